From an optimization exercise on the open Yosys and OpenROAD flow, aimed at small area; shortcuts taken in it are not production practice. Function was checked by simulation only, so behaviour that the tests miss may differ from the original. The runs stand in the order in which they began. Some may have run side by side, so a run need not build on the results above it, and the first need not be the original design. Not every run is shown, and edits may drop behaviour that the tests do not exercise. No activity file was given, so power comes from the tool's default toggle rates.

### config.mk
export PLATFORM = sky130hd
export DESIGN_NAME = as7343_ctrl
export DESIGN_NICKNAME = as7343_ctrl
export VERILOG_FILES = /design/flow/design.v
export SDC_FILE = /design/flow/constraint.sdc
export NUM_CORES = 4
export LEC_CHECK = 0
export CAP_MARGIN = 20
export CORE_MARGIN = 2
export CORE_UTILIZATION = 30
export SLEW_MARGIN = 20
### constraint.sdc
create_clock -name core_clock -period 12.0 [get_ports {clk}]
set_input_delay 2.4000 -clock core_clock [delete_from_list [all_inputs] [get_ports {clk}]]
set_output_delay 2.4000 -clock core_clock [all_outputs]
set_load 0.01 [all_outputs]
### design.v
module as7343_ctrl (
    input  wire        clk,
    input  wire        rst,           
    input  wire        csr_we,
    input  wire [7:0]  csr_addr,
    input  wire [31:0] csr_wdata,
    output reg  [31:0] csr_rdata,
    input  wire        ms_tick,
    output reg         bus_req,
    output reg         bus_rd,
    output reg  [6:0]  bus_addr,
    output reg  [7:0]  bus_reg,
    output reg  [5:0]  bus_len,
    output wire [7:0]  bus_wdata,
    input  wire        bus_wnext,
    input  wire        bus_rvalid,
    input  wire [7:0]  bus_rdata,
    input  wire        bus_done,
    input  wire        bus_nack
);
    localparam [6:0]  DEV_ADDR      = 7'h39;
    localparam [7:0]  EXPECTED_ID   = 8'h81;
    localparam [7:0]  ID_REG        = 8'h5A;
    localparam [7:0]  CFG0_REG      = 8'hBF;
    localparam        BANK_BIT      = 4;
    localparam [7:0]  ENABLE_REG    = 8'h80;
    localparam        PON_BIT       = 0;
    localparam        SPEN_BIT      = 1;
    localparam [7:0]  ATIME_REG     = 8'h81;
    localparam [7:0]  ASTEP_REG     = 8'hD4;
    localparam [7:0]  GAIN_REG      = 8'hC6;
    localparam [7:0]  SMUX_REG      = 8'hD6;
    localparam        SMUX_LSB      = 5;
    localparam [1:0]  SMUX_18CH     = 2'b11;
    localparam [7:0]  STATUS_REG    = 8'h90;
    localparam        AVALID_BIT    = 6;
    localparam [7:0]  DATA_BASE     = 8'h95;
    localparam [4:0]  DEFAULT_GAIN  = 5'd9;
    localparam [31:0] STAB_DELAY_MS = 32'd5;
    localparam [7:0] OP_WRITE    = 8'h01;
    localparam [7:0] OP_READ     = 8'h02;
    localparam [7:0] OP_SET_BANK = 8'h03;
    localparam [7:0] OP_IS_CONN  = 8'h04;
    localparam [7:0] OP_INIT     = 8'h05;
    localparam [7:0] OP_SET_GAIN = 8'h06;
    localparam [7:0] OP_SET_ITIM = 8'h07;
    localparam [7:0] OP_SET_TMO  = 8'h08;
    localparam [7:0] OP_WAIT     = 8'h09;
    localparam [7:0] OP_READ_ALL = 8'h0A;
    localparam [7:0] OP_GET_SORT = 8'h0B;
    localparam [3:0] E_NONE    = 4'd0;
    localparam [3:0] E_NACK    = 4'd1;
    localparam [3:0] E_SHORT   = 4'd2;
    localparam [3:0] E_TIMEOUT = 4'd3;
    localparam [3:0] E_ILLEGAL = 4'd4;
    localparam [3:0] E_BADARG  = 4'd5;
    localparam [3:0] E_BANK    = 4'd6;
    localparam [3:0] E_IDMIS   = 4'd7;
    localparam [1:0] PH_IDLE   = 2'd0;
    localparam [1:0] PH_DECODE = 2'd1;
    localparam [1:0] PH_EXEC   = 2'd2;
    localparam [1:0] PH_BUS    = 2'd3;
    reg [31:0] cmd;
    reg [31:0] arg;
    reg        st_busy, st_done, st_ok, st_ch_valid, st_sorted_valid, st_werr;
    reg [1:0]  st_bank;
    reg [3:0]  st_err;
    reg [31:0] timeout;
    reg [31:0] now_ms;
    reg [7:0]  id_value;
    reg [7:0]  rcount;
    reg [15:0] txcount;
    reg [7:0]  buff   [0:31];
    reg [15:0] ch     [0:17];
    reg [15:0] sorted [0:11];
    reg [1:0]  phase;
    reg [3:0]  step;
    reg [31:0] t0;
    reg [3:0]  ctx_e;
    reg [7:0]  ctx_v;
    reg [15:0] stg;
    reg [4:0]  chidx;
    reg [5:0]  bptr;         
    wire [7:0] op    = cmd[7:0];
    wire [6:0] taddr = cmd[14:8];
    wire [7:0] creg  = cmd[23:16];
    wire [5:0] clen  = cmd[29:24];
    wire [31:0] status_word = {20'd0, st_err, st_bank, st_werr, st_sorted_valid,
                               st_ch_valid, st_ok, st_done, st_busy};
    wire [31:0] result_word = {txcount, rcount, id_value};
    always @(*) begin
        csr_rdata = 32'd0;
        case (csr_addr[7:2])
            6'h00: csr_rdata = cmd;
            6'h01: csr_rdata = arg;
            6'h02: csr_rdata = status_word;
            6'h03: csr_rdata = timeout;
            6'h04: csr_rdata = now_ms;
            6'h05: csr_rdata = result_word;
            6'h08, 6'h09, 6'h0A, 6'h0B, 6'h0C, 6'h0D, 6'h0E, 6'h0F: begin
                csr_rdata = {buff[{csr_addr[4:2], 2'd3}], buff[{csr_addr[4:2], 2'd2}],
                             buff[{csr_addr[4:2], 2'd1}], buff[{csr_addr[4:2], 2'd0}]};
            end
            6'h10, 6'h11, 6'h12, 6'h13, 6'h14, 6'h15, 6'h16, 6'h17, 6'h18: begin
                csr_rdata = {ch[2 * (csr_addr[7:2] - 6'h10) + 1], ch[2 * (csr_addr[7:2] - 6'h10)]};
            end
            6'h19, 6'h1A, 6'h1B, 6'h1C, 6'h1D, 6'h1E: begin
                csr_rdata = {sorted[2 * (csr_addr[7:2] - 6'h19) + 1], sorted[2 * (csr_addr[7:2] - 6'h19)]};
            end
            default: csr_rdata = 32'd0;
        endcase
    end
    wire is_rw       = (op == OP_WRITE) || (op == OP_READ);
    wire op_known    = (op >= OP_WRITE) && (op <= OP_GET_SORT);
    wire rsv_bad     = is_rw ? (cmd[31:30] != 2'b00 || cmd[15])
                             : (cmd[31:8] != 24'd0);
    wire illegal     = !op_known || rsv_bad;
    wire [8:0] rw_end = {1'b0, creg} + {3'b000, clen} - 9'd1;
    wire rw_badarg   = (clen == 6'd0) || (clen > 6'd32) || (rw_end > 9'h0FF);
    wire gain_badarg = (arg[4:0] > 5'd12);
    wire [31:0] elapsed  = now_ms - t0;
    wire [8:0] cfg_off     = {1'b0, CFG0_REG} - {1'b0, creg};
    wire       snoop_hit   = (taddr == DEV_ADDR) && (creg <= CFG0_REG) && (cfg_off < {3'b000, clen});
    wire [7:0] snoop_byte  = buff[cfg_off[4:0]];
    wire short_rd = ({2'b00, bptr} != {2'b00, bus_len});
    reg [7:0] wbyte;
    assign bus_wdata = (op == OP_WRITE) ? buff[bptr[4:0]] : wbyte;
    function [7:0] rmw;
        input [7:0] val;
        input [7:0] clr;
        input [7:0] set;
        begin
            rmw = (val & ~clr) | set;
        end
    endfunction
    integer i;
    task launch;
        input       rd;
        input [6:0] a;
        input [7:0] r;
        input [5:0] n;
        input [7:0] b;
        begin
            bus_req  <= 1'b1;
            bus_rd   <= rd;
            bus_addr <= a;
            bus_reg  <= r;
            bus_len  <= n;
            wbyte    <= b;
            bptr     <= 6'd0;
            if (txcount != 16'hFFFF)
                txcount <= txcount + 16'd1;
            phase    <= PH_BUS;
        end
    endtask
    task complete;
        input       okv;
        input [3:0] code;
        begin
            st_busy <= 1'b0;
            st_done <= 1'b1;
            st_ok   <= okv;
            st_err  <= code;
            phase   <= PH_IDLE;
        end
    endtask
    wire [3:0] rd_code = bus_nack ? E_NACK : (short_rd ? E_SHORT : E_NONE);
    always @(posedge clk) begin
        if (rst) begin
            cmd             <= 32'd0;
            arg             <= 32'd0;
            st_busy         <= 1'b0;
            st_done         <= 1'b0;
            st_ok           <= 1'b0;
            st_ch_valid     <= 1'b0;
            st_sorted_valid <= 1'b0;
            st_werr         <= 1'b0;
            st_bank         <= 2'b11;
            st_err          <= E_NONE;
            timeout         <= 32'd0;
            now_ms          <= 32'd0;
            id_value        <= 8'd0;
            rcount          <= 8'd0;
            txcount         <= 16'd0;
            for (i = 0; i < 32; i = i + 1) buff[i] <= 8'd0;
            for (i = 0; i < 18; i = i + 1) ch[i] <= 16'd0;
            for (i = 0; i < 12; i = i + 1) sorted[i] <= 16'd0;
            phase           <= PH_IDLE;
            step            <= 4'd0;
            bus_req         <= 1'b0;
        end else begin
            if (ms_tick)
                now_ms <= now_ms + 32'd1;
            if (csr_we) begin
                if (st_busy) begin
                    if (csr_addr[7:2] == 6'h00 || csr_addr[7:2] == 6'h01 ||
                        (csr_addr[7:2] >= 6'h08 && csr_addr[7:2] <= 6'h0F))
                        st_werr <= 1'b1;
                end else begin
                    case (csr_addr[7:2])
                        6'h00: begin
                            cmd     <= csr_wdata;
                            st_busy <= 1'b1;
                            st_done <= 1'b0;
                            st_ok   <= 1'b0;
                            st_err  <= E_NONE;
                            st_werr <= 1'b0;
                            rcount  <= 8'd0;
                            txcount <= 16'd0;
                            phase   <= PH_DECODE;
                            step    <= 4'd0;
                        end
                        6'h01: arg <= csr_wdata;
                        6'h08, 6'h09, 6'h0A, 6'h0B, 6'h0C, 6'h0D, 6'h0E, 6'h0F: begin
                            buff[{csr_addr[4:2], 2'd0}] <= csr_wdata[7:0];
                            buff[{csr_addr[4:2], 2'd1}] <= csr_wdata[15:8];
                            buff[{csr_addr[4:2], 2'd2}] <= csr_wdata[23:16];
                            buff[{csr_addr[4:2], 2'd3}] <= csr_wdata[31:24];
                        end
                        default: ;
                    endcase
                end
            end
            case (phase)
                PH_IDLE: ;
                PH_DECODE: begin
                    if (illegal)
                        complete(1'b0, E_ILLEGAL);
                    else if (is_rw && rw_badarg)
                        complete(1'b0, E_BADARG);
                    else if (op == OP_SET_GAIN && gain_badarg)
                        complete(1'b0, E_BADARG);
                    else if ((op == OP_SET_GAIN || op == OP_SET_ITIM) && st_bank != 2'b00)
                        complete(1'b0, E_BANK);
                    else if (op == OP_SET_TMO) begin
                        timeout <= arg;
                        complete(1'b1, E_NONE);
                    end else begin
                        if (op == OP_READ_ALL || op == OP_GET_SORT) begin
                            st_ch_valid     <= 1'b0;
                            st_sorted_valid <= 1'b0;
                        end
                        ctx_e <= E_NONE;
                        chidx <= 5'd0;
                        step  <= (op == OP_WAIT) ? 4'd2 : 4'd0;
                        phase <= PH_EXEC;
                    end
                end
                PH_EXEC: begin
                    case (op)
                        OP_WRITE: launch(1'b0, taddr, creg, clen, 8'd0);
                        OP_READ:  launch(1'b1, taddr, creg, clen, 8'd0);
                        OP_SET_BANK, OP_IS_CONN: begin
                            case (step)
                                4'd0, 4'd3: launch(1'b1, DEV_ADDR, CFG0_REG, 6'd1, 8'd0);
                                4'd1: launch(1'b0, DEV_ADDR, CFG0_REG, 6'd1,
                                             rmw(ctx_v, 8'd1 << BANK_BIT,
                                                 (op == OP_SET_BANK ? {7'd0, arg[0]} : 8'd1) << BANK_BIT));
                                4'd2: launch(1'b1, DEV_ADDR, ID_REG, 6'd1, 8'd0);
                                default: launch(1'b0, DEV_ADDR, CFG0_REG, 6'd1,
                                                rmw(ctx_v, 8'd1 << BANK_BIT, 8'd0));
                            endcase
                        end
                        OP_INIT: begin
                            case (step)
                                4'd0:  launch(1'b1, DEV_ADDR, CFG0_REG, 6'd1, 8'd0);
                                4'd1:  launch(1'b0, DEV_ADDR, CFG0_REG, 6'd1,
                                              rmw(ctx_v, 8'd1 << BANK_BIT, 8'd0));
                                4'd2:  launch(1'b1, DEV_ADDR, ENABLE_REG, 6'd1, 8'd0);
                                4'd3:  launch(1'b0, DEV_ADDR, ENABLE_REG, 6'd1,
                                              rmw(ctx_v, 8'd0, 8'd1 << PON_BIT));
                                4'd4: begin
                                    t0   <= now_ms;
                                    step <= 4'd5;
                                end
                                4'd5: begin
                                    if (elapsed >= STAB_DELAY_MS)
                                        step <= 4'd6;
                                end
                                4'd6:  launch(1'b1, DEV_ADDR, SMUX_REG, 6'd1, 8'd0);
                                4'd7:  launch(1'b0, DEV_ADDR, SMUX_REG, 6'd1,
                                              rmw(ctx_v, 8'd3 << SMUX_LSB, {6'd0, SMUX_18CH} << SMUX_LSB));
                                4'd8:  launch(1'b1, DEV_ADDR, GAIN_REG, 6'd1, 8'd0);
                                4'd9:  launch(1'b0, DEV_ADDR, GAIN_REG, 6'd1,
                                              rmw(ctx_v, 8'h1F, {3'd0, DEFAULT_GAIN}));
                                4'd10: launch(1'b1, DEV_ADDR, ENABLE_REG, 6'd1, 8'd0);
                                default: launch(1'b0, DEV_ADDR, ENABLE_REG, 6'd1,
                                                rmw(ctx_v, 8'd0, 8'd1 << SPEN_BIT));
                            endcase
                        end
                        OP_SET_GAIN: begin
                            if (step == 4'd0)
                                launch(1'b1, DEV_ADDR, GAIN_REG, 6'd1, 8'd0);
                            else
                                launch(1'b0, DEV_ADDR, GAIN_REG, 6'd1,
                                       rmw(ctx_v, 8'h1F, {3'd0, arg[4:0]}));
                        end
                        OP_SET_ITIM: begin
                            case (step)
                                4'd0: launch(1'b0, DEV_ADDR, ATIME_REG, 6'd1, arg[7:0]);
                                4'd1: launch(1'b0, DEV_ADDR, ASTEP_REG, 6'd1, arg[15:8]);
                                default: launch(1'b0, DEV_ADDR, ASTEP_REG + 8'd1, 6'd1, arg[23:16]);
                            endcase
                        end
                        default: begin
                            case (step)
                                4'd0: launch(1'b1, DEV_ADDR, CFG0_REG, 6'd1, 8'd0);
                                4'd1: launch(1'b0, DEV_ADDR, CFG0_REG, 6'd1,
                                             rmw(ctx_v, 8'd1 << BANK_BIT, 8'd0));
                                4'd2: begin
                                    t0   <= now_ms;
                                    step <= 4'd3;
                                end
                                4'd3: begin
                                    if (elapsed >= timeout)
                                        complete(1'b0, E_TIMEOUT);
                                    else
                                        step <= 4'd4;
                                end
                                4'd4: launch(1'b1, DEV_ADDR, STATUS_REG, 6'd1, 8'd0);
                                default: launch(1'b1, DEV_ADDR, DATA_BASE + {2'b00, chidx, 1'b0}, 6'd2, 8'd0);
                            endcase
                        end
                    endcase
                end
                PH_BUS: begin
                    if (bus_wnext)
                        bptr <= bptr + 6'd1;
                    if (bus_rvalid) begin
                        bptr <= bptr + 6'd1;
                        if (op == OP_READ)
                            buff[bptr[4:0]] <= bus_rdata;
                        if (bptr[0] == 1'b0)
                            stg[7:0] <= bus_rdata;
                        else
                            stg[15:8] <= bus_rdata;
                    end
                    if (bus_done) begin
                        bus_req <= 1'b0;
                        if (bus_rd)
                            rcount <= bus_nack ? 8'd0 : {2'b00, bptr};
                        phase <= PH_EXEC;
                        step  <= step + 4'd1;
                        ctx_v <= stg[7:0];
                        case (op)
                            OP_WRITE: begin
                                if (snoop_hit)
                                    st_bank <= bus_nack ? 2'b11 : {1'b0, snoop_byte[BANK_BIT]};
                                complete(!bus_nack, bus_nack ? E_NACK : E_NONE);
                            end
                            OP_READ:
                                complete(rd_code == E_NONE, rd_code);
                            OP_SET_BANK: begin
                                if (step == 4'd0) begin
                                    if (rd_code != E_NONE) complete(1'b0, rd_code);
                                end else begin
                                    st_bank <= bus_nack ? 2'b11 : {1'b0, arg[0]};
                                    complete(!bus_nack, bus_nack ? E_NACK : E_NONE);
                                end
                            end
                            OP_IS_CONN: begin
                                case (step)
                                    4'd0: begin
                                        if (rd_code != E_NONE) begin
                                            ctx_e <= rd_code;
                                            step  <= 4'd3;
                                        end
                                    end
                                    4'd1: begin
                                        st_bank <= bus_nack ? 2'b11 : 2'b01;
                                        if (bus_nack) begin
                                            ctx_e <= E_NACK;
                                            step  <= 4'd3;
                                        end
                                    end
                                    4'd2: begin
                                        if (rd_code != E_NONE)
                                            ctx_e <= rd_code;
                                        else begin
                                            id_value <= stg[7:0];
                                            if (stg[7:0] != EXPECTED_ID) ctx_e <= E_IDMIS;
                                        end
                                    end
                                    4'd3: begin
                                        if (rd_code != E_NONE)
                                            complete(1'b0, (ctx_e != E_NONE) ? ctx_e : rd_code);
                                    end
                                    default: begin
                                        st_bank <= bus_nack ? 2'b11 : 2'b00;
                                        if (ctx_e != E_NONE)
                                            complete(1'b0, ctx_e);
                                        else
                                            complete(!bus_nack, bus_nack ? E_NACK : E_NONE);
                                    end
                                endcase
                            end
                            OP_INIT: begin
                                if (!bus_rd && step == 4'd1)
                                    st_bank <= bus_nack ? 2'b11 : 2'b00;
                                if (bus_rd ? (rd_code != E_NONE) : bus_nack)
                                    complete(1'b0, bus_rd ? rd_code : E_NACK);
                                else if (step == 4'd11)
                                    complete(1'b1, E_NONE);
                            end
                            OP_SET_GAIN: begin
                                if (bus_rd ? (rd_code != E_NONE) : bus_nack)
                                    complete(1'b0, bus_rd ? rd_code : E_NACK);
                                else if (step == 4'd1)
                                    complete(1'b1, E_NONE);
                            end
                            OP_SET_ITIM: begin
                                if (bus_nack)
                                    complete(1'b0, E_NACK);
                                else if (step == 4'd2)
                                    complete(1'b1, E_NONE);
                            end
                            default: begin
                                if (step == 4'd1)
                                    st_bank <= bus_nack ? 2'b11 : 2'b00;
                                if (bus_rd ? (rd_code != E_NONE) : bus_nack)
                                    complete(1'b0, bus_rd ? rd_code : E_NACK);
                                else if (step == 4'd4) begin
                                    if (!stg[AVALID_BIT])
                                        step <= 4'd3;
                                    else if (op == OP_WAIT)
                                        complete(1'b1, E_NONE);
                                end else if (step >= 4'd5) begin
                                    ch[chidx] <= stg;
                                    step  <= 4'd5;
                                    chidx <= chidx + 5'd1;
                                    if (chidx == 5'd17) begin
                                        st_ch_valid <= 1'b1;
                                        if (op == OP_GET_SORT) begin
                                            sorted[0]  <= ch[12];
                                            sorted[1]  <= ch[6];
                                            sorted[2]  <= ch[0];
                                            sorted[3]  <= ch[7];
                                            sorted[4]  <= ch[8];
                                            sorted[5]  <= ch[15];
                                            sorted[6]  <= ch[1];
                                            sorted[7]  <= ch[2];
                                            sorted[8]  <= ch[9];
                                            sorted[9]  <= ch[13];
                                            sorted[10] <= ch[14];
                                            sorted[11] <= ch[3];
                                            st_sorted_valid <= 1'b1;
                                        end
                                        complete(1'b1, E_NONE);
                                    end
                                end
                            end
                        endcase
                    end
                end
            endcase
        end
    end
endmodule
### run.sh
#!/bin/bash
# synth_recipe.tcl (not shown) runs the flow's synth.tcl, then flattens the netlist and writes it again
# the make line also repeats each setting of config.mk as NAME=value (left out here)
make -C /OpenROAD-flow-scripts/flow DESIGN_CONFIG=/design/flow/config.mk WORK_HOME=/design/flow/orfs CLKGATE_MAP_FILE= SYNTH_SCRIPT=/design/flow/synth_recipe.tcl finish
==> results.sh, run 1 <==
export IMPL_finalHoldViolations=0
export IMPL_via_count_of_the_first_global_routing_pass=44400
export IMPL_power_per_cell_area_nw_per_um2=131
export IMPL_setup_tns_final_ps=0
export IMPL_required_ps=9600
export IMPL_ctsResizeCount=0
export IMPL_total_internal_power_mw=6.63
export IMPL_ys_async_sr_fraction_pct=0
export IMPL_clock_insertion_delay_worst_skew_ps=820
export IMPL_crit_end_category="output port"
export IMPL_drv_max_cap_violation_count=0
export IMPL_htree_num_levels=3
export IMPL_worstPathMaxFanout=45
export IMPL_io_pins=119
export IMPL_placement_setup_worst_slack_ps=2470
export IMPL_drtPass1Iterations=8
export IMPL_worst_slew_pin_slew_ps=1380
export IMPL_cts_inserted_buffers=116
export IMPL_final_nets=5916
export IMPL_die_y_um=448
export IMPL_via_per_inst=5.65
export IMPL_layout_area_overhead_vs_synth_pct=13.2
export IMPL_fillers=19600
export IMPL_rows=163
export IMPL_tritoncts="done"
export IMPL_setup_viol=0
export IMPL_clockPowerShare_pct=43.6
export IMPL_synthTopCellsByCount="1,358 x nand2_1, 772 x edfxtp_1, 581 x nor2_1, 437 x a21oi_1, 428 x o21ai_0"
export IMPL_synthDominantAreaCellType="edfxtp_1"
export IMPL_setup_repair_after_global_routing_missed_its_margin="no"
export IMPL_combPwrFrac_pct=6.5
export IMPL_post_synth_main_area_contributors="edfxtp_1 39%, dfxtp_1 13%, mux4_2 10%"
export IMPL_clockBufferDepth=3
export IMPL_largest_reg_flops=416
export IMPL_drc_errors=0
export IMPL_max_flop_register="ch"
export IMPL_core_um2=197000
export IMPL_yosysWarnings=2
export IMPL_grt_first_pass_wirelength_um=326000
export IMPL_timing_hold_ws_ps=451
export IMPL_minimum_setup_slack_in_the_final_design_ps=2250
export IMPL_syn_mean_instance_area_um2=10.1
export IMPL_switching_share_pct=24.5
export IMPL_track_usage_pct=22.4
export IMPL_drt_initial_drc_count=7222
export IMPL_synthesis_instances=5849
export IMPL_switching_power_mw=2.15
export IMPL_slew_headroom_pct=8.19
export IMPL_start_kind="primary input"
export IMPL_cts_reportedPaths_clkPinSlew_ps=70
export IMPL_cts_root_buf="clkbuf_16"
export IMPL_num_vias=48100
export IMPL_overflow=0
export IMPL_avgRoutedWirePerCell_um=27.3
export IMPL_power_sequential_fraction_pct=49.9
export IMPL_synth_cell_area_um2=59200
export IMPL_cts_sinks=1148
export IMPL_static_leakage_power_nw=21.5
export IMPL_criticalPathCategory="primary input to output port"
export IMPL_yosysMostFrequentCell="nand2_1"
export IMPL_synth_enable_flop_cells=772
export IMPL_ys_ff_latch=1148
export IMPL_period_utilisation_layout_pct=81.3
export IMPL_fmax_mhz=103
export IMPL_start_util_pct=30.1
export IMPL_synth_ff_type="edfxtp_1"
export IMPL_timing_max_transition_violations_final=0
export IMPL_clock_skew_final_ps=106
export IMPL_die_width_um=448
export IMPL_min_delay_path_class="register to register"
export IMPL_cp_data_arrival_time_ps=7350
export IMPL_drive_gt1_share_pct=11.4
export IMPL_antenna_found_initial=10
export IMPL_die_area_um2=201000
export IMPL_finalCriticalPeriod_ps=9750
export IMPL_synth_top_area_share_pct=39.2
export IMPL_status="finished clean"
export IMPL_placement_io_buffers=116
export IMPL_seq_area_frac_synth_pct=51.9
export IMPL_routed_wl_um=232000
export IMPL_dpl_hpwl_um=161000
export IMPL_power_ir_vdd_worst_uv=145
export IMPL_grt_max_degree=193
export IMPL_biggestRegsByFlops="ch (416), buff (256), sorted (192)"
export IMPL_place_congestion=0.994
export IMPL_final_antenna_net_count=0
export IMPL_holdBufCountCts=0
export IMPL_post_cts_setup_buffers=0
export IMPL_synth_cell_types=87
-- final timing paths --
kind | start | to | slack, ps | cells past startpoint
setup reg to reg | bptr[3]$_DFFE_PP_ | ch[5][5]$_SDFFCE_PN0P_ | 5830 | 11
setup / recovery | csr_addr[2] | csr_rdata[14] | 2250 | 13
hold / removal | sorted[11][8]$_SDFFE_PP0P_ | sorted[11][8]$_SDFFE_PP0P_ | 450 | 2
hold reg to reg | sorted[11][8]$_SDFFE_PP0P_ | sorted[11][8]$_SDFFE_PP0P_ | 450 | 2
-- kinds of logic after synthesis --
family / after synthesis / synth area share, %
xor gates and xnor gates: 62 / 0.917
adders and majority gates: 101 / 2.17
AOI/OAI and AO/OA: 1257 / 12.7
and+or+nand+nor: 2305 / 16.2
muxes: 390 / 12.4
DFF: 1148 / 51.9
buffers and inverters: 586 / 3.80
-- power groups by stage --
stage	clock, mW	sequential, mW	combinational [mW]
after global routing	3.98	4.38	0.574
after global placement	0	4.45	0.549
after CTS	3.83	4.37	0.555
after floorplan	0	4.41	0.314
after detailed placement	0	4.46	0.554
final	3.83	4.38	0.569
-- final cells by class --
cell class | instances | area, um^2 | share of cell area [%]
antenna | 11 | 27.5 | 0.0411
clock buffer | 151 | 3120 | 4.65
clock inverter | 68 | 832 | 1.24
inverter | 134 | 503 | 0.751
multi-input combinational | 4115 | 26400 | 39.3
sequential | 1148 | 30700 | 45.8
tap | 2640 | 3300 | 4.93
timing repair buffer | 244 | 2150 | 3.21
-- critical path, cell delays in order --
cell and delay [ps]:
buf_8 330, or2_2 340, inv_1 230, ha_4 790, nand2_1 280, and2_1 270
nor3_2 510, buf_4 330, a222oi_1 90, a21oi_1 420, nor2_1 160, o211ai_1 350
clkdlybuf4s50_1 660
-- routing by layer --
layer	global-route usage [%]	routed length (um)	vias to the layer above
li1	-	-	21000
met1	28.2	85500	23400
met2	33.7	102000	3096
met3	4.33	24100	643
met4	17.6	20800	0
met5	0	0	-
-- cells in the final DEF, fill, tap and decap left out, types with 44 or more instances in the layout --
cell type,Yosys,layout
a21oi_1,437,435
a22oi_1,73,73
buf_4,0,125
clkbuf_16,0,117
clkdlybuf4s50_1,0,107
dfxtp_1,376,374
edfxtp_1,772,772
ha_1,98,97
inv_1,131,131
mux2i_1,107,107
mux4_2,272,272
nand2_1,1358,1356
nand3_1,62,62
nor2_1,581,561
nor3_1,49,44
o21ai_0,428,428
or3_1,55,55
-- per-stage QoR --
step / util, % / total power, mW / instances / area (um^2)
floorplan: - / 4.72 / 5849 / 59200
global placement: 32.0 / 5.00 / 8277 / 63000
detailed placement: 32.0 / 5.01 / 8279 / 63000
CTS: 34.0 / 8.76 / 8498 / 67000
global route: 34.0 / 8.93 / 8506 / 67000
finish: 34.1 / 8.77 / 8511 / 67000
==> run 2: changes to the inputs <==
==> design.v (replaced) <==
module as7343_ctrl (
    input  wire        clk,
    input  wire        rst,           
    input  wire        csr_we,
    input  wire [7:0]  csr_addr,
    input  wire [31:0] csr_wdata,
    output reg  [31:0] csr_rdata,
    input  wire        ms_tick,
    output wire        bus_req,
    output reg         bus_rd,
    output wire [6:0]  bus_addr,
    output reg  [7:0]  bus_reg,
    output wire [5:0]  bus_len,
    output wire [7:0]  bus_wdata,
    input  wire        bus_wnext,
    input  wire        bus_rvalid,
    input  wire [7:0]  bus_rdata,
    input  wire        bus_done,
    input  wire        bus_nack
);
    localparam [6:0]  DEV_ADDR    = 7'h39;
    localparam [7:0]  EXPECTED_ID = 8'h81;
    localparam [2:0] E_NONE    = 3'd0;
    localparam [2:0] E_NACK    = 3'd1;
    localparam [2:0] E_SHORT   = 3'd2;
    localparam [2:0] E_TIMEOUT = 3'd3;
    localparam [2:0] E_ILLEGAL = 3'd4;
    localparam [2:0] E_BADARG  = 3'd5;
    localparam [2:0] E_BANK    = 3'd6;
    localparam [2:0] E_IDMIS   = 3'd7;
    localparam [1:0] PH_IDLE   = 2'd0;
    localparam [1:0] PH_DECODE = 2'd1;
    localparam [1:0] PH_EXEC   = 2'd2;
    localparam [1:0] PH_BUS    = 2'd3;
    reg [31:0] cmd;
    reg [31:0] arg;
    reg        st_done, st_ch_valid, st_sorted_valid, st_werr;
    reg [1:0]  st_bank;
    reg [2:0]  st_err;
    reg [31:0] timeout;
    reg        tmo_zero;      
    reg [31:0] now_ms;
    reg [7:0]  id_value;
    reg [5:0]  rcount;
    reg [15:0] txcount;
    reg [7:0]  buff   [0:31];
    reg [15:0] ch     [0:17];
    reg [15:0] sorted [0:11];
    reg        srt_zero;      
    reg [1:0]  phase;
    reg [4:0]  pc;            
    reg [31:0] elapsed;       
    reg [2:0]  ctx_e;
    reg [15:0] stg;
    reg [5:0]  bptr;
    reg        snoop_bit;     
    wire       busy = (phase != PH_IDLE);
    wire [7:0] op   = cmd[7:0];
    wire [3:0] op4  = cmd[3:0];    
    wire [6:0] taddr = cmd[14:8];
    wire [7:0] creg  = cmd[23:16];
    wire [5:0] clen  = cmd[29:24];
    wire o_write = (op4 == 4'd1);
    wire o_read  = (op4 == 4'd2);
    wire o_rw    = o_write | o_read;
    wire o_sbank = (op4 == 4'd3);
    wire o_conn  = (op4 == 4'd4);
    wire o_init  = (op4 == 4'd5);
    wire o_gain  = (op4 == 4'd6);
    wire o_itim  = (op4 == 4'd7);
    wire o_dflt  = op4[3];         
    wire o_wait  = (op4 == 4'd9);
    wire o_gs    = (op4 == 4'd11);
    wire [7:0] sbyte = stg[7:0];
    wire       ch_step = (pc >= 5'd5);
    assign bus_req  = (phase == PH_BUS);
    assign bus_addr = o_rw ? taddr : DEV_ADDR;
    assign bus_len  = o_rw ? clen : {4'd0, o_dflt & ch_step, ~(o_dflt & ch_step)};
    always @(*) begin
        bus_rd = 1'b1;
        case (op4)
            4'd1: bus_rd = 1'b0;
            4'd2: bus_rd = 1'b1;
            4'd3, 4'd4: bus_rd = ~(pc == 5'd1 || pc == 5'd4);
            4'd5: bus_rd = ~pc[0];
            4'd6: bus_rd = (pc == 5'd0);
            4'd7: bus_rd = 1'b0;
            default: bus_rd = (pc != 5'd1);
        endcase
    end
    always @(*) begin
        bus_reg = 8'hBF;
        case (op4)
            4'd1, 4'd2: bus_reg = creg;
            4'd3, 4'd4: bus_reg = (pc == 5'd2) ? 8'h5A : 8'hBF;
            4'd5: begin
                case (pc[3:1])
                    3'd0: bus_reg = 8'hBF;
                    3'd3: bus_reg = 8'hD6;
                    3'd4: bus_reg = 8'hC6;
                    default: bus_reg = 8'h80;
                endcase
            end
            4'd6: bus_reg = 8'hC6;
            4'd7: bus_reg = (pc == 5'd0) ? 8'h81 : {7'b1101010, pc[1]};
            default: begin
                if (ch_step)
                    bus_reg = {({2'b0, pc} + 7'h45), 1'b1};
                else if (pc[2])
                    bus_reg = 8'h90;
                else
                    bus_reg = 8'hBF;
            end
        endcase
    end
    reg [7:0] wbyte;
    always @(*) begin
        wbyte = sbyte & 8'hEF;
        case (op4)
            4'd3: wbyte = {sbyte[7:5], arg[0], sbyte[3:0]};
            4'd4: wbyte = {sbyte[7:5], (pc == 5'd1), sbyte[3:0]};
            4'd5: begin
                case (pc[3:1])
                    3'd0: wbyte = sbyte & 8'hEF;
                    3'd1: wbyte = sbyte | 8'h01;
                    3'd3: wbyte = sbyte | 8'h60;
                    3'd4: wbyte = {sbyte[7:5], 5'd9};
                    default: wbyte = sbyte | 8'h02;
                endcase
            end
            4'd6: wbyte = {sbyte[7:5], arg[4:0]};
            4'd7: wbyte = pc[1] ? arg[23:16] : (pc[0] ? arg[15:8] : arg[7:0]);
            default: wbyte = sbyte & 8'hEF;
        endcase
    end
    wire [4:0] bidx  = (phase == PH_BUS) ? bptr[4:0] : ~creg[4:0];
    wire [7:0] bbyte = buff[bidx];
    assign bus_wdata = o_write ? bbyte : wbyte;
    wire        st_ok = st_done & (st_err == E_NONE);
    wire [31:0] status_word = {20'd0, 1'b0, st_err, st_bank, st_werr, st_sorted_valid,
                               st_ch_valid, st_ok, st_done, busy};
    wire [31:0] result_word = {txcount, 2'b00, rcount, id_value};
    wire [5:0]  waddr = csr_addr[7:2];
    always @(*) begin
        csr_rdata = 32'd0;
        case (waddr)
            6'h00: csr_rdata = cmd;
            6'h01: csr_rdata = arg;
            6'h02: csr_rdata = status_word;
            6'h03: csr_rdata = tmo_zero ? 32'd0 : timeout;
            6'h04: csr_rdata = now_ms;
            6'h05: csr_rdata = result_word;
            6'h08, 6'h09, 6'h0A, 6'h0B, 6'h0C, 6'h0D, 6'h0E, 6'h0F:
                csr_rdata = {buff[{waddr[2:0], 2'd3}], buff[{waddr[2:0], 2'd2}],
                             buff[{waddr[2:0], 2'd1}], buff[{waddr[2:0], 2'd0}]};
            6'h10: csr_rdata = {ch[1],  ch[0]};
            6'h11: csr_rdata = {ch[3],  ch[2]};
            6'h12: csr_rdata = {ch[5],  ch[4]};
            6'h13: csr_rdata = {ch[7],  ch[6]};
            6'h14: csr_rdata = {ch[9],  ch[8]};
            6'h15: csr_rdata = {ch[11], ch[10]};
            6'h16: csr_rdata = {ch[13], ch[12]};
            6'h17: csr_rdata = {ch[15], ch[14]};
            6'h18: csr_rdata = {ch[17], ch[16]};
            6'h19: csr_rdata = srt_zero ? 32'd0 : {sorted[1],  sorted[0]};
            6'h1A: csr_rdata = srt_zero ? 32'd0 : {sorted[3],  sorted[2]};
            6'h1B: csr_rdata = srt_zero ? 32'd0 : {sorted[5],  sorted[4]};
            6'h1C: csr_rdata = srt_zero ? 32'd0 : {sorted[7],  sorted[6]};
            6'h1D: csr_rdata = srt_zero ? 32'd0 : {sorted[9],  sorted[8]};
            6'h1E: csr_rdata = srt_zero ? 32'd0 : {sorted[11], sorted[10]};
            default: csr_rdata = 32'd0;
        endcase
    end
    wire is_rw       = (op == 8'h01) || (op == 8'h02);
    wire op_known    = (op >= 8'h01) && (op <= 8'h0B);
    wire rsv_bad     = is_rw ? (cmd[31:30] != 2'b00 || cmd[15])
                             : (cmd[31:8] != 24'd0);
    wire illegal     = !op_known || rsv_bad;
    wire [8:0] rw_end = {1'b0, creg} + {3'b000, clen} - 9'd1;
    wire rw_badarg   = (clen == 6'd0) || (clen > 6'd32) || (rw_end > 9'h0FF);
    wire gain_badarg = (arg[4:0] > 5'd12);
    wire [8:0] cfg_off   = 9'h0BF - {1'b0, creg};
    wire       snoop_hit = (taddr == DEV_ADDR) && (creg <= 8'hBF) && (cfg_off < {3'b000, clen});
    wire host_ok  = csr_we & ~busy;
    wire issue    = host_ok & (waddr == 6'h00);
    wire arg_we   = host_ok & (waddr == 6'h01);
    wire buf_we   = host_ok & (waddr[5:3] == 3'b001);
    wire in_dec   = (phase == PH_DECODE);
    wire in_exec  = (phase == PH_EXEC);
    wire in_bus   = (phase == PH_BUS);
    wire done_ev  = in_bus & bus_done;
    wire dec_go   = in_dec & ~illegal & ~(is_rw & rw_badarg) &
                    ~((op == 8'h06) & gain_badarg) &
                    ~(((op == 8'h06) || (op == 8'h07)) & (st_bank != 2'b00)) &
                    ~(op == 8'h08);
    wire tmo_set  = in_dec & (op == 8'h08) & ~illegal;
    wire ex_load  = in_exec & ((o_init & pc == 5'd4) | (o_dflt & pc == 5'd2));
    wire ex_dly   = in_exec & o_init & (pc == 5'd5);
    wire ex_tchk  = in_exec & o_dflt & (pc == 5'd3);
    wire tmo_hit  = tmo_zero | (elapsed >= timeout);
    wire launch   = in_exec & ~ex_load & ~ex_dly & ~ex_tchk;
    wire       rd_ok   = ~bus_nack & (bptr == bus_len);
    wire [2:0] rd_code = bus_nack ? E_NACK : (rd_ok ? E_NONE : E_SHORT);
    wire       fail    = bus_rd ? ~rd_ok : bus_nack;
    wire [2:0] fcode   = bus_rd ? rd_code : E_NACK;
    wire ch_wr     = done_ev & o_dflt & ch_step & ~fail;
    wire last_ch   = (pc == 5'd22);
    wire srt_wr    = ch_wr & last_ch & o_gs;
    wire [31:0] wd_g  = csr_wdata & {32{~rst}};
    wire [7:0]  rd_g  = bus_rdata & {8{~rst}};
    wire [15:0] stg_g = stg & {16{~rst}};
    integer i;
    always @(posedge clk) begin
        if (rst | issue) cmd <= wd_g;
        if (rst | arg_we) arg <= wd_g;
    end
    wire buf_rd_we = in_bus & bus_rvalid & o_read;
    always @(posedge clk) begin
        for (i = 0; i < 32; i = i + 1) begin
            if (rst | (buf_we & (waddr[2:0] == i[4:2])) | (buf_rd_we & (bptr[4:0] == i[4:0])))
                buff[i] <= buf_we ? wd_g[8 * (i % 4) +: 8] : rd_g;
        end
    end
    always @(posedge clk) begin
        for (i = 0; i < 18; i = i + 1) begin
            if (rst | (ch_wr & (pc == i + 5)))
                ch[i] <= stg_g;
        end
    end
    always @(posedge clk) begin
        if (srt_wr) begin
            sorted[0]  <= ch[12];
            sorted[1]  <= ch[6];
            sorted[2]  <= ch[0];
            sorted[3]  <= ch[7];
            sorted[4]  <= ch[8];
            sorted[5]  <= ch[15];
            sorted[6]  <= ch[1];
            sorted[7]  <= ch[2];
            sorted[8]  <= ch[9];
            sorted[9]  <= ch[13];
            sorted[10] <= ch[14];
            sorted[11] <= ch[3];
        end
        if (rst)
            srt_zero <= 1'b1;
        else if (srt_wr)
            srt_zero <= 1'b0;
    end
    always @(posedge clk) begin
        if (tmo_set)
            timeout <= arg;
        if (rst)
            tmo_zero <= 1'b1;
        else if (tmo_set)
            tmo_zero <= 1'b0;
    end
    always @(posedge clk) begin
        if (rst)
            now_ms <= 32'd0;
        else if (ms_tick)
            now_ms <= now_ms + 32'd1;
        if (ex_load)
            elapsed <= {31'd0, ms_tick};
        else if (ms_tick)
            elapsed <= elapsed + 32'd1;
    end
    always @(posedge clk) begin
        if (launch)
            bptr <= 6'd0;
        else if (in_bus & (bus_wnext | bus_rvalid))
            bptr <= bptr + 6'd1;
        if (in_bus & bus_rvalid) begin
            if (bptr[0]) stg[15:8] <= bus_rdata;
            else         stg[7:0]  <= bus_rdata;
        end
        if (in_dec)
            snoop_bit <= bbyte[4];
    end
    always @(posedge clk) begin
        if (rst | issue)
            txcount <= 16'd0;
        else if (launch & (txcount != 16'hFFFF))
            txcount <= txcount + 16'd1;
        if (rst | issue)
            rcount <= 6'd0;
        else if (done_ev & bus_rd)
            rcount <= bus_nack ? 6'd0 : bptr;
    end
    always @(posedge clk) begin
        if (rst) begin
            phase           <= PH_IDLE;
            st_done         <= 1'b0;
            st_err          <= E_NONE;
            st_werr         <= 1'b0;
            st_bank         <= 2'b11;
            st_ch_valid     <= 1'b0;
            st_sorted_valid <= 1'b0;
            id_value        <= 8'd0;
        end else begin
            if (csr_we & busy & ((waddr[5:1] == 5'd0) | (waddr[5:3] == 3'b001)))
                st_werr <= 1'b1;
            if (issue) begin
                st_done <= 1'b0;
                st_err  <= E_NONE;
                st_werr <= 1'b0;
                phase   <= PH_DECODE;
            end
            case (phase)
                PH_IDLE: ;
                PH_DECODE: begin
                    ctx_e <= E_NONE;
                    pc    <= (op == 8'h09) ? 5'd2 : 5'd0;
                    if (dec_go) begin
                        phase <= PH_EXEC;
                        if (op == 8'h0A || op == 8'h0B) begin
                            st_ch_valid     <= 1'b0;
                            st_sorted_valid <= 1'b0;
                        end
                    end else begin
                        phase   <= PH_IDLE;
                        st_done <= 1'b1;
                        if (illegal)
                            st_err <= E_ILLEGAL;
                        else if ((is_rw & rw_badarg) | ((op == 8'h06) & gain_badarg))
                            st_err <= E_BADARG;
                        else if (op != 8'h08)
                            st_err <= E_BANK;
                        else
                            st_err <= E_NONE;
                    end
                end
                PH_EXEC: begin
                    if (ex_load)
                        pc <= pc + 5'd1;
                    else if (ex_dly) begin
                        if (elapsed >= 32'd5)
                            pc <= 5'd6;
                    end else if (ex_tchk) begin
                        if (tmo_hit) begin
                            phase   <= PH_IDLE;
                            st_done <= 1'b1;
                            st_err  <= E_TIMEOUT;
                        end else
                            pc <= 5'd4;
                    end else
                        phase <= PH_BUS;
                end
                PH_BUS: begin
                    if (bus_done) begin
                        phase <= PH_EXEC;
                        pc    <= pc + 5'd1;
                        if (!bus_rd) begin
                            if (o_write) begin
                                if (snoop_hit)
                                    st_bank <= bus_nack ? 2'b11 : {1'b0, snoop_bit};
                            end else if (o_sbank)
                                st_bank <= bus_nack ? 2'b11 : {1'b0, arg[0]};
                            else if (o_conn)
                                st_bank <= bus_nack ? 2'b11 : {1'b0, (pc == 5'd1)};
                            else if (o_init | o_dflt) begin
                                if (pc == 5'd1)
                                    st_bank <= bus_nack ? 2'b11 : 2'b00;
                            end
                        end
                        if (o_conn) begin
                            case (pc)
                                5'd0: begin
                                    if (!rd_ok) begin
                                        ctx_e <= rd_code;
                                        pc    <= 5'd3;
                                    end
                                end
                                5'd1: begin
                                    if (bus_nack) begin
                                        ctx_e <= E_NACK;
                                        pc    <= 5'd3;
                                    end
                                end
                                5'd2: begin
                                    if (!rd_ok)
                                        ctx_e <= rd_code;
                                    else begin
                                        id_value <= sbyte;
                                        if (sbyte != EXPECTED_ID) ctx_e <= E_IDMIS;
                                    end
                                end
                                5'd3: begin
                                    if (!rd_ok) begin
                                        phase   <= PH_IDLE;
                                        st_done <= 1'b1;
                                        st_err  <= (ctx_e != E_NONE) ? ctx_e : rd_code;
                                    end
                                end
                                default: begin
                                    phase   <= PH_IDLE;
                                    st_done <= 1'b1;
                                    st_err  <= (ctx_e != E_NONE) ? ctx_e : (bus_nack ? E_NACK : E_NONE);
                                end
                            endcase
                        end else if (fail) begin
                            phase   <= PH_IDLE;
                            st_done <= 1'b1;
                            st_err  <= fcode;
                        end else begin
                            if (o_rw | (o_sbank & pc == 5'd1) | (o_init & pc == 5'd11) |
                                (o_gain & pc == 5'd1) | (o_itim & pc == 5'd2) |
                                (o_dflt & ((pc == 5'd4 & sbyte[6] & o_wait) | last_ch))) begin
                                phase   <= PH_IDLE;
                                st_done <= 1'b1;
                                st_err  <= E_NONE;
                            end
                            if (o_dflt & (pc == 5'd4) & ~sbyte[6])
                                pc <= 5'd3;
                            if (o_dflt & last_ch) begin
                                st_ch_valid <= 1'b1;
                                if (o_gs)
                                    st_sorted_valid <= 1'b1;
                            end
                        end
                    end
                end
            endcase
        end
    end
endmodule
==> results.sh, run 2 <==
export IMPL_reg2reg_from="pc[1]$_DFFE_PP_"
export IMPL_largest_reg_flops=288
export IMPL_synth_cell_area_um2=43200
export IMPL_start_kind="primary input"
export IMPL_max_flop_register="ch"
export IMPL_start_util_pct=30.2
export IMPL_status="finished clean"
export IMPL_synthDominantAreaCellType="edfxtp_1"
export IMPL_synthesis_instances=3319
export IMPL_synth_top_area_share_pct=59.7
export IMPL_minimum_setup_slack_in_the_final_design_ps=2880
export IMPL_cts_sinks=970
export IMPL_yosysMostFrequentCell="edfxtp_1"
export IMPL_fmax_mhz=110
export IMPL_worst_slew_pin_slew_ps=1310
export IMPL_drv_max_cap_violation_count=0
export IMPL_finalCriticalPeriod_ps=9120
export IMPL_rows=139
export IMPL_drtPass1Iterations=10
export IMPL_final_antenna_net_count=0
export IMPL_placement_io_buffers=116
export IMPL_worstReg2RegEnd="sorted[3][12]$_DFFE_PP_"
export IMPL_drt_initial_drc_count=6392
export IMPL_htree_num_levels=3
export IMPL_worstPathMaxFanout=22
export IMPL_num_vias=34000
export IMPL_finalHoldViolations=0
export IMPL_avgRoutedWirePerCell_um=34.3
export IMPL_setup_repair_after_global_routing_missed_its_margin="no"
export IMPL_power_ir_vdd_worst_uv=112
export IMPL_synthTopCellsByCount="858 x edfxtp_1, 270 x a22oi_1, 227 x nor2_1, 186 x nand2_1, 135 x clkbuf_1"
export IMPL_fillers=13700
export IMPL_overflow=0
export IMPL_power_per_cell_area_nw_per_um2=152
export IMPL_worst_r2r_path_depth=11
export IMPL_cp_data_arrival_time_ps=6720
export IMPL_whs_endpoint="sorted[8][8]$_DFFE_PP_"
export IMPL_die_width_um=383
export IMPL_setup_viol=0
export IMPL_slew_headroom_pct=12.4
export IMPL_ctsResizeCount=0
export IMPL_crit_end_category="output port"
export IMPL_core_um2=143000
export IMPL_final_cells=5440
export IMPL_yosysWarnings=4
export IMPL_antenna_found_initial=16
export IMPL_synth_enable_flop_cells=858
export IMPL_track_usage_pct=24.5
export IMPL_place_congestion=1.03
export IMPL_tritoncts="done"
export IMPL_drive_gt1_share_pct=11.4
export IMPL_setup_tns_final_ps=0
export IMPL_required_ps=9600
export IMPL_criticalPathCategory="primary input to output port"
export IMPL_timing_hold_ws_ps=425
export IMPL_clock_skew_final_ps=76.0
export IMPL_via_per_inst=6.26
export IMPL_clock_insertion_delay_worst_skew_ps=740
export IMPL_synth_cell_types=94
export IMPL_clockBufferDepth=3
export IMPL_finalPower_mw=7.69
export IMPL_most_frequent_cells_in_the_layout="858 x edfxtp_1, 270 x a22oi_1, 209 x nor2_1"
export IMPL_dpl_hpwl_um=126000
export IMPL_cts_reportedPaths_clkPinSlew_ps=60
export IMPL_syn_mean_instance_area_um2=13.0
export IMPL_post_synth_main_area_contributors="edfxtp_1 60%, dfxtp_1 5.2%, a22oi_1 4.7%"
export IMPL_io_pins=119
export IMPL_cts_inserted_buffers=99
export IMPL_die_y_um=383
export IMPL_holdBufCountCts=0
export IMPL_die_area_um2=147000
export IMPL_final_nets=3574
export IMPL_worstHoldStart="ch[9][8]$_DFFE_PP_"
export IMPL_ys_ff_latch=970
export IMPL_seq_area_frac_synth_pct=64.9
export IMPL_layout_area_overhead_vs_synth_pct=16.8
export IMPL_static_leakage_power_nw=17.0
export IMPL_routed_wl_um=187000
export IMPL_timing_reg2reg_setup_slack_ps=5530
export IMPL_period_utilisation_layout_pct=76.0
export IMPL_post_cts_setup_buffers=0
export IMPL_via_count_of_the_first_global_routing_pass=31000
export IMPL_ys_async_sr_fraction_pct=0
export IMPL_min_delay_path_class="register to register"
export IMPL_grt_max_degree=120
export IMPL_grt_first_pass_wirelength_um=251000
export IMPL_hold_depth=0
export IMPL_mostFrequentLayoutCell="edfxtp_1"
export IMPL_timing_max_transition_violations_final=0
export IMPL_cts_root_buf="clkbuf_16"
export IMPL_biggestRegsByFlops="ch (288), buff (256), sorted (192)"
export IMPL_placement_setup_worst_slack_ps=2880
export IMPL_drc_errors=0
export IMPL_synth_ff_type="edfxtp_1"
export IMPL_cell_count_after_placement=5249
==> run 2: cell count changes after synthesis, sizes merged, moves of 246 or more <==
| cell | before | now |
|---|---|---|
| o21ai | 429 | 131 |
| mux4 | 272 | 17 |
| clkbuf | 382 | 136 |
| nor2 | 582 | 227 |
| a21oi | 438 | 126 |
| dfxtp | 376 | 112 |
| nand2 | 1358 | 187 |
==> run 2: through the flow <==
stage	cell area (um^2)	util (%)
2_1_floorplan	43200	-
3_3_place_gp	47100	32.9
3_5_place_dp	47100	32.9
4_1_cts	50400	35.2
5_1_grt	50400	35.2
6_report	50400	35.2
==> run 2: how the worst max path moves through the flow <==
| stage | start | to | slack, ps |
|---|---|---|---|
| 2_1_floorplan | bus_nack | sorted[0][0]$_DFFE_PP_ | 4730 |
| 3_3_place_gp | csr_addr[5] | csr_rdata[19] | 2920 |
| 3_5_place_dp | csr_addr[5] | csr_rdata[19] | 2880 |
| 4_1_cts | csr_addr[5] | csr_rdata[19] | 2840 |
| 5_1_grt | csr_addr[5] | csr_rdata[19] | 2620 |
| 6_report | csr_addr[5] | csr_rdata[19] | 2880 |
==> run 2: logic make-up (layout without fill, tap and decap cells) <==
| group | after synthesis | after routing | synth area share (%) |
|---|---|---|---|
| adder cells (fa/ha/maj) | 70 | 70 | 2.06 |
| multiplexers | 74 | 74 | 2.28 |
| buffers and inverters | 298 | 512 | 2.74 |
| AO/OA/AOI/OAI | 975 | 975 | 16.5 |
| flip-flops | 970 | 970 | 64.9 |
| XOR/XNOR | 79 | 79 | 1.62 |
| other | 0 | 4 | 0 |
| AND/OR/NAND/NOR | 853 | 853 | 9.90 |
==> run 2: report_power, final <==
part	switching, mW	internal [mW]
registers	0.115	3.81
clock network	1.39	1.77
logic	0.420	0.176
==> run 2: layout make-up <==
class / count / area [um^2] / area share, %
Multi-Input combinational cell: 2051 / 14400 / 28.5
Clock inverter: 54 / 642 / 1.27
Clock buffer: 132 / 2620 / 5.20
Inverter: 95 / 364 / 0.722
Sequential cell: 970 / 28000 / 55.6
Tap cell: 1903 / 2380 / 4.72
Antenna cell: 4 / 10.0 / 0.0199
Timing Repair Buffer: 231 / 2010 / 3.98
==> run 2: per-layer routing <==
metal | GRT usage, % | up-vias | part of all wire [%]
li1 | - | 13500 | -
met1 | 31.0 | 16900 | 36
met2 | 35.7 | 2997 | 42
met3 | 10.9 | 620 | 16
met4 | 11.4 | 20 | 6.0
met5 | 1.36 | - | 0.19
==> run 2: worst max-delay path, cell delays in order <==
cell and delay [ps]:
clkdlybuf4s50_1 810, nand2b_1 520, nor2_4 310, a22o_1 340
a221oi_1 220, nand3_1 120, nor3_1 860, o21ai_0 510
clkdlybuf4s50_1 610
==> run 3: changes to the inputs <==
--- a/design.v
+++ b/design.v
@@ -56,2 +56,4 @@
     reg        snoop_bit;     
+    integer i;
+    genvar gw, gb, gk;
     wire       busy = (phase != PH_IDLE);
@@ -136,3 +138,29 @@
     wire [4:0] bidx  = (phase == PH_BUS) ? bptr[4:0] : ~creg[4:0];
-    wire [7:0] bbyte = buff[bidx];
+    reg [31:0] bdec;
+    always @(*) begin
+        bdec = 32'd0;
+        bdec[bidx] = 1'b1;
+    end
+    wire [7:0] bbyte;
+    generate
+        for (gb = 0; gb < 8; gb = gb + 1) begin : g_wbit
+            wire [10:0] t;
+            for (gk = 0; gk < 11; gk = gk + 1) begin : g_aoi
+                if (gk < 10) begin : g_3
+                    as7343_aoi222 u_aoi (
+                        .a0(buff[3 * gk][gb]),     .s0(bdec[3 * gk]),
+                        .a1(buff[3 * gk + 1][gb]), .s1(bdec[3 * gk + 1]),
+                        .a2(buff[3 * gk + 2][gb]), .s2(bdec[3 * gk + 2]),
+                        .y(t[gk]));
+                end else begin : g_2
+                    as7343_aoi222 u_aoi (
+                        .a0(buff[30][gb]), .s0(bdec[30]),
+                        .a1(buff[31][gb]), .s1(bdec[31]),
+                        .a2(1'b0),         .s2(1'b0),
+                        .y(t[gk]));
+                end
+            end
+            assign bbyte[gb] = ~&t;
+        end
+    endgenerate
     assign bus_wdata = o_write ? bbyte : wbyte;
@@ -143,32 +171,46 @@
     wire [5:0]  waddr = csr_addr[7:2];
+    reg [31:0] wsel;
     always @(*) begin
-        csr_rdata = 32'd0;
-        case (waddr)
-            6'h00: csr_rdata = cmd;
-            6'h01: csr_rdata = arg;
-            6'h02: csr_rdata = status_word;
-            6'h03: csr_rdata = tmo_zero ? 32'd0 : timeout;
-            6'h04: csr_rdata = now_ms;
-            6'h05: csr_rdata = result_word;
-            6'h08, 6'h09, 6'h0A, 6'h0B, 6'h0C, 6'h0D, 6'h0E, 6'h0F:
-                csr_rdata = {buff[{waddr[2:0], 2'd3}], buff[{waddr[2:0], 2'd2}],
-                             buff[{waddr[2:0], 2'd1}], buff[{waddr[2:0], 2'd0}]};
-            6'h10: csr_rdata = {ch[1],  ch[0]};
-            6'h11: csr_rdata = {ch[3],  ch[2]};
-            6'h12: csr_rdata = {ch[5],  ch[4]};
-            6'h13: csr_rdata = {ch[7],  ch[6]};
-            6'h14: csr_rdata = {ch[9],  ch[8]};
-            6'h15: csr_rdata = {ch[11], ch[10]};
-            6'h16: csr_rdata = {ch[13], ch[12]};
-            6'h17: csr_rdata = {ch[15], ch[14]};
-            6'h18: csr_rdata = {ch[17], ch[16]};
-            6'h19: csr_rdata = srt_zero ? 32'd0 : {sorted[1],  sorted[0]};
-            6'h1A: csr_rdata = srt_zero ? 32'd0 : {sorted[3],  sorted[2]};
-            6'h1B: csr_rdata = srt_zero ? 32'd0 : {sorted[5],  sorted[4]};
-            6'h1C: csr_rdata = srt_zero ? 32'd0 : {sorted[7],  sorted[6]};
-            6'h1D: csr_rdata = srt_zero ? 32'd0 : {sorted[9],  sorted[8]};
-            6'h1E: csr_rdata = srt_zero ? 32'd0 : {sorted[11], sorted[10]};
-            default: csr_rdata = 32'd0;
-        endcase
-    end
+        wsel = 32'd0;
+        wsel[waddr[4:0]] = ~waddr[5];
+        wsel[3] = wsel[3] & ~tmo_zero;
+        for (i = 25; i < 31; i = i + 1)
+            wsel[i] = wsel[i] & ~srt_zero;
+    end
+    wire [32 * 30 - 1:0] rsrc;    
+    wire [29:0]          rsel;
+    assign rsrc[32 * 0 +: 32] = cmd;
+    assign rsrc[32 * 1 +: 32] = arg;
+    assign rsrc[32 * 2 +: 32] = status_word;
+    assign rsrc[32 * 3 +: 32] = timeout;
+    assign rsrc[32 * 4 +: 32] = now_ms;
+    assign rsrc[32 * 5 +: 32] = result_word;
+    assign rsel[5:0] = wsel[5:0];
+    generate
+        for (gw = 0; gw < 8; gw = gw + 1) begin : g_rbuf
+            assign rsrc[32 * (6 + gw) +: 32] = {buff[4 * gw + 3], buff[4 * gw + 2], buff[4 * gw + 1], buff[4 * gw]};
+            assign rsel[6 + gw] = wsel[8 + gw];
+        end
+        for (gw = 0; gw < 9; gw = gw + 1) begin : g_rch
+            assign rsrc[32 * (14 + gw) +: 32] = {ch[2 * gw + 1], ch[2 * gw]};
+            assign rsel[14 + gw] = wsel[16 + gw];
+        end
+        for (gw = 0; gw < 6; gw = gw + 1) begin : g_rsrt
+            assign rsrc[32 * (23 + gw) +: 32] = {sorted[2 * gw + 1], sorted[2 * gw]};
+            assign rsel[23 + gw] = wsel[25 + gw];
+        end
+        assign rsrc[32 * 29 +: 32] = 32'd0;
+        assign rsel[29] = 1'b0;
+        for (gb = 0; gb < 32; gb = gb + 1) begin : g_rbit
+            wire [9:0] t;
+            for (gk = 0; gk < 10; gk = gk + 1) begin : g_aoi
+                as7343_aoi222 u_aoi (
+                    .a0(rsrc[32 * (3 * gk) + gb]),     .s0(rsel[3 * gk]),
+                    .a1(rsrc[32 * (3 * gk + 1) + gb]), .s1(rsel[3 * gk + 1]),
+                    .a2(rsrc[32 * (3 * gk + 2) + gb]), .s2(rsel[3 * gk + 2]),
+                    .y(t[gk]));
+            end
+            always @(*) csr_rdata[gb] = ~&t;
+        end
+    endgenerate
     wire is_rw       = (op == 8'h01) || (op == 8'h02);
@@ -211,3 +253,2 @@
     wire [15:0] stg_g = stg & {16{~rst}};
-    integer i;
     always @(posedge clk) begin
@@ -426 +467,9 @@
 endmodule
+module as7343_aoi222 (
+    input  wire a0, input wire s0,
+    input  wire a1, input wire s1,
+    input  wire a2, input wire s2,
+    output wire y
+);
+    assign y = ~((a0 & s0) | (a1 & s1) | (a2 & s2));
+endmodule
--- a/config.mk
+++ b/config.mk
@@ -11 +11,2 @@
 export SLEW_MARGIN = 20
+export SYNTH_HIERARCHICAL = 1
==> results.sh, run 3 <==
export IMPL_cts_root_buf="clkbuf_16"
export IMPL_synth_top_area_share_pct=62.2
export IMPL_final_antenna_net_count=0
export IMPL_seq_area_frac_synth_pct=67.7
export IMPL_synth_ff_type="edfxtp_1"
export IMPL_synth_enable_flop_cells=858
export IMPL_synth_cell_area_um2=41400
export IMPL_cp_data_arrival_time_ps=7900
export IMPL_fmax_mhz=97.1
export IMPL_ctsResizeCount=0
export IMPL_drtPass1Iterations=13
export IMPL_cpMaxStageDelayCell="a222oi_1"
export IMPL_yosysMostFrequentCell="edfxtp_1"
export IMPL_clock_skew_final_ps=59.4
export IMPL_post_cts_setup_buffers=0
export IMPL_max_flop_register="ch"
export IMPL_synth_cell_types=92
export IMPL_setup_tns_final_ps=0
export IMPL_most_frequent_cells_in_the_layout="858 x edfxtp_1, 408 x a222oi_1, 194 x nor2_1"
export IMPL_synthDominantAreaCellType="edfxtp_1"
export IMPL_mostFrequentLayoutCell="edfxtp_1"
export IMPL_worstPathMaxFanout=32
export IMPL_htree_num_levels=3
export IMPL_clockBufferDepth=3
export IMPL_cts_reportedPaths_clkPinSlew_ps=60
export IMPL_rows=136
export IMPL_timing_max_transition_violations_final=0
export IMPL_via_count_of_the_first_global_routing_pass=29400
export IMPL_final_nets=3394
export IMPL_min_delay_path_class="register to register"
export IMPL_finalCriticalPeriod_ps=10300
export IMPL_start_util_pct=30.2
export IMPL_clock_insertion_delay_worst_skew_ps=720
export IMPL_setup_repair_after_global_routing_missed_its_margin="no"
export IMPL_die_area_um2=141000
export IMPL_dpl_cell_area_um2=45800
export IMPL_antenna_found_initial=21
export IMPL_drive_gt1_share_pct=10.1
export IMPL_layout_area_overhead_vs_synth_pct=18.8
export IMPL_routed_wl_um=168000
export IMPL_drt_initial_drc_count=7098
export IMPL_status="finished clean"
export IMPL_start_kind="primary input"
export IMPL_die_width_um=375
export IMPL_via_per_inst=6.11
export IMPL_ys_ff_latch=970
export IMPL_worst_slew_pin_slew_ps=1330
export IMPL_overflow=0
export IMPL_cts_inserted_buffers=101
export IMPL_setup_viol=0
export IMPL_largest_reg_flops=288
export IMPL_max_stage_delay_ps=1180
export IMPL_place_congestion=1.04
export IMPL_yosysWarnings=13
export IMPL_core_um2=137000
export IMPL_die_y_um=375
export IMPL_required_ps=9600
export IMPL_drv_max_cap_violation_count=0
export IMPL_drc_errors=0
export IMPL_synthTopCellsByCount="858 x edfxtp_1, 408 x a222oi_1, 222 x nor2_1, 157 x nand2_1, 112 x dfxtp_1"
export IMPL_post_synth_main_area_contributors="edfxtp_1 62%, a222oi_1 9.9%, dfxtp_1 5.4%"
export IMPL_biggestRegsByFlops="ch (288), buff (256), sorted (192)"
export IMPL_grt_max_degree=178
export IMPL_power_ir_vdd_worst_uv=123
export IMPL_timing_hold_ws_ps=423
export IMPL_crit_end_category="output port"
export IMPL_post_route_cell_area_um2=49200
export IMPL_syn_mean_instance_area_um2=14.2
export IMPL_ys_async_sr_fraction_pct=0
export IMPL_criticalPathCategory="primary input to output port"
export IMPL_synthesis_instances=2925
export IMPL_io_pins=119
export IMPL_avgRoutedWirePerCell_um=32.7
export IMPL_period_utilisation_layout_pct=85.8
export IMPL_finalPower_mw=7.56
export IMPL_power_per_cell_area_nw_per_um2=154
export IMPL_static_leakage_power_nw=16.8
export IMPL_timing_critical_path_cells="clkdlybuf4s50_1 -> inv_1 -> ha_1 -> nor2_1 -> nor2_1 -> nor3_1 -> a21oi_1 -> nor3_2 -> buf_4 -> a222oi_1 -> nand4_1 -> or3_1 -> clkdlybuf4s50_1"
export IMPL_num_vias=31400
export IMPL_placement_io_buffers=116
export IMPL_holdBufCountCts=0
export IMPL_track_usage_pct=23.1
export IMPL_cts_sinks=970
export IMPL_tritoncts="done"
export IMPL_finalHoldViolations=0
export IMPL_dpl_hpwl_um=120000
export IMPL_grt_first_pass_wirelength_um=230000
export IMPL_slew_headroom_pct=11.2
## run 3: worst paths after layout
| check | startpoint | to | slack [ps] | cells past startpoint |
|---|---|---|---|---|
| worst max-delay path | csr_addr[2] | csr_rdata[21] | 1700 | 13 |
| worst min register to register | ch[2][13]$_DFFE_PP_ | sorted[7][13]$_DFFE_PP_ | 420 | 0 |
| worst min-delay path | ch[2][13]$_DFFE_PP_ | sorted[7][13]$_DFFE_PP_ | 420 | 0 |
| worst max register to register | phase[1]$_SDFF_PP0_ | snoop_bit$_DFFE_PP_ | 7020 | 14 |
## run 3: final cells by class
type	count	area, um^2
antenna	7	17.5
clock buffer	125	2710
clock inverter	62	579
fill	13100	88000
inverter	92	345
multi-input combinational	1886	13400
sequential	970	28000
tap	1794	2240
timing repair buffer	209	1890
## run 3: through the flow
step / std cells / setup slack, ps / util (%)
CTS: 5133 / 1990 / 35.8
finish: 5145 / 1700 / 35.9
global route: 5138 / 1800 / 35.8
detailed placement: 4946 / 2000 / 33.4
global placement: 4946 / 2050 / 33.4
floorplan: 3027 / 3350 / -
## run 3: per-module statistics from Yosys (local to each module, per instance)
module / cells inside / flip-flops and latches
as7343_ctrl: 2517 / 970
as7343_aoi222: 1 / 0
## run 3: cell families after synthesis
| group | share of synthesized area (%) |
|---|---|
| other | 0.00906 |
| AOI/OAI and AO/OA | 15.5 |
| and+or+nand+nor | 10.6 |
| buffers and inverters | 1.62 |
| DFF | 67.7 |
| muxes | 0.538 |
| adders and majority gates | 2.39 |
| xor gates and xnor gates | 1.75 |
## run 3: routing by layer
layer  GRT usage (%)  up-vias  wire length, um
met1            31.0    15700            64000
met2            34.7     2256            73000
met4            10.8       28             9320
li1                -    13000                -
met3            6.13      421            21800
met5               0        -              173
## run 3: worst max-delay path, delay by kind of cell
kind | cells | cell delay [ps]
compound gates | 2 | 1880
simple gates | 6 | 1660
buf+inv | 4 | 1540
fa+ha+maj | 1 | 360
## run 3: where the power goes
part / internal, mW / switching [mW] / leakage, nW
Combinational: 0.154 / 0.355 / 5.84
Clock: 1.74 / 1.39 / 1.59
Sequential: 3.81 / 0.107 / 9.40
Total: 5.71 / 1.85 / 16.8
==> run 4: too many edits to list; what changed since run 3 <==
design.v: 475 -> 1240 lines; modules unchanged: 1
  as7343_ctrl: edited, 467 -> 1225 lines, shown in part
  as7343_aoi22: new, 7 lines
==> module as7343_ctrl, changes in run 4, first 48 of 977 lines <==
@@ -52,3 +52,3 @@
     reg [31:0] elapsed;       
-    reg [2:0]  ctx_e;
+    reg        el_ge;
     reg [15:0] stg;
@@ -57,3 +57,2 @@
     integer i;
-    genvar gw, gb, gk;
     wire       busy = (phase != PH_IDLE);
@@ -137,33 +136,195 @@
     end
-    wire [4:0] bidx  = (phase == PH_BUS) ? bptr[4:0] : ~creg[4:0];
-    reg [31:0] bdec;
+    wire [4:0] bidx = (phase == PH_BUS) ? bptr[4:0] : ~creg[4:0];
+    reg  [31:0] bsel;
     always @(*) begin
-        bdec = 32'd0;
-        bdec[bidx] = 1'b1;
+        bsel = 32'd0;
+        bsel[bidx] = o_write;
     end
-    wire [7:0] bbyte;
-    generate
-        for (gb = 0; gb < 8; gb = gb + 1) begin : g_wbit
-            wire [10:0] t;
-            for (gk = 0; gk < 11; gk = gk + 1) begin : g_aoi
-                if (gk < 10) begin : g_3
-                    as7343_aoi222 u_aoi (
-                        .a0(buff[3 * gk][gb]),     .s0(bdec[3 * gk]),
-                        .a1(buff[3 * gk + 1][gb]), .s1(bdec[3 * gk + 1]),
-                        .a2(buff[3 * gk + 2][gb]), .s2(bdec[3 * gk + 2]),
-                        .y(t[gk]));
-                end else begin : g_2
-                    as7343_aoi222 u_aoi (
-                        .a0(buff[30][gb]), .s0(bdec[30]),
-                        .a1(buff[31][gb]), .s1(bdec[31]),
-                        .a2(1'b0),         .s2(1'b0),
-                        .y(t[gk]));
-                end
-            end
-            assign bbyte[gb] = ~&t;
-        end
-    endgenerate
-    assign bus_wdata = o_write ? bbyte : wbyte;
+    wire wsel_int = ~o_write;
+    wire wm0_t0;
+    as7343_aoi222 u_wm0_0 (.a0(buff[0][0]), .s0(bsel[0]), .a1(buff[1][0]), .s1(bsel[1]), .a2(buff[2][0]), .s2(bsel[2]), .y(wm0_t0));
+    wire wm0_t1;
==> module as7343_aoi22 as of run 4 <==
module as7343_aoi22 (
    input  wire a0, input wire s0,
    input  wire a1, input wire s1,
    output wire y
);
    assign y = ~((a0 & s0) | (a1 & s1));
endmodule
--- a/config.mk
+++ b/config.mk
@@ -9,3 +9,5 @@
 export CORE_MARGIN = 2
-export CORE_UTILIZATION = 30
+export CORE_UTILIZATION = 60
+export CTS_CLUSTER_DIAMETER = 100
+export CTS_CLUSTER_SIZE = 20
 export SLEW_MARGIN = 20
==> results.sh, run 4 <==
export IMPL_status="finished clean"
export IMPL_worstHoldStart="arg[28]$_DFFE_PP_"
export IMPL_synthesis_instances=2785
export IMPL_seq_area_frac_synth_pct=69.0
export IMPL_cpMaxStageDelayCell="a222oi_1"
export IMPL_synth_cell_types=84
export IMPL_syn_mean_instance_area_um2=14.5
export IMPL_yosysWarnings=13
export IMPL_crit_end_category="output port"
export IMPL_period_utilisation_layout_pct=82.6
export IMPL_synth_enable_flop_cells=855
export IMPL_synthTopCellsByCount="855 x edfxtp_1, 376 x a222oi_1, 229 x nor2_1, 169 x nand2_1, 113 x dfxtp_1"
export IMPL_power_ir_vdd_worst_uv=163
export IMPL_biggestRegsByFlops="ch (288), buff (256), sorted (192)"
export IMPL_place_congestion=1.07
export IMPL_drv_max_cap_violation_count=0
export IMPL_ctsResizeCount=0
export IMPL_start_kind="primary input"
export IMPL_cell_count_after_placement=3779
export IMPL_post_synth_main_area_contributors="edfxtp_1 63%, a222oi_1 9.3%, dfxtp_1 5.6%"
export IMPL_layout_area_overhead_vs_synth_pct=10.8
export IMPL_drc_errors=0
export IMPL_io_pins=119
export IMPL_die_area_um2=69600
export IMPL_final_nets=3066
export IMPL_drt_initial_drc_count=7699
export IMPL_track_usage_pct=43.8
export IMPL_final_antenna_net_count=0
export IMPL_criticalPathCategory="primary input to output port"
export IMPL_setup_viol=0
export IMPL_clock_skew_final_ps=25.5
export IMPL_worst_path_dominant_cell_family="buffers and inverters"
export IMPL_worst_slew_pin_slew_ps=1410
export IMPL_route_top_layer_used="met5"
export IMPL_placement_io_buffers=116
export IMPL_setup_repair_after_global_routing_missed_its_margin="no"
export IMPL_rows=95
export IMPL_max_stage_delay_ps=960
export IMPL_core_um2=67000
export IMPL_drive_gt1_share_pct=7.70
export IMPL_static_leakage_power_nw=15.1
export IMPL_die_y_um=264
export IMPL_synth_ff_type="edfxtp_1"
export IMPL_clock_insertion_delay_worst_skew_ps=660
export IMPL_timing_max_transition_violations_final=0
export IMPL_most_frequent_cells_in_the_layout="855 x edfxtp_1, 376 x a222oi_1, 201 x nor2_1"
export IMPL_worstPathMaxFanout=21
export IMPL_critPathBufInv=4
export IMPL_setup_tns_final_ps=0
export IMPL_min_delay_path_class="register to register"
export IMPL_cts_reportedPaths_clkPinSlew_ps=90
export IMPL_dpl_hpwl_um=112000
export IMPL_die_width_um=264
export IMPL_mostFrequentLayoutCell="edfxtp_1"
export IMPL_start_util_pct=60.4
export IMPL_minimum_setup_slack_in_the_final_design_ps=2080
export IMPL_placement_setup_worst_slack_ps=2440
export IMPL_required_ps=9600
export IMPL_tritoncts="done"
export IMPL_fmax_mhz=101
export IMPL_routed_wl_um=155000
export IMPL_cts_root_buf="clkbuf_16"
export IMPL_cp_data_arrival_time_ps=7520
export IMPL_overflow=0
export IMPL_grt_first_pass_wirelength_um=216000
export IMPL_slew_headroom_pct=5.98
export IMPL_ys_async_sr_fraction_pct=0
export IMPL_synth_top_area_share_pct=63.4
export IMPL_cts_inserted_buffers=54
export IMPL_fillers=4577
export IMPL_cp_startpoint="csr_addr[2]"
export IMPL_most_used_cell_along_the_critical_path="clkdlybuf4s50_1"
export IMPL_final_cells=3883
export IMPL_num_vias=30700
export IMPL_htree_num_levels=2
export IMPL_post_cts_setup_buffers=0
export IMPL_avgRoutedWirePerCell_um=40.0
export IMPL_antenna_found_initial=13
export IMPL_reg2reg_from="phase[1]$_SDFF_PP0_"
export IMPL_drtPass1Iterations=15
export IMPL_met1_length_um=52300
export IMPL_clockBufferDepth=3
export IMPL_via_per_inst=7.92
export IMPL_max_flop_register="ch"
export IMPL_synth_cell_area_um2=40500
export IMPL_power_per_cell_area_nw_per_um2=141
export IMPL_largest_reg_flops=288
export IMPL_holdBufCountCts=0
export IMPL_cts_sinks=968
export IMPL_finalHoldViolations=0
export IMPL_wire_length_on_met2_um=67800
export IMPL_finalCriticalPeriod_ps=9920
export IMPL_synthDominantAreaCellType="edfxtp_1"
export IMPL_yosysMostFrequentCell="edfxtp_1"
export IMPL_timing_critical_path_cells="clkdlybuf4s50_1 -> inv_1 -> ha_1 -> and2_1 -> xnor2_1 -> nand2_1 -> nor2_4 -> buf_4 -> a222oi_1 -> nand3_1 -> a2111o_1 -> clkdlybuf4s50_1"
export IMPL_ys_ff_latch=968
export IMPL_wl_met3_um=24300
export IMPL_grt_max_degree=193
export IMPL_via_count_of_the_first_global_routing_pass=28600
-- run 4: through the flow --
step	utilization, %	power (mW)	hold WS (ps)	cell area [um^2]
2_1_floorplan	-	4.14	426	40500
3_3_place_gp	64.4	4.41	429	43200
3_5_place_dp	64.5	4.42	434	43200
4_1_cts	66.8	6.30	443	44800
5_1_grt	66.9	6.45	455	44800
6_report	66.9	6.34	442	44800
-- run 4: cell type report --
class                      instances  area, um^2  share of cell area [%]
sequential                       968       27900                    62.3
multi-input combinational       1687       12200                    27.3
timing repair buffer             200        1810                    4.03
clock buffer                      88        1520                    3.39
tap                              873        1090                    2.44
inverter                          54         203                   0.452
clock inverter                     4        40.0                  0.0893
antenna                            9        22.5                  0.0502
-- run 4: worst register-to-register path: stages (launching register included) --
cell	delay, ps
dfxtp_1	630
nand2_1	150
inv_1	560
a21boi_0	390
inv_1	270
ha_1	260
nand3_1	110
xnor2_1	180
a21o_1	210
nand2_1	310
nor2_1	310
a222oi_1	950
nand4_1	180
nor2_1	190
nand4_1	520
-- run 4: cells by family (layout without fill, tap and decap cells) --
kind of cell | Yosys count | count (layout) | share of synthesized area (%)
multiplexers | 26 | 26 | 0.652
flip-flops | 968 | 968 | 69.0
AO/OA/AOI/OAI | 674 | 674 | 14.6
AND/OR/NAND/NOR | 824 | 824 | 10.4
XOR/XNOR | 117 | 117 | 2.60
other | 1 | 10 | 0.00926
adder cells (fa/ha/maj) | 45 | 45 | 1.43
buffers and inverters | 130 | 346 | 1.28
-- run 4: Yosys stat by module, one instance, submodules excluded --
module / flops+latches / copies in the design
as7343_aoi22: 0 / 12
as7343_aoi222: 0 / 376
as7343_ctrl: 968 / 1
-- run 4: worst paths after layout --
path                            cells past startpoint  slack, ps               endpoint
worst max-delay path                               12       2080          csr_rdata[18]
worst min-delay path                                0        440  timeout[28]$_DFFE_PP_
worst max register to register                     14       6330    snoop_bit$_DFFE_PP_
worst min register to register                      0        440  timeout[28]$_DFFE_PP_
-- run 4: per-layer routing --
metal	vias up	GRT usage, %
met5	-	0
met4	10	24.9
met3	502	12.5
met2	3086	65.6
met1	15000	58.0
li1	12100	-
-- run 4: report_power, final --
| part | internal (mW) | switching [mW] | leakage [nW] |
|---|---|---|---|
| sequential | 3.80 | 0.128 | 9.34 |
| clock | 0.874 | 1.09 | 0.751 |
| combinational | 0.138 | 0.308 | 5.03 |
| total | 4.82 | 1.53 | 15.1 |
==> run 5: changes to the inputs <==
==> flow/run.sh (new file) <==
#!/bin/bash
# Layout flow: the standard ORFS flow (standard.sh), run stage by stage
# with two changes to how the layout is made:
#  - the port buffers that global placement inserts are buf_1 cells;
#  - clock tree synthesis uses larger sink clusters and no dummy loads.
# Each stage's full output goes to its own log file in the work folder.
set -euo pipefail
cd "$(dirname "$0")/.."

export BUFFER_PORTS_ARGS="-buffer_cell sky130_fd_sc_hd__buf_1"
export CTS_ARGS="-sink_clustering_enable -repair_clock_nets -dont_use_dummy_load -sink_clustering_size 25 -sink_clustering_max_diameter 100 -buf_list sky130_fd_sc_hd__clkbuf_16"

for stage in synth floorplan place cts route finish; do
  bash standard.sh "$stage" > "flow_${stage}.log" 2>&1
done
test -s out/final.def
==> standard.sh (new file) <==
#!/bin/bash
# synth_recipe.tcl (not shown) runs the flow's synth.tcl, then flattens the netlist and writes it again
# the make line also repeats each setting of config.mk as NAME=value (left out here)
make -C /OpenROAD-flow-scripts/flow DESIGN_CONFIG=/design/flow/config.mk WORK_HOME=/design/flow/orfs CLKGATE_MAP_FILE= SYNTH_SCRIPT=/design/flow/synth_recipe.tcl "${@:-finish}"
--- a/config.mk
+++ b/config.mk
@@ -10,4 +10,2 @@
 export CORE_UTILIZATION = 60
-export CTS_CLUSTER_DIAMETER = 100
-export CTS_CLUSTER_SIZE = 20
 export SLEW_MARGIN = 20
removed: run.sh
==> results.sh, run 5 <==
export IMPL_max_flop_register="ch"
export IMPL_avgRoutedWirePerCell_um=40.6
export IMPL_static_leakage_power_nw=14.7
export IMPL_syn_mean_instance_area_um2=14.5
export IMPL_cp_data_arrival_time_ps=6990
export IMPL_grt_use_met2_pct=65.7
export IMPL_period_utilisation_layout_pct=78.3
export IMPL_ctsResizeCount=0
export IMPL_biggestRegsByFlops="ch (288), buff (256), sorted (192)"
export IMPL_multiInputGateArea_um2=12200
export IMPL_drv_max_cap_violation_count=0
export IMPL_setup_viol=0
export IMPL_setup_repair_after_global_routing_missed_its_margin="no"
export IMPL_power_per_cell_area_nw_per_um2=138
export IMPL_max_stage_delay_ps=1040
export IMPL_grt_max_degree=193
export IMPL_synth_enable_flop_cells=855
export IMPL_synth_cell_area_um2=40500
export IMPL_die_width_um=264
export IMPL_global_route_peak_usage_layer="met2"
export IMPL_worst_slew_pin_slew_ps=1200
export IMPL_critPathBufInv=3
export IMPL_seq_area_frac_synth_pct=69.0
export IMPL_min_delay_path_class="register to register"
export IMPL_regArea_um2=27900
export IMPL_required_ps=9600
export IMPL_final_nets=3064
export IMPL_place_congestion=1.05
export IMPL_fmax_mhz=106
export IMPL_clockBufferDepth=3
export IMPL_fillers=4676
export IMPL_placement_io_buffers=116
export IMPL_largest_reg_flops=288
export IMPL_finalHoldViolations=0
export IMPL_synth_top_area_share_pct=63.4
export IMPL_cts_reportedPaths_clkPinSlew_ps=100
export IMPL_cts_inserted_buffers=46
export IMPL_tritoncts="done"
export IMPL_clock_skew_final_ps=80.1
export IMPL_timing_critical_path_cells="buf_1 -> nor2_1 -> and2_1 -> xnor2_1 -> nand2_1 -> nor2_4 -> buf_4 -> a222oi_1 -> nand3_1 -> a2111o_1 -> buf_1"
export IMPL_core_um2=67000
export IMPL_antenna_found_initial=14
export IMPL_status="finished clean"
export IMPL_slew_headroom_pct=20.1
export IMPL_finalCriticalPeriod_ps=9390
export IMPL_final_antenna_net_count=0
export IMPL_drt_initial_drc_count=7961
export IMPL_holdBufCountCts=0
export IMPL_synthesis_instances=2785
export IMPL_post_synth_main_area_contributors="edfxtp_1 63%, a222oi_1 9.3%, dfxtp_1 5.6%"
export IMPL_via_count_of_the_first_global_routing_pass=28200
export IMPL_dpl_cell_area_um2=42500
export IMPL_io_pins=119
export IMPL_dpl_hpwl_um=112000
export IMPL_die_area_um2=69600
export IMPL_cts_sinks=968
export IMPL_post_route_cell_area_um2=43800
export IMPL_mostFrequentLayoutCell="edfxtp_1"
export IMPL_drc_errors=0
export IMPL_power_ir_vdd_worst_uv=142
export IMPL_rows=95
export IMPL_most_frequent_cells_in_the_layout="855 x edfxtp_1, 376 x a222oi_1, 201 x nor2_1"
export IMPL_most_used_cell_along_the_critical_path="buf_1"
export IMPL_cpMaxStageDelayCell="a222oi_1"
export IMPL_grt_met3_usage_pct=12.6
export IMPL_setup_tns_final_ps=0
export IMPL_routed_wl_um=156000
export IMPL_synth_ff_type="edfxtp_1"
export IMPL_start_kind="primary input"
export IMPL_timing_max_transition_violations_final=0
export IMPL_ys_async_sr_fraction_pct=0
export IMPL_criticalPathCategory="primary input to output port"
export IMPL_worstPathMaxFanout=32
export IMPL_start_util_pct=60.4
export IMPL_via_per_inst=7.98
export IMPL_yosysMostFrequentCell="edfxtp_1"
export IMPL_yosysWarnings=13
export IMPL_overflow=0
export IMPL_drtPass1Iterations=14
export IMPL_clock_insertion_delay_worst_skew_ps=660
export IMPL_synth_cell_types=84
export IMPL_grt_first_pass_wirelength_um=216000
export IMPL_synthTopCellsByCount="855 x edfxtp_1, 376 x a222oi_1, 229 x nor2_1, 169 x nand2_1, 113 x dfxtp_1"
export IMPL_layout_area_overhead_vs_synth_pct=8.13
export IMPL_worst_path_dominant_cell_family="simple AND/OR/NAND/NOR gates"
export IMPL_post_cts_setup_buffers=0
export IMPL_die_y_um=264
export IMPL_global_route_usage_met1_pct=58.8
export IMPL_htree_num_levels=2
export IMPL_track_usage_pct=44.0
export IMPL_ys_ff_latch=968
export IMPL_crit_end_category="output port"
export IMPL_drive_gt1_share_pct=7.67
export IMPL_cts_root_buf="clkbuf_16"
export IMPL_num_vias=30600
export IMPL_synthDominantAreaCellType="edfxtp_1"
==> run 5: modules after synthesis, one instance, submodules excluded <==
| module | flops+latches | cell area (um^2) | times used |
|---|---|---|---|
| as7343_ctrl | 968 | 36600 | 1 |
| as7343_aoi222 | 0 | 10.0 | 376 |
| as7343_aoi22 | 0 | 12.5 | 12 |
==> run 5: routing by layer <==
| metal | share of wire, % | routed length, um |
|---|---|---|
| met1 | 34 | 53100 |
| met2 | 43 | 67400 |
| met3 | 16 | 24200 |
| met4 | 7.0 | 11000 |
| met5 | 0.088 | 137 |
==> run 5: cell type report <==
class	count	share of cell area [%]
Antenna cell	6	0.0343
Clock buffer	46	2.63
Inverter	54	0.463
Multi-Input combinational cell	1687	28.0
Sequential cell	968	63.8
Tap cell	873	2.50
Timing Repair Buffer	206	2.60
==> run 5: cells by family after synthesis <==
| group | count (synthesis) | share of synthesized area (%) |
|---|---|---|
| AND/OR/NAND/NOR | 824 | 10.4 |
| buffers and inverters | 130 | 1.28 |
| AO/OA/AOI/OAI | 674 | 14.6 |
| multiplexers | 26 | 0.652 |
| flip-flops | 968 | 69.0 |
| other | 1 | 0.00926 |
| adder cells (fa/ha/maj) | 45 | 1.43 |
| XOR/XNOR | 117 | 2.60 |
==> run 5: report_power, final <==
part | internal, mW | switching (mW)
sequential | 3.80 | 0.130
combinational | 0.105 | 0.306
clock | 0.687 | 1.00
==> run 5: through the flow <==
| step | setup slack (ps) | hold slack, ps | util, % | total power, mW | std cells |
|---|---|---|---|---|---|
| after floorplan | 942 | 426 | - | 4.14 | 2785 |
| after global placement | 3240 | 428 | 63.4 | 4.38 | 3780 |
| after detailed placement | 3210 | 435 | 63.4 | 4.39 | 3781 |
| after CTS | 3210 | 406 | 65.1 | 5.99 | 3827 |
| after global routing | 2810 | 418 | 65.3 | 6.13 | 3834 |
| final | 2610 | 409 | 65.3 | 6.04 | 3840 |
==> run 5: worst paths after layout <==
kind                                           from                  endpoint  slack, ps  cells past startpoint
worst min register to register  ch[3][13]$_DFFE_PP_  sorted[11][13]$_DFFE_PP_        410                      0
worst min-delay path            ch[3][13]$_DFFE_PP_  sorted[11][13]$_DFFE_PP_        410                      0
worst max register to register  phase[1]$_SDFF_PP0_       snoop_bit$_DFFE_PP_       6210                     13
worst max-delay path                    csr_addr[4]             csr_rdata[16]       2610                     11
==> run 6: changes to the inputs <==
--- a/design.v
+++ b/design.v
@@ -1056,12 +1056,23 @@
     end
+    wire [31:0] now_inc, el_inc;
+    wire [32:0] now_carry, el_carry;
+    wire [15:0] tx_inc;
+    wire [16:0] tx_carry;
+    assign now_carry[0] = ms_tick;
+    assign el_carry[0]  = ms_tick;
+    assign tx_carry[0]  = launch & ~(&txcount);
+    genvar gi;
+    generate
+        for (gi = 0; gi < 32; gi = gi + 1) begin : g_inc
+            as7343_ha u_now (.a(now_ms[gi]),  .b(now_carry[gi]), .s(now_inc[gi]), .c(now_carry[gi + 1]));
+            as7343_ha u_el  (.a(elapsed[gi]), .b(el_carry[gi]),  .s(el_inc[gi]),  .c(el_carry[gi + 1]));
+        end
+        for (gi = 0; gi < 16; gi = gi + 1) begin : g_tx
+            as7343_ha u_tx (.a(txcount[gi]), .b(tx_carry[gi]), .s(tx_inc[gi]), .c(tx_carry[gi + 1]));
+        end
+    endgenerate
     always @(posedge clk) begin
-        if (rst)
-            now_ms <= 32'd0;
-        else if (ms_tick)
-            now_ms <= now_ms + 32'd1;
-        if (ex_load)
-            elapsed <= {31'd0, ms_tick};
-        else if (ms_tick)
-            elapsed <= elapsed + 32'd1;
-        el_ge <= ~ex_load & ~(ms_tick & (&elapsed)) & (el_ge | (elapsed == timeout));
+        now_ms  <= now_inc & {32{~rst}};
+        elapsed <= ex_load ? {31'd0, ms_tick} : el_inc;
+        el_ge   <= ~ex_load & ~el_carry[32] & (el_ge | (elapsed == timeout));
     end
@@ -1080,6 +1091,3 @@
     always @(posedge clk) begin
-        if (rst | issue)
-            txcount <= 16'd0;
-        else if (launch & (txcount != 16'hFFFF))
-            txcount <= txcount + 16'd1;
+        txcount <= tx_inc & {16{~(rst | issue)}};
         if (rst | issue)
@@ -1225,2 +1233,9 @@
 endmodule
+module as7343_ha (
+    input  wire a, input wire b,
+    output wire s, output wire c
+);
+    assign s = a ^ b;
+    assign c = a & b;
+endmodule
 module as7343_aoi222 (
==> results.sh, run 6 <==
export IMPL_status="finished clean"
export IMPL_ctsResizeCount=0
export IMPL_max_flop_register="ch"
export IMPL_clock_insertion_delay_worst_skew_ps=630
export IMPL_htree_num_levels=2
export IMPL_worst_setup_path_endpoint="csr_rdata[16]"
export IMPL_overflow=0
export IMPL_period_utilisation_layout_pct=75.3
export IMPL_core_um2=66800
export IMPL_drtPass1Iterations=15
export IMPL_synth_cell_area_um2=40300
export IMPL_cpMaxStageDelayCell="a222oi_1"
export IMPL_routed_wl_um=153000
export IMPL_worst_slew_pin_slew_ps=1360
export IMPL_cts_root_buf="clkbuf_16"
export IMPL_rows=95
export IMPL_timing_reg2reg_setup_slack_ps=5090
export IMPL_synth_top_area_share_pct=63.6
export IMPL_worst_r2r_path_depth=33
export IMPL_cts_inserted_buffers=46
export IMPL_finalHoldViolations=0
export IMPL_dpl_hpwl_um=111000
export IMPL_crit_end_category="output port"
export IMPL_static_leakage_power_nw=15.4
export IMPL_worstPathMaxFanout=32
export IMPL_grt_first_pass_wirelength_um=210000
export IMPL_synthesis_instances=2686
export IMPL_drc_errors=0
export IMPL_slew_headroom_pct=9.04
export IMPL_synth_ff_type="edfxtp_1"
export IMPL_critPathBufInv=3
export IMPL_most_frequent_cells_in_the_layout="854 x edfxtp_1, 376 x a222oi_1, 168 x nand2_1"
export IMPL_post_synthesis_share_of_cell_area_spent_on_and_or_nand_and_nor_gates_pct=9.65
export IMPL_grt_max_degree=81
export IMPL_multiplexer_area_fraction_after_synthesis_pct=0.478
export IMPL_die_area_um2=69200
export IMPL_switching_share_pct=23.9
export IMPL_tritoncts="done"
export IMPL_most_used_cell_along_the_critical_path="buf_1"
export IMPL_finalCriticalPeriod_ps=9030
export IMPL_via_per_inst=7.92
export IMPL_clockPowerShare_pct=27.8
export IMPL_clockBufferDepth=3
export IMPL_timing_max_transition_violations_final=0
export IMPL_layout_area_overhead_vs_synth_pct=8.02
export IMPL_cp_startpoint="csr_addr[4]"
export IMPL_io_pins=119
export IMPL_synth_comb_area_leader="compound AO/OA/AOI/OAI gates"
export IMPL_ys_async_sr_fraction_pct=0
export IMPL_worstReg2RegEnd="now_ms[31]$_DFF_P_"
export IMPL_start_kind="primary input"
export IMPL_yosysWarnings=13
export IMPL_post_cts_setup_buffers=0
export IMPL_worst_path_dominant_cell_family="compound AO/OA/AOI/OAI gates"
export IMPL_mostFrequentLayoutCell="edfxtp_1"
export IMPL_reg2reg_from="now_ms[0]$_DFF_P_"
export IMPL_final_nets=3037
export IMPL_required_ps=9600
export IMPL_biggestRegsByFlops="ch (288), buff (256), sorted (192)"
export IMPL_syn_mean_instance_area_um2=15.0
export IMPL_synth_compound_area_share_pct=14.4
export IMPL_power_ir_vdd_worst_uv=154
export IMPL_power_per_cell_area_nw_per_um2=139
export IMPL_drive_gt1_share_pct=7.90
export IMPL_via_count_of_the_first_global_routing_pass=27700
export IMPL_timing_critical_path_cells="buf_1 -> nor3_1 -> xnor2_1 -> or3_1 -> nor2_4 -> buf_4 -> a222oi_1 -> nand3_1 -> a2111o_1 -> buf_1"
export IMPL_fmax_mhz=111
export IMPL_synth_cell_types=87
export IMPL_placement_io_buffers=116
export IMPL_cts_reportedPaths_clkPinSlew_ps=90
export IMPL_place_congestion=1.11
export IMPL_final_antenna_net_count=0
export IMPL_combPwrFrac_pct=7.3
export IMPL_clock_skew_final_ps=62.5
export IMPL_num_vias=29600
export IMPL_cp_data_arrival_time_ps=6630
export IMPL_synth_enable_flop_cells=854
export IMPL_holdBufCountCts=0
export IMPL_track_usage_pct=43.3
export IMPL_ys_ff_latch=968
export IMPL_worstSetupPathDepth=10
export IMPL_total_internal_power_mw=4.60
export IMPL_drv_max_cap_violation_count=0
export IMPL_criticalPathCategory="primary input to output port"
export IMPL_synthTopCellsByCount="854 x edfxtp_1, 376 x a222oi_1, 168 x nand2_1, 144 x nor2_1, 118 x ha_1"
export IMPL_setup_tns_final_ps=0
export IMPL_avgRoutedWirePerCell_um=40.9
export IMPL_post_synth_main_area_contributors="edfxtp_1 64%, a222oi_1 9.3%, dfxtp_1 5.7%"
export IMPL_synthXorXnorAreaFrac_pct=1.16
export IMPL_die_width_um=263
export IMPL_power_sequential_fraction_pct=64.9
export IMPL_synthDominantAreaCellType="edfxtp_1"
export IMPL_max_stage_delay_ps=1040
export IMPL_setup_repair_after_global_routing_missed_its_margin="no"
export IMPL_largest_reg_flops=288
export IMPL_min_delay_path_class="register to register"
export IMPL_synth_adder_area_share_pct=3.76
export IMPL_seq_area_frac_synth_pct=69.3
export IMPL_switching_power_mw=1.45
export IMPL_antenna_found_initial=12
export IMPL_timing_hold_ws_ps=457
export IMPL_die_y_um=263
export IMPL_drt_initial_drc_count=7920
export IMPL_setup_viol=0
export IMPL_cts_sinks=968
export IMPL_start_util_pct=60.3
export IMPL_yosysMostFrequentCell="edfxtp_1"
run 6: changes by cell type after synthesis, moves of 25 or more:
cell / before / now
a22o_1: 32 / 2
ha_1: 43 / 118
and2_1: 14 / 39
xnor2_1: 67 / 12
nor2_1: 229 / 144
nor2b_1: 59 / 85
run 6: worst register-to-register path, delay by kind of cell, from the launching register on:
kind	cells	cell delay (ps)
adders and majority gates	32	6320
DFF	1	340
and+or+nand+nor	1	140
run 6: cell type report:
cell class	count	area [um^2]
flip-flops and latches	968	27900
inverters	54	203
multi-input cells	1592	12100
clock buffers	46	1150
diodes	5	12.5
fillers	4681	23300
well taps	873	1090
repair buffers	199	1060
run 6: Yosys stat by module (local to each module, per instance):
module,flops+latches,area [um^2],copies in the design
as7343_aoi222,0,10.0,376
as7343_ha,0,12.5,80
as7343_ctrl,968,35400,1
as7343_aoi22,0,12.5,12
run 6: power groups by stage:
stage / clock network [mW] / registers (mW) / logic (mW)
6_report: 1.68 / 3.93 / 0.440
2_1_floorplan: 0 / 3.93 / 0.223
4_1_cts: 1.67 / 3.92 / 0.423
3_5_place_dp: 0 / 4.00 / 0.420
5_1_grt: 1.78 / 3.93 / 0.455
3_3_place_gp: 0 / 3.99 / 0.409
run 6: per-stage QoR:
step | setup slack [ps] | std cells | power [mW] | utilization [%] | instance area, um^2
5_1_grt | 3090 | 3732 | 6.16 | 65.1 | 43500
6_report | 2970 | 3737 | 6.05 | 65.2 | 43500
3_5_place_dp | 2830 | 3684 | 4.42 | 63.3 | 42300
2_1_floorplan | 196 | 2686 | 4.15 | - | 40300
4_1_cts | 3290 | 3730 | 6.02 | 65.0 | 43400
3_3_place_gp | 2890 | 3681 | 4.40 | 63.2 | 42200
run 6: routing by layer:
layer	GRT usage (%)	routed length, um	vias to the layer above	share of wire, %
met1	57.7	51300	14500	34
li1	-	-	11700	-
met3	11.3	23400	502	15
met5	0	188	-	0.12
met2	66.6	67800	2826	44
met4	21.2	10100	16	6.6
run 6: kinds of logic (layout without fill, tap and decap cells):
group,count (synthesis),count (layout)
flip-flops,968,968
AO/OA/AOI/OAI,664,664
XOR/XNOR,51,51
multiplexers,19,19
buffers and inverters,126,299
AND/OR/NAND/NOR,737,737
adder cells (fa/ha/maj),120,120
other,1,6
run 6: how the worst min path moves through the flow:
| stage | from | endpoint | slack (ps) | cells after the start |
|---|---|---|---|---|
| after floorplan | ch[12][14]$_DFFE_PP_ | sorted[0][14]$_DFFE_PP_ | 430 | 0 |
| after global placement | ch[12][15]$_DFFE_PP_ | sorted[0][15]$_DFFE_PP_ | 430 | 0 |
| after detailed placement | ch[7][9]$_DFFE_PP_ | sorted[3][9]$_DFFE_PP_ | 430 | 0 |
| after CTS | ch[15][10]$_DFFE_PP_ | sorted[5][10]$_DFFE_PP_ | 460 | 0 |
| after global routing | ch[6][4]$_DFFE_PP_ | sorted[1][4]$_DFFE_PP_ | 460 | 0 |
| final | ch[7][9]$_DFFE_PP_ | sorted[3][9]$_DFFE_PP_ | 460 | 0 |

separate check: timing with driven ports:
How much do the figures lean on ideal ports? The routed layouts below were timed once more, with nothing changed but the port constraints.
Step 1: set_driving_cell puts a clkbuf_16 on clk and a buf_2 on each other input, an assumption about the parent block.
Step 2 also shifts input and output timing later by t, the mid clock arrival at the registers, as if the neighbouring blocks saw the same clock.
Three values: ideal, step 1, step 2; two values: the first two.
| run | t (ns) | setup WS [ns] | worst hold slack (ns) |
|---|---|---|---|
| run 1 | 0.863 | 2.246 / 2.196 / 2.196 | 0.451 / 0.451 / 0.451 |
| run 2 | 0.774 | 2.880 / 2.701 / 2.701 | 0.425 / 0.425 / 0.425 |
| run 3 | 0.759 | 1.701 / 1.616 / 1.616 | 0.423 / 0.423 / 0.423 |
| run 4 | 0.719 | 2.083 / 2.055 / 2.055 | 0.442 / 0.442 / 0.442 |
| run 5 | 0.682 | 2.609 / 2.578 / 2.578 | 0.409 / 0.409 / 0.409 |
| run 6 | 0.679 | 2.967 / 2.942 / 2.764 | 0.457 / 0.457 / 0.457 |
After both steps setup and hold are still met in every run listed. The setup slack of run 6, which loses most, moves by -0.025 ns with the drivers and by -0.203 ns with both steps.
